What follows belongs to an exercise in optimizing a design on an open flow for small area, a short achievable clock period and few clock cycles per item; a production flow would make more cautious choices. In this exercise RTL edits were held to simulation tests only and were not proved equivalent to the original. Order is by start time. A run may have started before the one above it ended, and the first run may already hold edits. Not every run is shown, and edits may drop behaviour that the tests do not exercise. Power and IR drop assume default switching activity.

[flow/constraint.sdc]
create_clock -name core_clock -period 52.0 [get_ports {clk}]
set_input_delay 10.4000 -clock core_clock [delete_from_list [all_inputs] [get_ports {clk}]]
set_output_delay 10.4000 -clock core_clock [all_outputs]
set_load 0.01 [all_outputs]
[flow/run.sh]
#!/bin/bash
# synth_recipe.tcl (not shown) runs the flow's synth.tcl, then flattens the netlist and writes it again
# the make line also repeats each setting of config.mk as NAME=value (left out here)
make -C /OpenROAD-flow-scripts/flow DESIGN_CONFIG=/design/flow/config.mk WORK_HOME=/design/flow/orfs CLKGATE_MAP_FILE= SYNTH_SCRIPT=/design/flow/synth_recipe.tcl finish
[flow/config.mk]
export PLATFORM = sky130hd
export DESIGN_NAME = fir_f64
export DESIGN_NICKNAME = fir_f64
export VERILOG_FILES = /design/flow/design.v
export SDC_FILE = /design/flow/constraint.sdc
export NUM_CORES = 4
export LEC_CHECK = 0
export ABC_AREA = 1
export CAP_MARGIN = 30
export CORE_MARGIN = 2
export CORE_UTILIZATION = 45
export PLACE_DENSITY = 0.6
export SLEW_MARGIN = 40
[flow/design.v]
module fp64_mul_s1 (
    input  wire        sa,
    input  wire [11:0] ea,
    input  wire [51:0] fa,
    input  wire        sb,
    input  wire [11:0] eb,
    input  wire [51:0] fb,
    output wire        sy,
    output wire        zy,           
    output wire [13:0] ey,           
    output wire [55:0] q             
);
    wire [52:0] ma = {1'b1, fa};
    wire [52:0] mb = {1'b1, fb};
    assign sy = sa ^ sb;
    assign zy = (ea == 12'd0) | (eb == 12'd0);
    assign ey = {2'b00, ea} + {2'b00, eb} - 14'd1151;
    wire [55:0] be = {2'b00, mb, 1'b0};
    reg [105:0] rows [0:26];
    reg [105:0] negv;
    reg [105:0] cst;
    reg [53:0]  f;
    reg         one, two, neg;
    integer i, j;
    always @(*) begin
        negv = 106'd0;
        cst  = 106'd0;
        for (i = 0; i < 27; i = i + 1) begin
            one = be[2*i+1] ^ be[2*i];
            two = (be[2*i+2] & ~be[2*i+1] & ~be[2*i]) | (~be[2*i+2] & be[2*i+1] & be[2*i]);
            neg = be[2*i+2];
            for (j = 0; j < 54; j = j + 1)
                f[j] = ((one & (j < 53 ? ma[j] : 1'b0)) | (two & (j > 0 ? ma[j-1] : 1'b0))) ^ neg;
            rows[i] = {51'd0, ~neg, f} << (2*i);
            negv[2*i] = neg;
            cst = cst - (106'd1 << (54 + 2*i));
        end
    end
    wire [105:0] p = rows[0]+rows[1]+rows[2]+rows[3]+rows[4]+rows[5]+rows[6]+rows[7]+rows[8]
        +rows[9]+rows[10]+rows[11]+rows[12]+rows[13]+rows[14]+rows[15]+rows[16]+rows[17]
        +rows[18]+rows[19]+rows[20]+rows[21]+rows[22]+rows[23]+rows[24]+rows[25]+rows[26]
        +negv+cst;
    assign q = {p[105:51], |p[50:0]};
endmodule
module fp64_mul_s2 (
    input  wire        sy,
    input  wire        zy,
    input  wire [13:0] ey,
    input  wire [55:0] q,
    output wire        so,
    output wire [10:0] eo,
    output wire [52:0] mo
);
    wire        top = q[55];
    wire [54:0] n = top ? {q[55:2], q[1] | q[0]} : {q[54:1], q[0]};
    wire [13:0] e = ey + {13'd0, top};
    wire        sub = e[13] | (e == 14'd0);          
    wire [13:0] shw = 14'd1 - e;
    wire [5:0]  sh = !sub ? 6'd0 : (|shw[13:6]) ? 6'd63 : shw[5:0];
    wire [54:0] ns = n >> sh;
    reg  [54:0] msk;
    integer i;
    always @(*)
        for (i = 0; i < 55; i = i + 1)
            msk[i] = (i < sh);
    wire        lost = |(n & msk);
    wire [52:0] m  = ns[54:2];
    wire        g  = ns[1];
    wire        st = ns[0] | lost;
    wire        rnd = g & (st | m[0]);
    wire [53:0] mr = {1'b0, m} + {53'd0, rnd};
    wire [10:0] eb = sub ? 11'd1 : e[10:0];
    assign so = sy;
    assign eo = zy ? 11'd1 : eb + {10'd0, mr[53]};
    assign mo = zy ? 53'd0 : (mr[53] ? {1'b1, 52'd0} : mr[52:0]);
endmodule
module fp64_add (
    input  wire        sa,
    input  wire [10:0] ea,
    input  wire [52:0] ma,
    input  wire        sb,
    input  wire [10:0] eb,
    input  wire [52:0] mb,
    output wire        sy,
    output wire [10:0] ey,
    output wire [52:0] my
);
    wire        swap = {eb, mb} > {ea, ma};
    wire [11:0] dab = {1'b0, ea} - {1'b0, eb};
    wire [11:0] dba = {1'b0, eb} - {1'b0, ea};
    wire [10:0] d  = swap ? dba[10:0] : dab[10:0];
    wire        sx = swap ? sb : sa;
    wire [10:0] ex = swap ? eb : ea;
    wire [52:0] mx = swap ? mb : ma;
    wire [52:0] mz = swap ? ma : mb;
    wire        sub = sa ^ sb;
    wire [5:0]  dc = (|d[10:6]) ? 6'd63 : d[5:0];
    wire [55:0] zx = {mz, 3'b000};
    wire [55:0] zs = zx >> dc;
    reg  [55:0] msk;
    integer i;
    always @(*)
        for (i = 0; i < 56; i = i + 1)
            msk[i] = (i < dc);
    wire        lost = |(zx & msk);
    wire [55:0] ax = {mx, 3'b000};
    wire [55:0] az = {zs[55:1], zs[0] | lost};
    wire [56:0] s = sub ? ({1'b0, ax} - {1'b0, az}) : ({1'b0, ax} + {1'b0, az});
    reg [5:0] lz;
    always @(*) begin
        lz = 6'd56;
        for (i = 0; i < 56; i = i + 1)
            if (s[i]) lz = 6'd55 - i[5:0];
    end
    wire [10:0] em1 = ex - 11'd1;
    wire        lim = {5'd0, lz} > em1;
    wire [5:0]  lsh = lim ? em1[5:0] : lz;
    wire [55:0] nl = s[55:0] << lsh;
    wire [55:0] n  = s[56] ? {s[56:2], s[1] | s[0]} : nl;
    wire [10:0] en = s[56] ? ex + 11'd1 : ex - {5'd0, lsh};
    wire [52:0] m  = n[55:3];
    wire        g  = n[2];
    wire        st = n[1] | n[0];
    wire        rnd = g & (st | m[0]);
    wire [53:0] mr = {1'b0, m} + {53'd0, rnd};
    wire        zero = (s == 57'd0);
    assign sy = zero ? (sa & sb) : sx;
    assign ey = zero ? 11'd1 : en + {10'd0, mr[53]};
    assign my = mr[53] ? {1'b1, 52'd0} : mr[52:0];
endmodule
module fir_f64 (
    input  wire        clk,
    input  wire        rst,         
    input  wire        in_valid,
    output reg         in_ready,
    input  wire [1:0]  in_op,       
    input  wire [2:0]  in_idx,      
    input  wire [63:0] in_data,     
    output reg         out_valid,
    output reg  [63:0] out_y
);
    localparam OP_UPDATE = 2'd0;
    localparam OP_CLEAR  = 2'd1;
    localparam OP_LOAD   = 2'd2;
    localparam OP_SETN   = 2'd3;
    reg        cv;
    reg [1:0]  cop;
    reg [2:0]  cidx;
    reg [63:0] cdata;
    reg [2:0]  ph;                  
    reg        fetching;            
    reg [2:0]  nm1;                 
    wire accept   = in_valid & in_ready & ~rst;
    wire cons_upd = cv & (cop == OP_UPDATE) & (ph == 3'd7);
    wire cons_oth = cv & (cop != OP_UPDATE) & ~(fetching & (ph != 3'd7));
    wire cons     = cons_upd | cons_oth;
    wire       cv_n  = accept | (cv & ~cons);    
    wire [1:0] cop_n = accept ? in_op : cop;
    wire [2:0] ph_n  = ph + 3'd1;
    wire       fe_n  = (fetching & (ph != 3'd7)) | cons_upd;
    wire       rdy_n = ~cv_n | ((cop_n == OP_UPDATE) ? (ph_n == 3'd7) : ~(fe_n & (ph_n != 3'd7)));
    always @(posedge clk) begin
        if (rst) begin
            cv       <= 1'b0;
            in_ready <= 1'b1;
            ph       <= 3'd0;
            fetching <= 1'b0;
            nm1      <= 3'd0;
        end else begin
            cv       <= cv_n;
            in_ready <= rdy_n;
            ph       <= ph_n;
            fetching <= fe_n;
            if (cons_oth && cop == OP_SETN)
                nm1 <= cidx;
        end
        if (in_ready) begin
            cop   <= in_op;
            cidx  <= in_idx;
            cdata <= in_data;
        end
    end
    wire [64:0] xn;                 
    fp64_norm u_norm (.x(cdata), .y(xn));
    reg [64:0] tr [0:7];            
    reg [7:0]  tv;
    reg [64:0] br [0:7];            
    reg [7:0]  bv;
    wire       ld   = cons_oth & (cop == OP_LOAD);
    wire [2:0] tdst = cidx - ph - 3'd1;
    wire       clr  = rst | (cons_oth & ((cop == OP_CLEAR) | (cop == OP_SETN)));
    integer i;
    always @(posedge clk) begin
        for (i = 0; i < 8; i = i + 1) begin
            if (ld && tdst == i[2:0]) begin
                tr[i] <= xn;
                tv[i] <= ~rst;
            end else begin
                tr[i] <= tr[(i + 1) % 8];
                tv[i] <= tv[(i + 1) % 8] & ~rst;
            end
        end
        if (cons_upd) begin
            br[0] <= xn;
            bv[0] <= ~rst;
            for (i = 1; i < 8; i = i + 1)
                bv[i] <= bv[i] & ~rst;
        end else begin
            for (i = 0; i < 8; i = i + 1) begin
                br[i] <= br[(i + 1) % 8];
                bv[i] <= bv[(i + 1) % 8] & ~clr;
            end
        end
    end
    wire        use_k  = fetching & (ph <= nm1);
    wire        last_k = fetching & (ph == nm1);
    wire        ha = tv[0], hb = bv[0];
    wire        s1_s, s1_z;
    wire [13:0] s1_e;
    wire [55:0] s1_q;
    fp64_mul_s1 u_mul1 (
        .sa(tr[0][64] & ha), .ea(ha ? tr[0][63:52] : 12'd0), .fa(tr[0][51:0]),
        .sb(br[0][64] & hb), .eb(hb ? br[0][63:52] : 12'd0), .fb(br[0][51:0]),
        .sy(s1_s), .zy(s1_z), .ey(s1_e), .q(s1_q));
    reg         v1, l1, f1;
    reg         p1_s, p1_z;
    reg  [13:0] p1_e;
    reg  [55:0] p1_q;
    wire        s2_s;
    wire [10:0] s2_e;
    wire [52:0] s2_m;
    fp64_mul_s2 u_mul2 (.sy(p1_s), .zy(p1_z), .ey(p1_e), .q(p1_q),
                        .so(s2_s), .eo(s2_e), .mo(s2_m));
    reg         v2, l2, f2;
    reg         p2_s;
    reg  [10:0] p2_e;
    reg  [52:0] p2_m;
    reg         acc_s;
    reg  [10:0] acc_e;
    reg  [52:0] acc_m;
    wire        sum_s;
    wire [10:0] sum_e;
    wire [52:0] sum_m;
    fp64_add u_add (.sa(acc_s), .ea(acc_e), .ma(acc_m), .sb(p2_s), .eb(p2_e), .mb(p2_m),
                    .sy(sum_s), .ey(sum_e), .my(sum_m));
    reg         v3;
    always @(posedge clk) begin
        p1_s <= s1_s; p1_z <= s1_z; p1_e <= s1_e; p1_q <= s1_q;
        f1   <= (ph == 3'd0);
        p2_s <= s2_s; p2_e <= s2_e; p2_m <= s2_m;
        f2   <= f1;
        if (f2) begin
            acc_s <= p2_s; acc_e <= p2_e; acc_m <= p2_m;
        end else begin
            acc_s <= sum_s; acc_e <= sum_e; acc_m <= sum_m;
        end
        out_y <= {acc_s, acc_m[52] ? acc_e : 11'd0, acc_m[51:0]};
        if (rst) begin
            v1 <= 1'b0; l1 <= 1'b0;
            v2 <= 1'b0; l2 <= 1'b0;
            v3 <= 1'b0;
            out_valid <= 1'b0;
        end else begin
            v1 <= use_k; l1 <= last_k;
            v2 <= v1;    l2 <= l1;
            v3 <= v2 & l2;
            out_valid <= v3;
        end
    end
endmodule
module fp64_norm (
    input  wire [63:0] x,
    output wire [64:0] y
);
    wire [10:0] e = x[62:52];
    wire [51:0] f = x[51:0];
    reg  [5:0]  lz;
    integer i;
    always @(*) begin
        lz = 6'd52;
        for (i = 0; i < 52; i = i + 1)
            if (f[i]) lz = 6'd51 - i[5:0];
    end
    wire [51:0] fs = f << (lz + 6'd1);
    wire [11:0] eff = (e != 11'd0) ? {1'b0, e} + 12'd64 :
                      (f == 52'd0) ? 12'd0 : 12'd64 - {6'd0, lz};
    assign y = {x[63], eff, (e != 11'd0) ? f : fs};
endmodule
==> flow_metrics.env, run 1 <==
export IMPL_yosysSeqAreaShare_pct=24.4
export IMPL_num_nets_final=18600
export IMPL_synth_most_common_cell="nand2_1"
export IMPL_grt_pass1_wl_um=811000
export IMPL_antenna_found_initial=18
export IMPL_clock_sinks=1408
export IMPL_clock_latency_ns=0.84
export IMPL_critPathMaxFanout=133
export IMPL_drt_wirelength_per_cell_um=26.7
export IMPL_gp_congestion=1.04
export IMPL_drtAntennaViolNets=0
export IMPL_switching_share_pct=55.8
export IMPL_async_reset_ff_share_pct=0
export IMPL_drc=0
export IMPL_die_area_um2=309000
export IMPL_portBuffers=137
export IMPL_grt_ovfl_total=0
export IMPL_min_delay_start="p1_s"
export IMPL_hpwlAfterDp_um=403000
export IMPL_worstSetupStartpoint="p2_e[0]"
export IMPL_maxSlewHeadroom_pct=33.8
export IMPL_regArea_um2=33500
export IMPL_setup_viol=0
export IMPL_synth_edf_count=525
export IMPL_yosys_warnings=10
export IMPL_htree_levels=4
export IMPL_cts_setup_buffers=0
export IMPL_ctsHoldBuffers=0
export IMPL_holdCritPathClass="register to register"
export IMPL_drive_gt1_share_pct=5.72
export IMPL_crit_slowest_cell="nand3_4"
export IMPL_multi_input_area_um2=91100
export IMPL_io_pins=138
export IMPL_area_growth_pct=6.82
export IMPL_min_period_ns=19.60
export IMPL_switchingPower_mw=4.44
export IMPL_cts_inserted_buffers=150
export IMPL_cts_root_buf="clkbuf_16"
export IMPL_core_area_um2=303000
export IMPL_totalWireLength_um=554000
export IMPL_status="timing/DRC/antenna clean"
export IMPL_nFillCells=29800
export IMPL_syn_inst=17100
export IMPL_max_cap_violations=0
export IMPL_critical_path_startpoint_type="register"
export IMPL_seqPwrFrac_pct=17.6
export IMPL_synth_avg_cell_area_um2=8.01
export IMPL_power_internal_mw=3.52
export IMPL_die_w_um=556
export IMPL_syn_nets=19100
export IMPL_die_h_um=556
export IMPL_synth_area_leaders="fa_1 19%, dfxtp_1 13%, edfxtp_1 11%"
export IMPL_drtPass1Iterations=10
export IMPL_grt_start_max_net_pins=179
export IMPL_initial_utilization_pct=45.3
export IMPL_fmax_mhz=51.0
export IMPL_ys_ff_latch=1408
export IMPL_synth_top_area_share_pct=18.7
export IMPL_critPathKind="register to register"
export IMPL_slew_violations=0
export IMPL_whs_ns=0.327
export IMPL_required_ns=52.66
export IMPL_critical_path_max_stage_delay_ns=0.72
export IMPL_cp_num_buf_inv=17
export IMPL_worst_slew_pin_slew_ns=0.983
export IMPL_yosysTopAreaCell="fa_1"
export IMPL_ir_worst_vdd_uv=51.8
export IMPL_rsz0062_at_grt="false"
export IMPL_reg2reg_from="p2_e[0]"
export IMPL_post_route_period_util_pct=37.7
export IMPL_cts_tree="built"
export IMPL_cp_end_kind="register"
export IMPL_pwr_share_clk_pct=13.4
export IMPL_num_vias=124000
export IMPL_skew_ns=0.0787
export IMPL_drtIter0Drc=15900
export IMPL_path_clk_slew_ns=0.06
export IMPL_ys_types=91
export IMPL_ctsResizeCount=0
export IMPL_via_per_inst=5.99
export IMPL_max_clock_path_buffers=4
export IMPL_tns_ns=0
export IMPL_grtUsageTotal_pct=35.2
export IMPL_hold_violations=0
export IMPL_synth_common_cells="3,386 x nand2_1, 2,053 x inv_1, 1,552 x xor2_1"
export IMPL_cpMostUsedCell="nand2_1"
export IMPL_p_leak_nw=69.2
export IMPL_power_density_nw_per_um2=54.3
export IMPL_synth_area_um2=137000
export IMPL_crit_family="simple AND/OR/NAND/NOR gates"
export IMPL_crit_arrival_ns=20.26
export IMPL_p_comb_share_pct=69.0
export IMPL_rows=202
export IMPL_grt_pass1_vias=120000
export IMPL_synth_top_flop_cell="dfxtp_1"
[metal layers]
layer | track usage, % | up-vias | share of wire (%)
met1 | 46.0 | 59300 | 40
met5 | 0.500 | - | 0.097
met4 | 20.4 | 20 | 7.3
met3 | 9.81 | 2024 | 12
met2 | 51.8 | 7681 | 41
li1 | - | 55100 | -
[power groups by stage]
stage / clock network, mW / logic [mW] / registers, mW
final: 1.07 / 5.49 / 1.40
after global routing: 1.13 / 5.94 / 1.41
after CTS: 1.08 / 5.33 / 1.40
after floorplan: 0 / 3.49 / 1.39
after detailed placement: 0 / 5.30 / 1.42
after global placement: 0 / 5.33 / 1.42
[cell families (layout without fill, tap and decap cells)]
family	count (synthesis)	after routing	synth area share (%)
and+or+nand+nor	5408	5408	16.4
muxes	24	24	0.175
other	0	11	0
xor gates and xnor gates	1636	1636	10.5
AOI/OAI and AO/OA	3406	3406	14.4
buffers and inverters	3322	2920	9.60
adders and majority gates	1929	1929	24.6
DFF	1408	1408	24.4
[flip-flops by register name (all words and copies together), names as in the netlist, 3 cells and up]
name,flops
acc_e,11
acc_m,53
br,520
bv,8
cdata,64
cidx,3
nm1,3
out_y,64
p1_e,14
p1_q,56
p2_e,11
p2_m,53
ph,3
tr,520
tv,8
[cell usage in the layout (no fill, tap or decap), types with 73 or more instances in the layout]
master,count
ha_1,647
inv_1,2048
inv_2,107
o21ai_1,111
a21oi_1,455
o21ai_0,1087
fa_1,1281
nand4_1,90
nor3_1,81
clkbuf_16,154
nand2_1,3344
xor2_1,1549
nand2_2,73
o22ai_1,1379
nand3_1,867
edfxtp_1,525
xnor2_1,81
clkdlybuf4s50_1,137
buf_4,325
nor2_1,760
dfxtp_1,859
[cell type report]
| class | instances | area share [%] |
|---|---|---|
| Antenna cell | 11 | 0.0188 |
| Inverter | 2179 | 5.60 |
| Timing Repair Buffer | 475 | 2.74 |
| Sequential cell | 1408 | 22.8 |
| Clock inverter | 56 | 0.370 |
| Multi-Input combinational cell | 12400 | 62.1 |
| Clock buffer | 210 | 2.92 |
| Tap cell | 3978 | 3.39 |
[worst reg2reg max path, delay by kind of cell (launching register included)]
| kind | cells | cell delay (ns) |
|---|---|---|
| adder cells (fa/ha/maj) | 5 | 1.38 |
| AO/OA/AOI/OAI | 24 | 4.13 |
| XOR/XNOR | 3 | 0.50 |
| buffers and inverters | 17 | 2.65 |
| flip-flops | 1 | 0.38 |
| AND/OR/NAND/NOR | 58 | 10.45 |
[through the flow]
stage | instance area [µm²] | utilization, % | power, mW | cells | worst slack [ns]
floorplan | 137000 | - | 4.88 | 17100 | 37.41
detailed placement | 142000 | 46.7 | 6.72 | 20400 | 32.77
global placement | 142000 | 46.7 | 6.75 | 20400 | 32.65
CTS | 146000 | 48.3 | 7.82 | 20700 | 32.65
finish | 147000 | 48.4 | 7.96 | 20700 | 32.40
global route | 147000 | 48.4 | 8.48 | 20700 | 30.63
[final timing paths]
| check | slack, ns | endpoint | cells after the start |
|---|---|---|---|
| min reg2reg | 0.33 | p2_s | 0 |
| max reg2reg | 32.40 | acc_e[10] | 107 |
| min | 0.33 | p2_s | 0 |
| max | 32.40 | acc_e[10] | 107 |
Testbench counts, summed over its fixed seeds: cycles 13,088, items 1,600.
==> run 2: too many edits to list; what changed since run 1 <==
flow/design.v: 288 -> 3211 lines; modules unchanged: 1
  fp64_mul_s1: edited, 44 -> 18 lines
  fp64_mul_s2: edited, 32 -> 13 lines
  fp64_mul_s3: new, 29 lines
  fp64_mul_tree: new, 2884 lines, shown in part
  fp64_add_s1: new, 35 lines
  fp64_add_s2: new, 32 lines
  fir_f64: edited, 140 -> 182 lines
  removed: fp64_add
==> module fp64_mul_s1 as of run 2 <==
module fp64_mul_s1 (
    input  wire         sa,
    input  wire [11:0]  ea,
    input  wire [51:0]  fa,
    input  wire         sb,
    input  wire [11:0]  eb,
    input  wire [51:0]  fb,
    output wire         sy,
    output wire         zy,           
    output wire [13:0]  ey,           
    output wire [105:0] px,
    output wire [105:0] py            
);
    assign sy = sa ^ sb;
    assign zy = (ea == 12'd0) | (eb == 12'd0);
    assign ey = {2'b00, ea} + {2'b00, eb} - 14'd1151;
    fp64_mul_tree u_tree (.ma({1'b1, fa}), .mb({1'b1, fb}), .x(px), .y(py));
endmodule
==> module fp64_mul_s2 as of run 2 <==
module fp64_mul_s2 (
    input  wire [13:0]  ey,
    input  wire [105:0] px,
    input  wire [105:0] py,
    output wire [54:0]  n,            
    output wire [13:0]  e             
);
    wire [105:0] p = px + py;
    wire         st = |p[50:0];
    wire         top = p[105];
    assign n = top ? {p[105:52], p[51] | st} : {p[104:51], st};
    assign e = ey + {13'd0, top};
endmodule
==> module fp64_mul_s3 as of run 2 <==
module fp64_mul_s3 (
    input  wire        sy,
    input  wire        zy,
    input  wire [13:0] e,
    input  wire [54:0] n,
    output wire        so,
    output wire [10:0] eo,
    output wire [52:0] mo
);
    wire        sub = e[13] | (e == 14'd0);          
    wire [13:0] shw = 14'd1 - e;
    wire [5:0]  sh = !sub ? 6'd0 : (|shw[13:6]) ? 6'd63 : shw[5:0];
    wire [54:0] ns = n >> sh;
    reg  [54:0] msk;
    integer i;
    always @(*)
        for (i = 0; i < 55; i = i + 1)
            msk[i] = (i < sh);
    wire        lost = |(n & msk);
    wire [52:0] m  = ns[54:2];
    wire        g  = ns[1];
    wire        st = ns[0] | lost;
    wire        rnd = g & (st | m[0]);
    wire [53:0] mr = {1'b0, m} + {53'd0, rnd};
    wire [10:0] eb = sub ? 11'd1 : e[10:0];
    assign so = sy;
    assign eo = zy ? 11'd1 : eb + {10'd0, mr[53]};
    assign mo = zy ? 53'd0 : (mr[53] ? {1'b1, 52'd0} : mr[52:0]);
endmodule
==> module fp64_mul_tree as of run 2, first 62 of 2884 lines <==
module fp64_mul_tree (
    input  wire [52:0]  ma,
    input  wire [52:0]  mb,
    output wire [105:0] x,
    output wire [105:0] y
);
    wire [55:0] be = {2'b00, mb, 1'b0};
    wire [26:0] ng;
    wire [53:0] pp0;
    wire [53:0] pp1;
    wire [53:0] pp2;
    wire [53:0] pp3;
    wire [53:0] pp4;
    wire [53:0] pp5;
    wire [53:0] pp6;
    wire [53:0] pp7;
    wire [53:0] pp8;
    wire [53:0] pp9;
    wire [53:0] pp10;
    wire [53:0] pp11;
    wire [53:0] pp12;
    wire [53:0] pp13;
    wire [53:0] pp14;
    wire [53:0] pp15;
    wire [53:0] pp16;
    wire [53:0] pp17;
    wire [53:0] pp18;
    wire [53:0] pp19;
    wire [53:0] pp20;
    wire [53:0] pp21;
    wire [53:0] pp22;
    wire [53:0] pp23;
    wire [53:0] pp24;
    wire [53:0] pp25;
    wire [53:0] pp26;
    genvar gi, gj;
    generate for (gi = 0; gi < 27; gi = gi + 1) begin : g_row
        wire one = be[2*gi+1] ^ be[2*gi];
        wire two = (be[2*gi+2] & ~be[2*gi+1] & ~be[2*gi]) | (~be[2*gi+2] & be[2*gi+1] & be[2*gi]);
        assign ng[gi] = be[2*gi+2];
        wire [53:0] ax = {1'b0, ma};
        wire [53:0] a2 = {ma, 1'b0};
        wire [53:0] sel = ({54{one}} & ax) | ({54{two}} & a2);
        wire [53:0] row = sel ^ {54{be[2*gi+2]}};
    end endgenerate
    assign pp0 = g_row[0].row;
    assign pp1 = g_row[1].row;
    assign pp2 = g_row[2].row;
    assign pp3 = g_row[3].row;
    assign pp4 = g_row[4].row;
    assign pp5 = g_row[5].row;
    assign pp6 = g_row[6].row;
    assign pp7 = g_row[7].row;
    assign pp8 = g_row[8].row;
    assign pp9 = g_row[9].row;
    assign pp10 = g_row[10].row;
    assign pp11 = g_row[11].row;
    assign pp12 = g_row[12].row;
    assign pp13 = g_row[13].row;
    assign pp14 = g_row[14].row;
    assign pp15 = g_row[15].row;
    assign pp16 = g_row[16].row;
==> module fp64_add_s1 as of run 2 <==
module fp64_add_s1 (
    input  wire        sa,
    input  wire [10:0] ea,
    input  wire [52:0] ma,
    input  wire        sb,
    input  wire [10:0] eb,
    input  wire [52:0] mb,
    output wire [56:0] s,           
    output wire [10:0] ex,          
    output wire        sx,          
    output wire        sz           
);
    wire        swap = {eb, mb} > {ea, ma};
    wire [11:0] dab = {1'b0, ea} - {1'b0, eb};
    wire [11:0] dba = {1'b0, eb} - {1'b0, ea};
    wire [10:0] d  = swap ? dba[10:0] : dab[10:0];
    assign sx = swap ? sb : sa;
    assign ex = swap ? eb : ea;
    assign sz = sa & sb;
    wire [52:0] mx = swap ? mb : ma;
    wire [52:0] mz = swap ? ma : mb;
    wire        sub = sa ^ sb;
    wire [5:0]  dc = (|d[10:6]) ? 6'd63 : d[5:0];
    wire [55:0] zx = {mz, 3'b000};
    wire [55:0] zs = zx >> dc;
    reg  [55:0] msk;
    integer i;
    always @(*)
        for (i = 0; i < 56; i = i + 1)
            msk[i] = (i < dc);
    wire        lost = |(zx & msk);
    wire [55:0] ax = {mx, 3'b000};
    wire [55:0] az = {zs[55:1], zs[0] | lost};
    assign s = sub ? ({1'b0, ax} - {1'b0, az}) : ({1'b0, ax} + {1'b0, az});
endmodule
==> module fp64_add_s2 as of run 2 <==
module fp64_add_s2 (
    input  wire [56:0] s,
    input  wire [10:0] ex,
    input  wire        sx,
    input  wire        sz,
    output wire        sy,
    output wire [10:0] ey,
    output wire [52:0] my
);
    reg [5:0] lz;
    integer i;
    always @(*) begin
        lz = 6'd56;
        for (i = 0; i < 56; i = i + 1)
            if (s[i]) lz = 6'd55 - i[5:0];
    end
    wire [10:0] em1 = ex - 11'd1;
    wire        lim = {5'd0, lz} > em1;
    wire [5:0]  lsh = lim ? em1[5:0] : lz;
    wire [55:0] nl = s[55:0] << lsh;
    wire [55:0] n  = s[56] ? {s[56:2], s[1] | s[0]} : nl;
    wire [10:0] en = s[56] ? ex + 11'd1 : ex - {5'd0, lsh};
    wire [52:0] m  = n[55:3];
    wire        g  = n[2];
    wire        st = n[1] | n[0];
    wire        rnd = g & (st | m[0]);
    wire [53:0] mr = {1'b0, m} + {53'd0, rnd};
    wire        zero = (s == 57'd0);
    assign sy = zero ? sz : sx;
    assign ey = zero ? 11'd1 : en + {10'd0, mr[53]};
    assign my = mr[53] ? {1'b1, 52'd0} : mr[52:0];
endmodule
==> module fir_f64 as of run 2 <==
module fir_f64 (
    input  wire        clk,
    input  wire        rst,         
    input  wire        in_valid,
    output reg         in_ready,
    input  wire [1:0]  in_op,       
    input  wire [2:0]  in_idx,      
    input  wire [63:0] in_data,     
    output reg         out_valid,
    output reg  [63:0] out_y
);
    localparam OP_UPDATE = 2'd0;
    localparam OP_CLEAR  = 2'd1;
    localparam OP_LOAD   = 2'd2;
    localparam OP_SETN   = 2'd3;
    reg        cv;
    reg [1:0]  cop;
    reg [2:0]  cidx;
    reg [63:0] cdata;
    reg        uv;                  
    reg [64:0] ur;
    reg        busy;                
    reg [3:0]  ph;                  
    reg        two;                 
    reg [2:0]  nm1;                 
    wire [64:0] xn;                 
    fp64_norm u_norm (.x(cdata), .y(xn));
    wire accept   = in_valid & in_ready & ~rst;
    wire isupd    = (cop == OP_UPDATE);
    wire free     = ~busy | (ph == 4'd15);
    wire start2   = free & uv & cv & isupd;
    wire start1   = free & uv & ~(cv & isupd);
    wire start    = start2 | start1;
    wire c_to_u   = cv & isupd & ~uv;
    wire cons_oth = cv & ~isupd & ~uv & free;
    wire cons     = start2 | c_to_u | cons_oth;
    wire       busy_n  = start | (busy & (ph != 4'd15));
    wire [3:0] ph_n    = start ? 4'd0 : busy ? ph + 4'd1 : 4'd0;
    wire       uv_n    = start ? 1'b0 : (c_to_u | uv);
    wire       cv_n    = accept | (cv & ~cons);
    wire       isupd_n = accept ? (in_op == OP_UPDATE) : isupd;
    wire       free_n  = ~busy_n | (ph_n == 4'd15);
    wire       rdy_n   = ~cv_n | (isupd_n ? (~uv_n | free_n) : (~uv_n & free_n));
    always @(posedge clk) begin
        if (rst) begin
            cv       <= 1'b0;
            uv       <= 1'b0;
            in_ready <= 1'b1;
            busy     <= 1'b0;
            ph       <= 4'd0;
            two      <= 1'b0;
            nm1      <= 3'd0;
        end else begin
            cv       <= cv_n;
            uv       <= uv_n;
            in_ready <= rdy_n;
            busy     <= busy_n;
            ph       <= ph_n;
            if (start)
                two <= start2;
            if (cons_oth && cop == OP_SETN)
                nm1 <= cidx;
        end
        if (in_ready) begin
            cop   <= in_op;
            cidx  <= in_idx;
            cdata <= in_data;
        end
        if (c_to_u)
            ur <= xn;
    end
    reg [64:0] tr [0:7];
    reg [7:0]  tv;
    reg [64:0] br [0:8];
    reg [8:0]  bv;
    wire       rot_in = busy & ph[0] & (ph != 4'd15);    
    wire       trot   = rot_in | start;
    wire       hrot   = rot_in | start1;
    wire       ld     = cons_oth & (cop == OP_LOAD);
    wire [2:0] tdst   = cidx + 3'd1;                     
    wire       clr    = rst | (cons_oth & ((cop == OP_CLEAR) | (cop == OP_SETN)));
    integer i;
    always @(posedge clk) begin
        for (i = 0; i < 8; i = i + 1) begin
            if (ld && tdst == i[2:0]) begin
                tr[i] <= xn;
                tv[i] <= ~rst;
            end else if (trot) begin
                tr[i] <= tr[(i + 1) % 8];
                tv[i] <= tv[(i + 1) % 8] & ~rst;
            end else begin
                tv[i] <= tv[i] & ~rst;
            end
        end
        if (start2) begin
            br[0] <= xn;
            bv[0] <= ~rst;
            br[1] <= ur;
            bv[1] <= ~rst;
            for (i = 2; i < 9; i = i + 1)
                bv[i] <= bv[i] & ~rst;
        end else begin
            for (i = 0; i < 9; i = i + 1) begin
                if (i == 0 && start1) begin
                    br[0] <= ur;
                    bv[0] <= ~rst;
                end else if (hrot) begin
                    br[i] <= br[(i + 1) % 9];
                    bv[i] <= bv[(i + 1) % 9] & ~clr;
                end else begin
                    bv[i] <= bv[i] & ~clr;
                end
            end
        end
    end
    wire [2:0]  k      = ph[3:1];
    wire        slot_b = ph[0];
    wire        use_k  = busy & (slot_b | two) & (k <= nm1);
    wire [64:0] hop    = slot_b ? br[0] : br[1];
    wire        hov    = slot_b ? bv[0] : bv[1];
    wire        tov    = tv[0];
    wire         s1_s, s1_z;
    wire [13:0]  s1_e;
    wire [105:0] s1_x, s1_y;
    fp64_mul_s1 u_mul1 (
        .sa(tr[0][64] & tov), .ea(tov ? tr[0][63:52] : 12'd0), .fa(tr[0][51:0]),
        .sb(hop[64] & hov),   .eb(hov ? hop[63:52] : 12'd0),   .fb(hop[51:0]),
        .sy(s1_s), .zy(s1_z), .ey(s1_e), .px(s1_x), .py(s1_y));
    reg          a_v, a_f, a_l, a_s, a_z;
    reg  [13:0]  a_e;
    reg  [105:0] a_x, a_y;
    wire [54:0]  s2_n;
    wire [13:0]  s2_e;
    fp64_mul_s2 u_mul2 (.ey(a_e), .px(a_x), .py(a_y), .n(s2_n), .e(s2_e));
    reg          b_v, b_f, b_l, b_s, b_z;
    reg  [13:0]  b_e;
    reg  [54:0]  b_n;
    wire         s3_s;
    wire [10:0]  s3_e;
    wire [52:0]  s3_m;
    fp64_mul_s3 u_mul3 (.sy(b_s), .zy(b_z), .e(b_e), .n(b_n), .so(s3_s), .eo(s3_e), .mo(s3_m));
    reg          c_v, c_f, c_l, c_s;
    reg  [10:0]  c_e;
    reg  [52:0]  c_m;
    reg          r_v, r_l, r_s;
    reg  [10:0]  r_e;
    reg  [52:0]  r_m;
    wire [56:0]  x1_s;
    wire [10:0]  x1_e;
    wire         x1_sx, x1_sz;
    fp64_add_s1 u_add1 (
        .sa(c_f | r_s), .ea(c_f ? 11'd1 : r_e), .ma(c_f ? 53'd0 : r_m),
        .sb(c_s), .eb(c_e), .mb(c_m),
        .s(x1_s), .ex(x1_e), .sx(x1_sx), .sz(x1_sz));
    reg          d_v, d_l, d_sx, d_sz;
    reg  [56:0]  d_s;
    reg  [10:0]  d_e;
    wire         x2_s;
    wire [10:0]  x2_e;
    wire [52:0]  x2_m;
    fp64_add_s2 u_add2 (.s(d_s), .ex(d_e), .sx(d_sx), .sz(d_sz), .sy(x2_s), .ey(x2_e), .my(x2_m));
    always @(posedge clk) begin
        a_f <= (k == 3'd0); a_l <= (k == nm1);
        a_s <= s1_s; a_z <= s1_z; a_e <= s1_e; a_x <= s1_x; a_y <= s1_y;
        b_f <= a_f; b_l <= a_l;
        b_s <= a_s; b_z <= a_z; b_e <= s2_e; b_n <= s2_n;
        c_f <= b_f; c_l <= b_l;
        c_s <= s3_s; c_e <= s3_e; c_m <= s3_m;
        d_l <= c_l;
        d_s <= x1_s; d_e <= x1_e; d_sx <= x1_sx; d_sz <= x1_sz;
        r_l <= d_l;
        r_s <= x2_s; r_e <= x2_e; r_m <= x2_m;
        out_y <= {r_s, r_m[52] ? r_e : 11'd0, r_m[51:0]};
        if (rst) begin
            a_v <= 1'b0; b_v <= 1'b0; c_v <= 1'b0; d_v <= 1'b0; r_v <= 1'b0;
            out_valid <= 1'b0;
        end else begin
            a_v <= use_k; b_v <= a_v; c_v <= b_v; d_v <= c_v; r_v <= d_v;
            out_valid <= r_v & r_l;
        end
    end
endmodule
==> run 2 against run 1 <==
Setup slack better by 6.1 ns. Synthesized cell count increased by 2.8%. Via count up 6.8%. Flip-flop and latch count increased by 436. Still clean on timing, DRC and antenna.
==> flow_metrics.env, run 2 <==
export IMPL_regArea_um2=49300
export IMPL_synth_common_cells="3,547 x nand2_1, 1,988 x inv_1, 1,560 x xor2_1"
export IMPL_cts_setup_buffers=0
export IMPL_drtAntennaViolNets=0
export IMPL_crit_arrival_ns=14.30
export IMPL_synth_xor_area_share_pct=9.54
export IMPL_initial_utilization_pct=45.1
export IMPL_yosysSeqAreaShare_pct=32.6
export IMPL_holdCritPathClass="register to register"
export IMPL_synthAdderAreaFrac_pct=20.6
export IMPL_rows=213
export IMPL_ctsHoldBuffers=0
export IMPL_cts_tree="built"
export IMPL_status="timing/DRC/antenna clean"
export IMPL_drc=0
export IMPL_die_w_um=584
export IMPL_cts_inserted_buffers=209
export IMPL_skew_ns=0.135
export IMPL_synth_area_leaders="edfxtp_1 25%, fa_1 17%, xor2_1 9.0%"
export IMPL_max_cap_violations=0
export IMPL_maxSlewHeadroom_pct=31.1
export IMPL_cp_end_kind="register"
export IMPL_path_clk_slew_ns=0.06
export IMPL_synth_comb_area_leader="adder cells"
export IMPL_synth_avg_cell_area_um2=8.60
export IMPL_yosysTopAreaCell="edfxtp_1"
export IMPL_biggestRegsByFlops="br x585, tr x520, a_x x106"
export IMPL_synth_compound_area_share_pct=14.1
export IMPL_critPathKind="register to register"
export IMPL_ys_ff_latch=1844
export IMPL_muxShareOfSynthArea_pct=0.489
export IMPL_max_clock_path_buffers=4
export IMPL_setup_viol=0
export IMPL_synth_top_flop_cell="edfxtp_1"
export IMPL_crit_slowest_cell="a211oi_1"
export IMPL_tns_ns=0
export IMPL_drive_gt1_share_pct=6.45
export IMPL_largest_reg_flops=585
export IMPL_hold_violations=0
export IMPL_clock_sinks=1844
export IMPL_gp_congestion=1.03
export IMPL_layout_cells_most_common="nand2_1"
export IMPL_grt_ovfl_total=0
export IMPL_regMostFlops="br"
export IMPL_area_growth_pct=9.15
export IMPL_layout_setup_ws_ns=38.49
export IMPL_grt_pass1_wl_um=894000
export IMPL_synth_top_area_share_pct=24.6
export IMPL_cts_root_buf="clkbuf_16"
export IMPL_rsz0062_at_grt="false"
export IMPL_die_h_um=584
export IMPL_grt_start_max_net_pins=98
export IMPL_fmax_mhz=74.0
export IMPL_place_ws_ns=38.75
export IMPL_synth_edf_count=1239
export IMPL_num_vias=133000
export IMPL_multi_input_area_um2=90700
export IMPL_worst_slew_pin_slew_ns=1.03
export IMPL_required_ns=52.78
export IMPL_grt_pass1_vias=130000
export IMPL_async_reset_ff_share_pct=0
export IMPL_drtIter0Drc=17200
export IMPL_portBuffers=137
export IMPL_slew_violations=0
export IMPL_critical_path_startpoint_type="register"
export IMPL_drtPass1Iterations=11
export IMPL_synth_simple_gate_area_share_pct=14.5
export IMPL_clock_latency_ns=1.02
export IMPL_htree_levels=4
export IMPL_post_route_period_util_pct=26.0
export IMPL_syn_inst=17600
export IMPL_ctsResizeCount=0
export IMPL_synth_area_um2=151000
export IMPL_num_nets_final=19000
export IMPL_totalWireLength_um=619000
export IMPL_nFillCells=32000
export IMPL_min_period_ns=13.51
export IMPL_io_pins=138
export IMPL_drt_wirelength_per_cell_um=28.4
export IMPL_final_cell_mix="3,478 x nand2_1, 1,974 x inv_1, 1,557 x xor2_1"
export IMPL_yosys_warnings=9
export IMPL_die_area_um2=341000
export IMPL_grtUsageTotal_pct=35.7
export IMPL_critPathMaxFanout=82
export IMPL_synth_most_common_cell="nand2_1"
export IMPL_antenna_found_initial=22
export IMPL_hpwlAfterDp_um=428000
export IMPL_ys_types=84
export IMPL_syn_nets=19400
export IMPL_critical_path_max_stage_delay_ns=0.64
export IMPL_via_per_inst=6.08
export IMPL_core_area_um2=336000
run 2: cell types whose count changed after synthesis, moves of 24 or more:
cell / before / now
a21oi_1: 458 / 482
buf_1: 169 / 214
clkbuf_1: 832 / 891
dfxtp_1: 883 / 605
edfxtp_1: 525 / 1239
ha_1: 648 / 436
inv_1: 2053 / 1988
inv_2: 114 / 87
mux2i_1: 24 / 74
nand2_1: 3386 / 3547
nand3_1: 868 / 651
o21ai_0: 1121 / 1379
or2_2: 24 / 68
run 2: cell families (layout without fill, tap and decap cells):
| family | count (synthesis) | after routing |
|---|---|---|
| AO/OA/AOI/OAI | 3706 | 3706 |
| XOR/XNOR | 1650 | 1650 |
| other | 0 | 12 |
| multiplexers | 74 | 74 |
| adder cells (fa/ha/maj) | 1726 | 1726 |
| buffers and inverters | 3259 | 3018 |
| flip-flops | 1844 | 1844 |
| AND/OR/NAND/NOR | 5349 | 5349 |
run 2: cell type report:
cell class              count  share of cell area, %
diodes                     12                 0.0182
clock buffers             242                   3.28
clock inverters           146                   1.14
inverters                2094                   4.77
multi-input cells       12500                   54.9
flip-flops and latches   1844                   29.8
well taps                4407                   3.34
repair buffers            536                   2.74
run 2: per-stage QoR:
stage | cell area, µm² | instances | hold WS [ns] | util, %
after floorplan | 151000 | 17600 | 0.310 | -
after global placement | 158000 | 21400 | 0.310 | 46.9
after detailed placement | 158000 | 21400 | 0.312 | 47.0
after CTS | 165000 | 21800 | 0.322 | 49.2
after global routing | 165000 | 21800 | 0.332 | 49.2
final | 165000 | 21800 | 0.325 | 49.2
run 2: layer usage:
metal	vias up	part of all wire (%)	GRT usage, %
li1	57500	-	-
met1	63600	37	44.5
met2	8880	43	54.0
met3	2521	12	11.2
met4	21	7.6	21.5
met5	-	0.046	0.364
run 2: critical path: cells and delay by family (launching register included):
kind,cells,cell delay [ns]
AO/OA/AOI/OAI,21,4.70
buffers and inverters,12,2.73
XOR/XNOR,2,0.29
flip-flops,1,0.33
adder cells (fa/ha/maj),2,0.63
AND/OR/NAND/NOR,32,4.56
run 2: worst paths after layout:
| kind | from | to | slack, ns | cells past startpoint |
|---|---|---|---|---|
| max | c_f | d_s[55] | 38.49 | 69 |
| min reg2reg | b_l | c_l | 0.33 | 0 |
| min | b_l | c_l | 0.33 | 0 |
| max reg2reg | c_f | d_s[55] | 38.49 | 69 |
Testbench counts for the RTL of run 2, summed over its fixed seeds: cycles 13,024, items 1,600.
Power of run 2 is not shown: the default activity estimate is doubtful for this run.
==> inputs of run 3 (changes only) <==
--- a/flow/design.v
+++ b/flow/design.v
@@ -52,10 +52,12 @@
     wire        g  = ns[1];
     wire        st = ns[0] | lost;
     wire        rnd = g & (st | m[0]);
-    wire [53:0] mr = {1'b0, m} + {53'd0, rnd};
+    wire [53:0] mr;
+    fp64_inc53 u_inc (.m(m), .c(rnd), .y(mr));
     wire [10:0] eb = sub ? 11'd1 : e[10:0];
     assign so = sy;
-    assign eo = zy ? 11'd1 : eb + {10'd0, mr[53]};
+    wire [10:0] eb1 = sub ? 11'd2 : e[10:0] + 11'd1;
+    assign eo = zy ? 11'd1 : mr[53] ? eb1 : eb;
     assign mo = zy ? 53'd0 : (mr[53] ? {1'b1, 52'd0} : mr[52:0]);
 endmodule
 module fp64_mul_tree (
@@ -2954,16 +2956,21 @@
     output wire        sx,          
     output wire        sz           
 );
-    wire        swap = {eb, mb} > {ea, ma};
     wire [11:0] dab = {1'b0, ea} - {1'b0, eb};
     wire [11:0] dba = {1'b0, eb} - {1'b0, ea};
-    wire [10:0] d  = swap ? dba[10:0] : dab[10:0];
-    assign sx = swap ? sb : sa;
-    assign ex = swap ? eb : ea;
-    assign sz = sa & sb;
-    wire [52:0] mx = swap ? mb : ma;
-    wire [52:0] mz = swap ? ma : mb;
+    wire        ge = ~dab[11];
+    wire        eq = (ea == eb);
+    wire [10:0] d  = ge ? dab[10:0] : dba[10:0];
     wire        sub = sa ^ sb;
+    wire [52:0] mx = ge ? ma : mb;
+    wire [52:0] mz = ge ? mb : ma;
+    assign ex = ge ? ea : eb;
+    assign sz = sa & sb;
+    wire [53:0] dm1 = {1'b0, ma} - {1'b0, mb};
+    wire [53:0] dm2 = {1'b0, mb} - {1'b0, ma};
+    wire        blt = dm1[53];                           
+    wire        eqsub = eq & sub;
+    assign sx = eq ? (blt ? sb : sa) : (ge ? sa : sb);
     wire [5:0]  dc = (|d[10:6]) ? 6'd63 : d[5:0];
     wire [55:0] zx = {mz, 3'b000};
     wire [55:0] zs = zx >> dc;
@@ -2975,7 +2982,13 @@
     wire        lost = |(zx & msk);
     wire [55:0] ax = {mx, 3'b000};
     wire [55:0] az = {zs[55:1], zs[0] | lost};
-    assign s = sub ? ({1'b0, ax} - {1'b0, az}) : ({1'b0, ax} + {1'b0, az});
+    wire [56:0] sa_ = {1'b0, ax};
+    wire [56:0] sb_ = sub ? ~{1'b0, az} : {1'b0, az};
+    wire [29:0] slo = {1'b0, sa_[28:0]} + {1'b0, sb_[28:0]} + {29'd0, sub};
+    wire [27:0] shi0 = sa_[56:29] + sb_[56:29];
+    wire [27:0] shi1 = sa_[56:29] + sb_[56:29] + 28'd1;
+    wire [56:0] sm = {slo[29] ? shi1 : shi0, slo[28:0]};
+    assign s = eqsub ? {1'b0, (blt ? dm2[52:0] : dm1[52:0]), 3'b000} : sm;
 endmodule
 module fp64_add_s2 (
     input  wire [56:0] s,
@@ -2998,17 +3011,29 @@
     wire [5:0]  lsh = lim ? em1[5:0] : lz;
     wire [55:0] nl = s[55:0] << lsh;
     wire [55:0] n  = s[56] ? {s[56:2], s[1] | s[0]} : nl;
-    wire [10:0] en = s[56] ? ex + 11'd1 : ex - {5'd0, lsh};
+    wire [10:0] en  = s[56] ? ex + 11'd1 : ex - {5'd0, lsh};
+    wire [10:0] en1 = s[56] ? ex + 11'd2 : ex - {5'd0, lsh} + 11'd1;
     wire [52:0] m  = n[55:3];
     wire        g  = n[2];
     wire        st = n[1] | n[0];
     wire        rnd = g & (st | m[0]);
-    wire [53:0] mr = {1'b0, m} + {53'd0, rnd};
+    wire [53:0] mr;
+    fp64_inc53 u_inc (.m(m), .c(rnd), .y(mr));
     wire        zero = (s == 57'd0);
     assign sy = zero ? sz : sx;
-    assign ey = zero ? 11'd1 : en + {10'd0, mr[53]};
+    assign ey = zero ? 11'd1 : mr[53] ? en1 : en;
     assign my = mr[53] ? {1'b1, 52'd0} : mr[52:0];
 endmodule
+module fp64_inc53 (
+    input  wire [52:0] m,
+    input  wire        c,
+    output wire [53:0] y
+);
+    wire [26:0] lo = {1'b0, m[25:0]} + {26'd0, c};
+    wire [27:0] hi0 = {1'b0, m[52:26]};
+    wire [27:0] hi1 = {1'b0, m[52:26]} + 28'd1;
+    assign y = {lo[26] ? hi1 : hi0, lo[25:0]};
+endmodule
 module fir_f64 (
     input  wire        clk,
     input  wire        rst,         
@@ -3150,17 +3175,17 @@
     wire [10:0]  s3_e;
     wire [52:0]  s3_m;
     fp64_mul_s3 u_mul3 (.sy(b_s), .zy(b_z), .e(b_e), .n(b_n), .so(s3_s), .eo(s3_e), .mo(s3_m));
-    reg          c_v, c_f, c_l, c_s;
+    reg          c_v, c_l, c_s;
     reg  [10:0]  c_e;
     reg  [52:0]  c_m;
-    reg          r_v, r_l, r_s;
+    reg          r_s;
     reg  [10:0]  r_e;
     reg  [52:0]  r_m;
     wire [56:0]  x1_s;
     wire [10:0]  x1_e;
     wire         x1_sx, x1_sz;
     fp64_add_s1 u_add1 (
-        .sa(c_f | r_s), .ea(c_f ? 11'd1 : r_e), .ma(c_f ? 53'd0 : r_m),
+        .sa(r_s), .ea(r_e), .ma(r_m),
         .sb(c_s), .eb(c_e), .mb(c_m),
         .s(x1_s), .ex(x1_e), .sx(x1_sx), .sz(x1_sz));
     reg          d_v, d_l, d_sx, d_sz;
@@ -3175,19 +3200,18 @@
         a_s <= s1_s; a_z <= s1_z; a_e <= s1_e; a_x <= s1_x; a_y <= s1_y;
         b_f <= a_f; b_l <= a_l;
         b_s <= a_s; b_z <= a_z; b_e <= s2_e; b_n <= s2_n;
-        c_f <= b_f; c_l <= b_l;
+        c_l <= b_l;
         c_s <= s3_s; c_e <= s3_e; c_m <= s3_m;
         d_l <= c_l;
         d_s <= x1_s; d_e <= x1_e; d_sx <= x1_sx; d_sz <= x1_sz;
-        r_l <= d_l;
-        r_s <= x2_s; r_e <= x2_e; r_m <= x2_m;
-        out_y <= {r_s, r_m[52] ? r_e : 11'd0, r_m[51:0]};
+        r_s <= b_f | x2_s; r_e <= b_f ? 11'd1 : x2_e; r_m <= b_f ? 53'd0 : x2_m;
+        out_y <= {x2_s, x2_m[52] ? x2_e : 11'd0, x2_m[51:0]};
         if (rst) begin
-            a_v <= 1'b0; b_v <= 1'b0; c_v <= 1'b0; d_v <= 1'b0; r_v <= 1'b0;
+            a_v <= 1'b0; b_v <= 1'b0; c_v <= 1'b0; d_v <= 1'b0;
             out_valid <= 1'b0;
         end else begin
-            a_v <= use_k; b_v <= a_v; c_v <= b_v; d_v <= c_v; r_v <= d_v;
-            out_valid <= r_v & r_l;
+            a_v <= use_k; b_v <= a_v; c_v <= b_v; d_v <= c_v;
+            out_valid <= d_v & d_l;
         end
     end
 endmodule
==> run 3 against run 2 <==
Still clean on timing, DRC and antenna. Hold slack gained 0.00051 ns. Critical path depth down 68. First-iteration DRC count up 4.3%. Global-route usage about the same. Non-clock buffer count decreased by 41. Cell count grew 4.4%. Critical endpoint is now in_ready. Final area grew 2.3%. Die area is 2.7% higher. Maximum frequency increased by 8.9%. Synthesized cell count is 4.6% higher.
==> flow_metrics.env, run 3 <==
export IMPL_status="timing/DRC/antenna clean"
export IMPL_skew_ns=0.141
export IMPL_ctsResizeCount=0
export IMPL_cp_end_kind="primary output"
export IMPL_core_area_um2=344000
export IMPL_biggestRegsByFlops="br x585, tr x520, a_x x106"
export IMPL_rrSetupSlack_ns=41.02
export IMPL_max_clock_path_buffers=4
export IMPL_area_growth_pct=8.76
export IMPL_drtPass1Iterations=10
export IMPL_synth_top_flop_cell="edfxtp_1"
export IMPL_final_cell_mix="3,623 x nand2_1, 2,053 x inv_1, 1,621 x xor2_1"
export IMPL_crit_chain="clkdlybuf4s50_1"
export IMPL_syn_nets=20200
export IMPL_critical_path_max_stage_delay_ns=0.57
export IMPL_synth_edf_count=1239
export IMPL_portBuffers=137
export IMPL_via_per_inst=6.09
export IMPL_max_cap_violations=0
export IMPL_num_nets_final=19700
export IMPL_synth_avg_cell_area_um2=8.45
export IMPL_cp_endpoint="in_ready"
export IMPL_multi_input_area_um2=94500
export IMPL_worstSetupStartpoint="in_ready"
export IMPL_regArea_um2=49300
export IMPL_synth_area_um2=156000
export IMPL_yosysSeqAreaShare_pct=31.7
export IMPL_drive_gt1_share_pct=6.21
export IMPL_regMostFlops="br"
export IMPL_yosys_warnings=9
export IMPL_setup_viol=0
export IMPL_ys_types=83
export IMPL_holdCritPathClass="register to register"
export IMPL_num_vias=138000
export IMPL_critPathKind="register to primary output"
export IMPL_htree_levels=4
export IMPL_maxSlewHeadroom_pct=34.5
export IMPL_crit_slowest_cell="clkdlybuf4s50_1"
export IMPL_drc=0
export IMPL_reg2reg_to="d_s[56]"
export IMPL_async_reset_ff_share_pct=0
export IMPL_nFillCells=33000
export IMPL_post_route_period_util_pct=23.9
export IMPL_initial_utilization_pct=45.3
export IMPL_hpwlAfterDp_um=446000
export IMPL_grt_start_max_net_pins=209
export IMPL_totalWireLength_um=639000
export IMPL_yosysTopAreaCell="edfxtp_1"
export IMPL_synth_area_leaders="edfxtp_1 24%, fa_1 17%, xor2_1 9.1%"
export IMPL_hold_violations=0
export IMPL_worst_slew_pin_slew_ns=0.982
export IMPL_cts_inserted_buffers=209
export IMPL_grtUsageTotal_pct=35.6
export IMPL_synth_top_area_share_pct=23.9
export IMPL_layout_cells_most_common="nand2_1"
export IMPL_die_area_um2=350000
export IMPL_critPathMaxFanout=3
export IMPL_grt_ovfl_total=0
export IMPL_grt_pass1_vias=134000
export IMPL_ff2ff_path_depth=57
export IMPL_slew_violations=0
export IMPL_cp_num_buf_inv=1
export IMPL_critical_path_depth=1
export IMPL_drt_wirelength_per_cell_um=28.1
export IMPL_tns_ns=0
export IMPL_reg2reg_from="c_e[1]"
export IMPL_ctsHoldBuffers=0
export IMPL_clock_sinks=1841
export IMPL_die_w_um=592
export IMPL_largest_reg_flops=585
export IMPL_antenna_found_initial=38
export IMPL_critical_path_startpoint_type="register"
export IMPL_crit_arrival_ns=2.01
export IMPL_fmax_mhz=80.6
export IMPL_crit_family="buffers and inverters"
export IMPL_synth_most_common_cell="nand2_1"
export IMPL_gp_congestion=1.05
export IMPL_required_ns=41.60
export IMPL_min_period_ns=12.41
export IMPL_grt_pass1_wl_um=917000
export IMPL_rsz0062_at_grt="false"
export IMPL_synth_common_cells="3,694 x nand2_1, 2,067 x inv_1, 1,623 x xor2_1"
export IMPL_syn_inst=18400
export IMPL_drtAntennaViolNets=0
export IMPL_cts_tree="built"
export IMPL_path_clk_slew_ns=0.06
export IMPL_io_pins=138
export IMPL_drtIter0Drc=18000
export IMPL_ys_ff_latch=1841
export IMPL_cts_setup_buffers=0
export IMPL_die_h_um=592
export IMPL_clock_latency_ns=0.99
export IMPL_cts_root_buf="clkbuf_16"
export IMPL_rows=215
[run 3: metrics by stage]
stage | std cells | utilization [%] | setup slack [ns] | hold slack (ns) | area (µm²)
2_1_floorplan | 18400 | - | 36.16 | 0.310 | 156000
3_3_place_gp | 22300 | 47.0 | 38.98 | 0.311 | 161000
3_5_place_dp | 22300 | 47.1 | 38.95 | 0.313 | 162000
4_1_cts | 22700 | 49.1 | 39.51 | 0.324 | 169000
5_1_grt | 22700 | 49.2 | 39.56 | 0.327 | 169000
6_report | 22800 | 49.2 | 39.59 | 0.326 | 169000
[run 3: cells by family (layout without fill, tap and decap cells)]
logic type,Yosys count,count (layout),share of synthesized area [%]
and+or+nand+nor,5737,5737,15.1
AOI/OAI and AO/OA,3916,3916,14.5
buffers and inverters,3372,3066,8.26
DFF,1841,1841,31.7
xor gates and xnor gates,1735,1735,9.77
adders and majority gates,1730,1730,20.1
muxes,79,79,0.509
other,0,89,0
[run 3: layout make-up]
cell class                 instances  area share (%)
multi-input combinational      13200            55.9
sequential                      1841            29.1
inverter                        2188            4.88
tap                             4557            3.37
clock buffer                     251            3.24
timing repair buffer             495            2.52
clock inverter                   132           0.860
antenna                           89           0.132
[run 3: how the worst min path moves through the flow]
stage               depth (start not counted)  from  slack [ns]  endpoint
floorplan                                   0   a_f        0.31       b_f
global placement                            0   a_l        0.31       b_l
detailed placement                          0   c_l        0.31       d_l
CTS                                         0   c_l        0.32       d_l
global route                                0   c_l        0.33       d_l
finish                                      0   c_l        0.33       d_l
[run 3: metal layers]
metal | track usage (%) | up-vias | routed length, µm
li1 | - | 60200 | -
met1 | 43.8 | 66300 | 236000
met2 | 53.2 | 9177 | 271000
met3 | 10.4 | 2764 | 73700
met4 | 26.4 | 20 | 57300
met5 | 0.298 | - | 266
Testbench counts for the RTL of run 3, summed over its fixed seeds: cycles 13,016, items 1,600.
Power of run 3 is not shown: the default activity estimate is doubtful for this run.
==> inputs of run 4 (changes only) <==
--- a/flow/design.v
+++ b/flow/design.v
@@ -2984,10 +2984,20 @@
     wire [55:0] az = {zs[55:1], zs[0] | lost};
     wire [56:0] sa_ = {1'b0, ax};
     wire [56:0] sb_ = sub ? ~{1'b0, az} : {1'b0, az};
-    wire [29:0] slo = {1'b0, sa_[28:0]} + {1'b0, sb_[28:0]} + {29'd0, sub};
-    wire [27:0] shi0 = sa_[56:29] + sb_[56:29];
-    wire [27:0] shi1 = sa_[56:29] + sb_[56:29] + 28'd1;
-    wire [56:0] sm = {slo[29] ? shi1 : shi0, slo[28:0]};
+    wire [15:0] s0  = {1'b0, sa_[14:0]} + {1'b0, sb_[14:0]} + {15'd0, sub};
+    wire [14:0] s10 = {1'b0, sa_[28:15]} + {1'b0, sb_[28:15]};
+    wire [14:0] s11 = {1'b0, sa_[28:15]} + {1'b0, sb_[28:15]} + 15'd1;
+    wire [14:0] s20 = {1'b0, sa_[42:29]} + {1'b0, sb_[42:29]};
+    wire [14:0] s21 = {1'b0, sa_[42:29]} + {1'b0, sb_[42:29]} + 15'd1;
+    wire [13:0] s30 = sa_[56:43] + sb_[56:43];
+    wire [13:0] s31 = sa_[56:43] + sb_[56:43] + 14'd1;
+    wire        c1 = s0[15];
+    wire [14:0] s1 = c1 ? s11 : s10;
+    wire        c2 = s1[14];
+    wire [14:0] s2 = c2 ? s21 : s20;
+    wire        c3 = s2[14];
+    wire [13:0] s3 = c3 ? s31 : s30;
+    wire [56:0] sm = {s3, s2[13:0], s1[13:0], s0[14:0]};
     assign s = eqsub ? {1'b0, (blt ? dm2[52:0] : dm1[52:0]), 3'b000} : sm;
 endmodule
 module fp64_add_s2 (
@@ -3077,11 +3087,13 @@
     wire       isupd_n = accept ? (in_op == OP_UPDATE) : isupd;
     wire       free_n  = ~busy_n | (ph_n == 4'd15);
     wire       rdy_n   = ~cv_n | (isupd_n ? (~uv_n | free_n) : (~uv_n & free_n));
+    reg rst_q;
     always @(posedge clk) begin
-        if (rst) begin
+        rst_q <= rst;
+        in_ready <= rst ? 1'b0 : rst_q ? 1'b1 : rdy_n;
+        if (rst_q) begin
             cv       <= 1'b0;
             uv       <= 1'b0;
-            in_ready <= 1'b1;
             busy     <= 1'b0;
             ph       <= 4'd0;
             two      <= 1'b0;
@@ -3089,7 +3101,6 @@
         end else begin
             cv       <= cv_n;
             uv       <= uv_n;
-            in_ready <= rdy_n;
             busy     <= busy_n;
             ph       <= ph_n;
             if (start)
@@ -3114,32 +3125,32 @@
     wire       hrot   = rot_in | start1;
     wire       ld     = cons_oth & (cop == OP_LOAD);
     wire [2:0] tdst   = cidx + 3'd1;                     
-    wire       clr    = rst | (cons_oth & ((cop == OP_CLEAR) | (cop == OP_SETN)));
+    wire       clr    = rst_q | (cons_oth & ((cop == OP_CLEAR) | (cop == OP_SETN)));
     integer i;
     always @(posedge clk) begin
         for (i = 0; i < 8; i = i + 1) begin
             if (ld && tdst == i[2:0]) begin
                 tr[i] <= xn;
-                tv[i] <= ~rst;
+                tv[i] <= ~rst_q;
             end else if (trot) begin
                 tr[i] <= tr[(i + 1) % 8];
-                tv[i] <= tv[(i + 1) % 8] & ~rst;
+                tv[i] <= tv[(i + 1) % 8] & ~rst_q;
             end else begin
-                tv[i] <= tv[i] & ~rst;
+                tv[i] <= tv[i] & ~rst_q;
             end
         end
         if (start2) begin
             br[0] <= xn;
-            bv[0] <= ~rst;
+            bv[0] <= ~rst_q;
             br[1] <= ur;
-            bv[1] <= ~rst;
+            bv[1] <= ~rst_q;
             for (i = 2; i < 9; i = i + 1)
-                bv[i] <= bv[i] & ~rst;
+                bv[i] <= bv[i] & ~rst_q;
         end else begin
             for (i = 0; i < 9; i = i + 1) begin
                 if (i == 0 && start1) begin
                     br[0] <= ur;
-                    bv[0] <= ~rst;
+                    bv[0] <= ~rst_q;
                 end else if (hrot) begin
                     br[i] <= br[(i + 1) % 9];
                     bv[i] <= bv[(i + 1) % 9] & ~clr;
@@ -3206,13 +3217,12 @@
         d_s <= x1_s; d_e <= x1_e; d_sx <= x1_sx; d_sz <= x1_sz;
         r_s <= b_f | x2_s; r_e <= b_f ? 11'd1 : x2_e; r_m <= b_f ? 53'd0 : x2_m;
         out_y <= {x2_s, x2_m[52] ? x2_e : 11'd0, x2_m[51:0]};
-        if (rst) begin
+        if (rst_q) begin
             a_v <= 1'b0; b_v <= 1'b0; c_v <= 1'b0; d_v <= 1'b0;
-            out_valid <= 1'b0;
         end else begin
             a_v <= use_k; b_v <= a_v; c_v <= b_v; d_v <= c_v;
-            out_valid <= d_v & d_l;
         end
+        out_valid <= d_v & d_l & ~rst & ~rst_q;
     end
 endmodule
 module fp64_norm (
==> run 4 against run 3 <==
Cell count fell by 0.41%. Synthesized cell count fell by 0.78%. Via count fell by 0.42%. Hold slack barely moved. Wire length fell by 0.69%. Largest cell class unchanged. Global-route usage fell by 0.074 points. Sequential share of layout area rose by 0.062 points. Still clean on timing, DRC and antenna. Flip-flop and latch count rose by 1. Clock skew fell by 0.037 ns. Register-to-register slack got worse by 0.12 ns.
==> flow_metrics.env, run 4 <==
export IMPL_max_clock_path_buffers=4
export IMPL_min_delay_start="a_l"
export IMPL_largest_reg_flops=585
export IMPL_p_total_mw=9.51
export IMPL_rsz0062_at_grt="false"
export IMPL_critPathMaxFanout=3
export IMPL_post_route_period_util_pct=23.8
export IMPL_antenna_found_initial=41
export IMPL_holdCritPathClass="register to register"
export IMPL_worst_slew_pin_slew_ns=1.01
export IMPL_fmax_mhz=80.9
export IMPL_num_vias=138000
export IMPL_num_nets_final=19600
export IMPL_htree_levels=4
export IMPL_topRoutingLayerUsed="met5"
export IMPL_area_growth_pct=8.86
export IMPL_synth_area_um2=155000
export IMPL_regMostFlops="br"
export IMPL_critical_path_startpoint_type="register"
export IMPL_yosysTopAreaCell="edfxtp_1"
export IMPL_cp_end_kind="primary output"
export IMPL_crit_slowest_cell="clkdlybuf4s50_1"
export IMPL_async_reset_ff_share_pct=0
export IMPL_ys_types=80
export IMPL_setup_viol=0
export IMPL_totalWireLength_um=634000
export IMPL_cp_num_buf_inv=1
export IMPL_critPathKind="register to primary output"
export IMPL_critical_path_max_stage_delay_ns=0.56
export IMPL_io_pins=138
export IMPL_holdPathStages=0
export IMPL_whs_endpoint="b_l"
export IMPL_min_period_ns=12.37
export IMPL_portBuffers=137
export IMPL_required_ns=41.60
export IMPL_ir_worst_vdd_uv=120
export IMPL_ctsResizeCount=0
export IMPL_crit_arrival_ns=1.97
export IMPL_drc=0
export IMPL_path_clk_slew_ns=0.06
export IMPL_grt_ovfl_total=0
export IMPL_crit_family="buffers and inverters"
export IMPL_gp_congestion=1.06
export IMPL_hpwlAfterDp_um=444000
export IMPL_synth_common_cells="3,589 x nand2_1, 2,069 x inv_1, 1,597 x xor2_1"
export IMPL_synth_top_flop_cell="edfxtp_1"
export IMPL_grt_pass1_wl_um=915000
export IMPL_reg2reg_from="c_e[1]"
export IMPL_yosys_warnings=9
export IMPL_clock_sinks=1842
export IMPL_drive_gt1_share_pct=6.44
export IMPL_cts_root_buf="clkbuf_16"
export IMPL_cts_setup_buffers=0
export IMPL_biggestRegsByFlops="br x585, tr x520, a_x x106"
export IMPL_layout_cells_most_common="nand2_1"
export IMPL_initial_utilization_pct=45.2
export IMPL_die_h_um=591
export IMPL_wl_met3_um=74800
export IMPL_grt_start_max_net_pins=146
export IMPL_synth_avg_cell_area_um2=8.49
export IMPL_synth_top_area_share_pct=24.0
export IMPL_wl_met2_um=270000
export IMPL_drt_met1_wl_um=235000
export IMPL_syn_inst=18300
export IMPL_core_area_um2=343000
export IMPL_rrSetupSlack_ns=40.90
export IMPL_max_cap_violations=0
export IMPL_cts_inserted_buffers=210
export IMPL_power_density_nw_per_um2=56.3
export IMPL_ff2ff_path_depth=54
export IMPL_status="timing/DRC/antenna clean"
export IMPL_reg2reg_to="d_s[55]"
export IMPL_drtAntennaViolNets=0
export IMPL_skew_ns=0.104
export IMPL_die_w_um=591
export IMPL_clock_latency_ns=0.98
export IMPL_syn_nets=20100
export IMPL_final_cell_mix="3,519 x nand2_1, 2,057 x inv_1, 1,596 x xor2_1"
export IMPL_via_per_inst=6.09
export IMPL_hold_violations=0
export IMPL_drtPass1Iterations=12
export IMPL_grtUsageTotal_pct=35.6
export IMPL_yosysSeqAreaShare_pct=31.8
export IMPL_crit_chain="clkdlybuf4s50_1"
export IMPL_p_leak_nw=71.1
export IMPL_synth_edf_count=1239
export IMPL_ys_ff_latch=1842
export IMPL_tns_ns=0
export IMPL_synth_area_leaders="edfxtp_1 24%, fa_1 17%, xor2_1 9.0%"
export IMPL_slew_violations=0
export IMPL_synth_most_common_cell="nand2_1"
export IMPL_maxSlewHeadroom_pct=32.0
export IMPL_cts_tree="built"
export IMPL_drt_wirelength_per_cell_um=28.0
export IMPL_grt_pass1_vias=134000
export IMPL_drtIter0Drc=18200
export IMPL_rows=215
export IMPL_die_area_um2=349000
export IMPL_ctsHoldBuffers=0
run 4: cell types whose count changed after synthesis, moves of 11 or more:
cell | previous run | this run
nand3_1 | 716 | 736
o21a_1 | 34 | 49
o21ai_1 | 163 | 145
a21boi_1 | 14 | 3
a21oi_1 | 563 | 530
mux2i_1 | 78 | 67
o211ai_1 | 59 | 48
buf_2 | 56 | 40
xor2_1 | 1623 | 1597
nor2_1 | 901 | 848
nand2_1 | 3694 | 3589
o21ai_0 | 1367 | 1404
run 4: worst max path at each step:
stage	cells past startpoint	start	endpoint	slack [ns]
final	1	in_ready	in_ready	39.63
after global routing	1	in_ready	in_ready	39.55
after CTS	1	in_ready	in_ready	39.54
after detailed placement	7	in_valid	in_ready	40.38
after global placement	7	in_valid	in_ready	40.33
after floorplan	11	ph[1]	bv[2]	36.34
run 4: area by class of cell:
type                       instances  area [µm²]
tap                             4557        5700
fill                           33000      174000
sequential                      1842       49300
clock inverter                   107        1230
timing repair buffer             501        4270
clock buffer                     278        5800
antenna                          122         305
inverter                        2183        8220
multi-input combinational      13100       94000
run 4: worst reg2reg max path, delay by kind of cell (launching register included):
kind,cells,cell delay (ns)
flip-flops,1,0.38
AND/OR/NAND/NOR,24,4.26
adder cells (fa/ha/maj),2,0.65
buffers and inverters,7,1.60
XOR/XNOR,4,0.69
AO/OA/AOI/OAI,17,3.41
run 4: logic make-up after synthesis:
group	after synthesis	synth area share [%]
AO/OA/AOI/OAI	3931	14.7
multiplexers	68	0.440
flip-flops	1842	31.8
XOR/XNOR	1711	9.66
buffers and inverters	3359	8.28
AND/OR/NAND/NOR	5623	15.0
adder cells (fa/ha/maj)	1733	20.2
run 4: routing by layer:
| metal | vias up | GRT usage [%] |
|---|---|---|
| met3 | 2765 | 10.6 |
| met4 | 24 | 23.7 |
| met1 | 66000 | 44.0 |
| met2 | 9178 | 53.7 |
| li1 | 59900 | - |
| met5 | - | 0.446 |
run 4: through the flow:
stage	cell area (µm²)	setup slack [ns]	util (%)	instances	hold WS, ns
after floorplan	155000	36.34	-	18300	0.310
after global placement	161000	40.33	46.9	22100	0.313
after detailed placement	161000	40.38	47.1	22100	0.313
after CTS	168000	39.54	49.1	22500	0.327
after global routing	169000	39.55	49.2	22600	0.346
final	169000	39.63	49.2	22700	0.326
run 4: power breakdown:
part / total, mW / leakage [nW] / switching (mW) / internal (mW)
sequential: 1.84 / 16.2 / 0.0892 / 1.75
clock: 1.52 / 3.44 / 0.646 / 0.879
combinational: 6.15 / 51.5 / 4.32 / 1.83
total: 9.51 / 71.1 / 5.05 / 4.45
Testbench counts for the RTL of run 4, summed over its fixed seeds: cycles 13,024, items 1,600.
==> inputs of run 5 (changes only) <==
--- a/flow/design.v
+++ b/flow/design.v
@@ -3108,7 +3108,7 @@
             if (cons_oth && cop == OP_SETN)
                 nm1 <= cidx;
         end
-        if (in_ready) begin
+        if (~cv | cons) begin
             cop   <= in_op;
             cidx  <= in_idx;
             cdata <= in_data;
==> run 5 against run 4 <==
Still clean on timing, DRC and antenna. Die area increased by 0.17%. Non-clock buffer count shrank 26. Synthesized cell count down 0.14%. Flip-flop and latch count stayed put. Maximum frequency rose by 0.92%. Final area barely moved. Critical path depth did not move. Count of clock-buffer cells in the layout is 14 lower. Hold slack about the same. Critical endpoint unchanged.
==> flow_metrics.env, run 5 <==
export IMPL_status="timing/DRC/antenna clean"
export IMPL_portBuffers=137
export IMPL_ctsResizeCount=0
export IMPL_maxSlewHeadroom_pct=30.4
export IMPL_grt_ovfl_total=0
export IMPL_synth_avg_cell_area_um2=8.52
export IMPL_min_delay_start="b_l"
export IMPL_drt_met1_wl_um=233000
export IMPL_num_vias=138000
export IMPL_tns_ns=0
export IMPL_topRoutingLayerUsed="met5"
export IMPL_initial_utilization_pct=45.3
export IMPL_num_nets_final=19600
export IMPL_cts_setup_buffers=0
export IMPL_drt_wirelength_per_cell_um=27.9
export IMPL_holdPathStages=0
export IMPL_rows=215
export IMPL_htree_levels=4
export IMPL_rsz0062_at_grt="false"
export IMPL_cts_tree="built"
export IMPL_path_clk_slew_ns=0.06
export IMPL_slew_violations=0
export IMPL_cts_root_buf="clkbuf_16"
export IMPL_whs_endpoint="c_l"
export IMPL_grt_pass1_wl_um=907000
export IMPL_syn_nets=20000
export IMPL_final_cell_mix="3,466 x nand2_1, 2,008 x inv_1, 1,608 x xor2_1"
export IMPL_wl_met3_um=77100
export IMPL_critical_path_startpoint_type="register"
export IMPL_gp_congestion=1.07
export IMPL_ys_ff_latch=1842
export IMPL_drtIter0Drc=18500
export IMPL_holdCritPathClass="register to register"
export IMPL_yosysTopAreaCell="edfxtp_1"
export IMPL_critical_path_max_stage_delay_ns=0.53
export IMPL_syn_inst=18200
export IMPL_cts_inserted_buffers=207
export IMPL_async_reset_ff_share_pct=0
export IMPL_regMostFlops="br"
export IMPL_crit_slowest_cell="clkdlybuf4s50_1"
export IMPL_synth_area_leaders="edfxtp_1 24%, fa_1 17%, xor2_1 9.1%"
export IMPL_drive_gt1_share_pct=6.35
export IMPL_fmax_mhz=81.6
export IMPL_die_h_um=592
export IMPL_setup_viol=0
export IMPL_biggestRegsByFlops="br x585, tr x520, a_x x106"
export IMPL_ys_types=89
export IMPL_synth_edf_count=1239
export IMPL_synth_top_flop_cell="edfxtp_1"
export IMPL_area_growth_pct=8.72
export IMPL_crit_family="buffers and inverters"
export IMPL_clock_sinks=1842
export IMPL_wl_met2_um=265000
export IMPL_ctsHoldBuffers=0
export IMPL_drc=0
export IMPL_min_period_ns=12.26
export IMPL_finalInstanceArea_um2=169000
export IMPL_cp_num_buf_inv=1
export IMPL_via_per_inst=6.12
export IMPL_skew_ns=0.168
export IMPL_die_w_um=592
export IMPL_ff2ff_path_depth=65
export IMPL_reg2reg_from="c_e[6]"
export IMPL_grtUsageTotal_pct=35.1
export IMPL_max_cap_violations=0
export IMPL_grt_pass1_vias=133000
export IMPL_synth_most_common_cell="nand2_1"
export IMPL_antenna_found_initial=41
export IMPL_drtPass1Iterations=15
export IMPL_critPathMaxFanout=2
export IMPL_io_pins=138
export IMPL_layout_cells_most_common="nand2_1"
export IMPL_reg2reg_to="d_s[55]"
export IMPL_post_route_period_util_pct=23.6
export IMPL_hold_violations=0
export IMPL_synth_area_um2=155000
export IMPL_die_area_um2=350000
export IMPL_yosys_warnings=9
export IMPL_drtAntennaViolNets=0
export IMPL_core_area_um2=343000
export IMPL_rrSetupSlack_ns=41.19
export IMPL_crit_chain="clkdlybuf4s50_1"
export IMPL_yosysSeqAreaShare_pct=31.7
export IMPL_crit_arrival_ns=1.86
export IMPL_largest_reg_flops=585
export IMPL_clock_latency_ns=1.00
export IMPL_max_clock_path_buffers=4
export IMPL_grt_start_max_net_pins=122
export IMPL_cp_end_kind="primary output"
export IMPL_synth_top_area_share_pct=23.9
export IMPL_critPathKind="register to primary output"
export IMPL_hpwlAfterDp_um=435000
export IMPL_required_ns=41.60
export IMPL_totalWireLength_um=629000
export IMPL_synth_common_cells="3,535 x nand2_1, 2,017 x inv_1, 1,611 x xor2_1"
export IMPL_placed_area_um2=161000
export IMPL_worst_slew_pin_slew_ns=1.04
run 5: cell count changes after synthesis, sizes merged, moves of 11 or more:
| cell | delta |
|---|---|
| o21ai | +51 |
| nand2 | -50 |
| buf | +47 |
| clkbuf | -43 |
| inv | -39 |
| nor2 | -24 |
| nand3 | +23 |
| o211ai | +19 |
| o22ai | -19 |
| xor2 | +15 |
| nor3 | -14 |
| a21o | +11 |
| a22oi | -11 |
run 5: final cells by class:
class	instances	area, µm²
fillers	33100	174000
repair buffers	475	4110
multi-input cells	13100	94400
clock buffers	264	5590
inverters	2146	8100
well taps	4557	5700
diodes	77	193
clock inverters	117	1530
flip-flops and latches	1842	49300
run 5: worst max path at each step:
stage,from,end,slack [ns],cells past startpoint
after global routing,in_ready,in_ready,39.71,1
after CTS,in_ready,in_ready,39.70,1
after floorplan,ph[1],bv[0],39.25,12
after detailed placement,rst,in_ready,40.36,6
final,in_ready,in_ready,39.74,1
after global placement,in_valid,in_ready,40.26,7
run 5: through the flow:
stage | util [%] | instances | hold slack (ns) | worst slack [ns]
2_1_floorplan | - | 18200 | 0.310 | 39.25
3_3_place_gp | 46.9 | 22100 | 0.310 | 40.26
3_5_place_dp | 47.0 | 22100 | 0.312 | 40.36
4_1_cts | 49.1 | 22500 | 0.326 | 39.70
5_1_grt | 49.2 | 22500 | 0.336 | 39.71
6_report | 49.2 | 22600 | 0.326 | 39.74
run 5: logic make-up after synthesis:
| group | Yosys count | synth area share (%) |
|---|---|---|
| compound gates | 3967 | 14.7 |
| xor+xnor | 1730 | 9.76 |
| buf+inv | 3327 | 8.24 |
| flops | 1842 | 31.7 |
| fa+ha+maj | 1733 | 20.2 |
| simple gates | 5565 | 14.9 |
| mux | 78 | 0.503 |
run 5: layer usage:
layer / track usage [%] / vias up
met5: 0.731 / -
met4: 23.6 / 28
met3: 11.2 / 2823
li1: - / 59800
met1: 43.3 / 66000
met2: 52.5 / 9419
Testbench counts for the RTL of run 5, summed over its fixed seeds: cycles 13,024, items 1,600.
Power of run 5 is not shown: default switching activity piles up to over one toggle a cycle in this logic, so the estimate is an artifact.
==> inputs of run 6 (changes only) <==
--- a/flow/config.mk
+++ b/flow/config.mk
@@ -6,8 +6,8 @@
 export NUM_CORES = 4
 export LEC_CHECK = 0
 export ABC_AREA = 1
-export CAP_MARGIN = 30
+export CAP_MARGIN = 20
 export CORE_MARGIN = 2
 export CORE_UTILIZATION = 45
 export PLACE_DENSITY = 0.6
-export SLEW_MARGIN = 40
+export SLEW_MARGIN = 20
==> run 6 against run 5 <==
Still clean on timing, DRC and antenna. Hold slack got worse by 0.0010 ns. Critical path depth did not move. Die area unchanged. Clock skew decreased by 0.047 ns. Synthesized area did not move. Critical path type unchanged. Critical endpoint unchanged. Largest cell class unchanged. Highest routed layer unchanged.
==> flow_metrics.env, run 6 <==
export IMPL_status="timing/DRC/antenna clean"
export IMPL_critical_path_startpoint_type="register"
export IMPL_synth_common_cells="3,535 x nand2_1, 2,017 x inv_1, 1,611 x xor2_1"
export IMPL_critical_path_max_stage_delay_ns=0.53
export IMPL_synth_comb_area_leader="adder cells"
export IMPL_critical_path_depth=1
export IMPL_synth_avg_cell_area_um2=8.52
export IMPL_drive_gt1_share_pct=6.05
export IMPL_totalWireLength_um=628000
export IMPL_setup_viol=0
export IMPL_gp_congestion=1.07
export IMPL_regMostFlops="br"
export IMPL_synth_simple_gate_area_share_pct=14.9
export IMPL_hpwlAfterDp_um=434000
export IMPL_reg2reg_to="d_s[55]"
export IMPL_drc=0
export IMPL_critPathMaxFanout=2
export IMPL_die_h_um=592
export IMPL_clock_latency_ns=0.98
export IMPL_tns_ns=0
export IMPL_synthAdderAreaFrac_pct=20.2
export IMPL_ys_ff_latch=1842
export IMPL_muxShareOfSynthArea_pct=0.503
export IMPL_hold_violations=0
export IMPL_placed_area_um2=161000
export IMPL_slew_violations=0
export IMPL_max_clock_path_buffers=4
export IMPL_crit_arrival_ns=1.83
export IMPL_synth_area_leaders="edfxtp_1 24%, fa_1 17%, xor2_1 9.1%"
export IMPL_core_area_um2=343000
export IMPL_skew_ns=0.121
export IMPL_via_per_inst=6.11
export IMPL_drtIter0Drc=18800
export IMPL_synth_edf_count=1239
export IMPL_holdPathStages=0
export IMPL_critPathKind="register to primary output"
export IMPL_post_route_period_util_pct=23.5
export IMPL_yosysSeqAreaShare_pct=31.7
export IMPL_htree_levels=4
export IMPL_largest_reg_flops=585
export IMPL_path_clk_slew_ns=0.06
export IMPL_synth_compound_area_share_pct=14.7
export IMPL_maxSlewHeadroom_pct=8.55
export IMPL_fmax_mhz=81.8
export IMPL_crit_chain="clkdlybuf4s50_1"
export IMPL_final_cell_mix="3,466 x nand2_1, 2,010 x inv_1, 1,608 x xor2_1"
export IMPL_initial_utilization_pct=45.3
export IMPL_cts_tree="built"
export IMPL_grt_ovfl_total=0
export IMPL_clock_sinks=1842
export IMPL_ctsResizeCount=0
export IMPL_layout_cells_most_common="nand2_1"
export IMPL_grtUsageTotal_pct=35.1
export IMPL_reg2reg_from="c_e[6]"
export IMPL_drtPass1Iterations=14
export IMPL_rsz0062_at_grt="false"
export IMPL_yosysTopAreaCell="edfxtp_1"
export IMPL_place_ws_ns=40.37
export IMPL_antenna_found_initial=43
export IMPL_synth_xor_area_share_pct=9.76
export IMPL_yosys_warnings=9
export IMPL_ys_types=89
export IMPL_min_delay_start="a_l"
export IMPL_die_area_um2=350000
export IMPL_biggestRegsByFlops="br x585, tr x520, a_x x106"
export IMPL_min_period_ns=12.23
export IMPL_drtAntennaViolNets=0
export IMPL_nFillCells=33200
export IMPL_async_reset_ff_share_pct=0
export IMPL_layout_setup_ws_ns=39.77
export IMPL_ff2ff_path_depth=65
export IMPL_rows=215
export IMPL_grt_pass1_wl_um=905000
export IMPL_rrSetupSlack_ns=41.02
export IMPL_drt_wirelength_per_cell_um=27.9
export IMPL_die_w_um=592
export IMPL_grt_pass1_vias=133000
export IMPL_worst_slew_pin_slew_ns=1.36
export IMPL_synth_most_common_cell="nand2_1"
export IMPL_syn_nets=20000
export IMPL_whs_ns=0.325
export IMPL_ctsHoldBuffers=0
export IMPL_synth_top_area_share_pct=23.9
export IMPL_whs_endpoint="b_l"
export IMPL_syn_inst=18200
export IMPL_num_nets_final=19500
export IMPL_crit_slowest_cell="clkdlybuf4s50_1"
export IMPL_required_ns=41.60
export IMPL_max_cap_violations=0
export IMPL_synth_top_flop_cell="edfxtp_1"
export IMPL_io_pins=138
export IMPL_grt_start_max_net_pins=122
export IMPL_finalInstanceArea_um2=168000
export IMPL_num_vias=138000
export IMPL_cp_end_kind="primary output"
export IMPL_cts_inserted_buffers=209
export IMPL_cts_root_buf="clkbuf_16"
export IMPL_synth_area_um2=155000
export IMPL_holdCritPathClass="register to register"
export IMPL_crit_family="buffers and inverters"
export IMPL_cp_num_buf_inv=1
export IMPL_cts_setup_buffers=0
export IMPL_portBuffers=137
export IMPL_area_growth_pct=8.15
run 6: logic make-up (layout without fill, tap and decap cells):
group	Yosys count	after routing
AND/OR/NAND/NOR	5565	5565
AO/OA/AOI/OAI	3967	3967
buffers and inverters	3327	2996
flip-flops	1842	1842
adder cells (fa/ha/maj)	1733	1733
XOR/XNOR	1730	1730
multiplexers	78	78
other	0	77
run 6: per-stage QoR:
step,utilization (%),std cells
floorplan,-,18200
CTS,48.9,22500
finish,49.0,22500
global placement,46.9,22100
global route,48.9,22500
detailed placement,46.9,22100
run 6: worst max path at each step:
stage	from	to	slack [ns]
2_1_floorplan	ph[1]	bv[0]	39.25
5_1_grt	in_ready	in_ready	39.73
3_3_place_gp	in_valid	in_ready	40.26
3_5_place_dp	rst	in_ready	40.37
4_1_cts	in_ready	in_ready	39.72
6_report	in_ready	in_ready	39.77
run 6: area by class of cell:
type                       count  area (µm²)  area share [%]
antenna                       77         193           0.115
clock buffer                 274        5710            3.40
clock inverter               108        1020           0.606
inverter                    2146        8080            4.81
multi-input combinational  13100       94200            56.0
sequential                  1842       49300            29.3
tap                         4557        5700            3.39
timing repair buffer         468        3900            2.32
run 6: per-layer routing:
layer	part of all wire [%]	wire, µm	GRT usage, %
met5	0.066	415	0.338
met4	8.3	52000	23.3
met3	12	75800	10.8
met2	42	266000	52.8
met1	37	234000	43.4
Power of run 6 is left out for the same reason.

-- re-timing with driven ports --
The results above use ideal ports. As a check the final layouts listed here were re-extracted and re-timed, cells and wires unchanged. Step 1 assumes that a clkbuf_16 drives the clock port and a buf_2 every other input. Step 2 times the ports against the registers' clock, not the clock port: input delays grow and output delays shrink by t, the midpoint of the rising clock arrivals with the driver on. a / b / c = ideal / step 1 / step 2; a / b = the first two.
| run | shift t [ns] | slack for setup (ns) | worst data-port slew with drivers (ns) |
|---|---|---|---|
| run 1 | 0.911 | 32.399 / 32.399 / 32.399 | 0.06 |
| run 2 | 1.055 | 38.487 / 38.487 / 38.487 | 0.05 |
| run 3 | 1.025 | 39.592 / 39.484 / 39.052 | 0.04 |
| run 4 | 1.029 | 39.632 / 39.529 / 40.394 | 0.04 |
| run 5 | 1.033 | 39.744 / 39.630 / 40.408 | 0.04 |
| run 6 | 1.020 | 39.773 / 39.670 / 40.380 | 0.04 |
After both steps every run listed still meets setup and hold. The setup slack of run 3, which loses most, moves by -0.108 ns with the drivers and by -0.540 ns with both steps.
